Context: an optimization exercise on an open-source flow, tuned for small area. The choices shown serve that exercise and are no tape-out recipe.
Only simulation tests tie the RTL to the original design; equivalence was not proved.
The runs stand in the order in which they began. Some may have run side by side, so a run need not build on the results above it, and the first need not be the original design.
Not every run is shown, and edits may drop behaviour that the tests do not exercise.
No driver is modelled on the clock port, so clocking that relies on it looks cheaper here than on a real chip.
Power and IR drop assume default switching activity.

$ cat flow/design.v
module tslfs_core (
    input  wire         clk,
    input  wire         rst,           
    input  wire [9:0]   cmd,           
    input  wire [63:0]  now,
    input  wire [63:0]  period,
    output wire [1:0]   res_stage,     
    output wire [2:0]   res_err,       
    output wire         res_boundary,
    output wire         res_frame_valid,
    output wire [7:0]   res_frame_len,
    output wire [1:0]   res_decision,  
    output wire [31:0]  res_dropped_since_last,
    output wire [511:0] res_payload,   
    output reg  [64:0]  next_allowed,
    output wire [31:0]  dropped_count,
    output reg  [31:0]  malformed_count,
    output reg  [31:0]  framing_err_count,
    output reg  [31:0]  truncated_count
);
    wire       do_reset = rst | cmd[9];
    wire       do_feed  = ~do_reset & cmd[8];
    wire [7:0] b        = cmd[7:0];
    reg  [8:0]   c;         
    reg          bnd_r;     
    reg          poison_r;  
    reg          head_r;    
    reg  [1:0]   m;         
    reg          fed;       
    reg  [495:0] pl;        
    reg          zr;        
    reg  [31:0]  dr;        
    wire [8:0] ce       = bnd_r ? 9'd1 : c;       
    wire       poison_e = poison_r & ~bnd_r;
    wire       head_e   = head_r | bnd_r;
    wire overflow  = (ce == 9'd255);
    wire boundary  = (m == 2'd3) && (b == 8'h58);
    wire poisoned  = poison_e | overflow;
    wire frame     = boundary & ~poisoned & head_e;
    wire malformed = boundary & ~poisoned & ~head_e;
    wire long      = ce[7] | ce[6];                
    wire decode_ok = frame & long;
    wire truncated = frame & ~long;
    wire ge        = {1'b0, now} >= next_allowed;
    wire admit     = decode_ok & ge;
    wire drop      = decode_ok & ~ge;
    wire first2    = ce[8] | (ce == 9'd0);           
    wire lt64      = ce[8] | (~ce[7] & ~ce[6] & ~(&ce[5:0]));
    function [31:0] sat_inc(input [31:0] v);
        sat_inc = (v == 32'hFFFF_FFFF) ? v : v + 32'd1;
    endfunction
    always @(posedge clk)
        if (cmd[8] & lt64) pl <= {b, pl[495:8]};
    assign dropped_count = dr & {32{~zr}};
    always @(posedge clk)
        dr <= dropped_count + {31'd0, do_feed & drop & ~(&dropped_count)};
    always @(posedge clk) begin
        if (do_reset) begin
            c                 <= 9'h1FF;
            bnd_r             <= 1'b0;
            poison_r          <= 1'b0;
            head_r            <= 1'b1;
            m                 <= 2'd0;
            fed               <= 1'b0;
            zr                <= 1'b1;
            next_allowed      <= 65'd0;
            malformed_count   <= 32'd0;
            framing_err_count <= 32'd0;
            truncated_count   <= 32'd0;
        end else if (do_feed) begin
            fed      <= 1'b1;
            poison_r <= poisoned;
            m        <= (b == 8'h40) ? 2'd1 :
                        (m == 2'd1 && b == 8'h0A) ? 2'd2 :
                        (m == 2'd2 && b == 8'h58) ? 2'd3 : 2'd0;
            if (boundary) begin
                bnd_r <= 1'b1;
            end else begin
                bnd_r  <= 1'b0;
                c      <= overflow ? 9'd3 : ce + 9'd1;
                head_r <= head_e & ~(first2 & (b != 8'h58));
            end
            if (overflow)  framing_err_count <= sat_inc(framing_err_count);
            if (malformed) malformed_count   <= sat_inc(malformed_count);
            if (truncated) truncated_count   <= sat_inc(truncated_count);
            if (decode_ok) zr <= admit;
            if (admit) next_allowed <= {1'b0, now} + {1'b0, period};
        end else begin
            fed <= 1'b0;
        end
    end
    wire o_bnd   = fed & bnd_r;
    wire o_good  = o_bnd & ~poison_r & head_r;
    wire o_malf  = o_bnd & ~poison_r & ~head_r;
    wire o_ovf   = fed & (bnd_r ? (&c[7:0]) : (poison_r & (c[7:0] == 8'd3)));
    wire o_long  = c[7] | c[6];
    wire o_dec   = o_good & o_long;
    wire o_trunc = o_good & ~o_long;
    assign res_stage              = {o_dec, o_good};
    assign res_err                = {1'b0, o_malf | o_trunc, o_ovf | o_trunc};
    assign res_boundary           = o_bnd;
    assign res_frame_valid        = o_good;
    assign res_frame_len          = c[7:0];
    assign res_decision           = {o_dec & ~zr, o_dec & zr};
    assign res_dropped_since_last = dr;
    assign res_payload            = {pl, 16'h5858};
endmodule
$ cat flow/run.sh
#!/bin/bash
# synth_recipe.tcl (not shown) runs the flow's synth.tcl, then flattens the netlist and writes it again
# the make line also repeats each setting of config.mk as NAME=value (left out here)
make -C /OpenROAD-flow-scripts/flow DESIGN_CONFIG=/design/flow/config.mk WORK_HOME=/design/flow/orfs CLKGATE_MAP_FILE= SYNTH_SCRIPT=/design/flow/synth_recipe.tcl finish
$ cat flow/config.mk
export PLATFORM = sky130hd
export DESIGN_NAME = tslfs_core
export DESIGN_NICKNAME = tslfs_core
export VERILOG_FILES = /design/flow/design.v
export SDC_FILE = /design/flow/constraint.sdc
export NUM_CORES = 4
export LEC_CHECK = 0
export ABC_AREA = 1
export CAP_MARGIN = 20
export CORE_MARGIN = 2
export CORE_UTILIZATION = 60
export SLEW_MARGIN = 20
export SYNTH_MEMORY_MAX_BITS = 4096
$ cat flow/constraint.sdc
create_clock -name core_clock -period 10.0 [get_ports {clk}]
set_input_delay 2.0000 -clock core_clock [delete_from_list [all_inputs] [get_ports {clk}]]
set_output_delay 2.0000 -clock core_clock [all_outputs]
set_load 0.01 [all_outputs]
==> results of run 1 <==
[cell families after synthesis]
logic type / Yosys count / share of synthesized area [%]
simple gates: 1918 / 23.4
compound gates: 271 / 4.23
buf+inv: 642 / 7.58
other cells: 2 / 0.0222
xor+xnor: 131 / 3.39
flops: 705 / 56.3
fa+ha+maj: 136 / 5.05
[cell usage after synthesis, drive strengths merged (33+ instances only)]
library cell | count | area (um2)
a21oi | 210 | 1050
buf | 58 | 374
clkbuf | 35 | 131
dfxtp | 209 | 4180
edfxtp | 496 | 14900
ha | 135 | 1690
inv | 548 | 2060
nand2 | 1106 | 4160
nand3 | 193 | 971
nand4 | 84 | 532
nor2 | 412 | 1570
nor3 | 89 | 483
o21ai | 33 | 165
xnor2 | 60 | 526
xor2 | 71 | 622
==> notes.md, run 1 <==
status -> aborted with a tool error
Fail Step -> I/O pin placement (3_2_place_iop)
tool error -> [ERROR PPL-0024] Number of IO pins (894) exceeds maximum number of available positions (870). Increase the die perimeter from 966.46um to 1215.84um.
Synth cell types -> 50
EDFF count, synth -> 496
chip width -> 242 um
Avg Cell Area, Syn -> 8.90 um2
ys async rst share -> 0%
synthesized instance count -> 3805
row count -> 87
Synth Warn # -> 1
top_reg_cell synth -> edfxtp_1
synthesized area -> 33900 um2
post-synthesis sequential area ratio -> 56.3%
starting density of the core -> 60.4%
Die Span Y -> 242 um
Seq cells post-synth -> 705
==> run 2, diff against run 1 <==
--- a/flow/design.v
+++ b/flow/design.v
@@ -41,19 +41,399 @@
     wire long      = ce[7] | ce[6];                
     wire decode_ok = frame & long;
     wire truncated = frame & ~long;
-    wire ge        = {1'b0, now} >= next_allowed;
+    wire ge        = ~next_allowed[64] & ge64;
     wire admit     = decode_ok & ge;
     wire drop      = decode_ok & ~ge;
     wire first2    = ce[8] | (ce == 9'd0);           
     wire lt64      = ce[8] | (~ce[7] & ~ce[6] & ~(&ce[5:0]));
-    function [31:0] sat_inc(input [31:0] v);
-        sat_inc = (v == 32'hFFFF_FFFF) ? v : v + 32'd1;
+    wire [63:0] sum_x = now ^ period;
+    wire [63:0] sum_g0 = now & period;
+    wire sum_G0 = sum_g0[1] | (sum_x[1] & sum_g0[0]);
+    wire sum_P0 = sum_x[1] & sum_x[0];
+    wire sum_G1 = sum_g0[3] | (sum_x[3] & sum_g0[2]);
+    wire sum_P1 = sum_x[3] & sum_x[2];
+    wire sum_G2 = sum_g0[5] | (sum_x[5] & sum_g0[4]);
+    wire sum_P2 = sum_x[5] & sum_x[4];
+    wire sum_G3 = sum_g0[7] | (sum_x[7] & sum_g0[6]);
+    wire sum_P3 = sum_x[7] & sum_x[6];
+    wire sum_G4 = sum_g0[9] | (sum_x[9] & sum_g0[8]);
+    wire sum_P4 = sum_x[9] & sum_x[8];
+    wire sum_G5 = sum_g0[11] | (sum_x[11] & sum_g0[10]);
+    wire sum_P5 = sum_x[11] & sum_x[10];
+    wire sum_G6 = sum_g0[13] | (sum_x[13] & sum_g0[12]);
+    wire sum_P6 = sum_x[13] & sum_x[12];
+    wire sum_G7 = sum_g0[15] | (sum_x[15] & sum_g0[14]);
+    wire sum_P7 = sum_x[15] & sum_x[14];
+    wire sum_G8 = sum_g0[17] | (sum_x[17] & sum_g0[16]);
+    wire sum_P8 = sum_x[17] & sum_x[16];
+    wire sum_G9 = sum_g0[19] | (sum_x[19] & sum_g0[18]);
+    wire sum_P9 = sum_x[19] & sum_x[18];
+    wire sum_G10 = sum_g0[21] | (sum_x[21] & sum_g0[20]);
+    wire sum_P10 = sum_x[21] & sum_x[20];
+    wire sum_G11 = sum_g0[23] | (sum_x[23] & sum_g0[22]);
+    wire sum_P11 = sum_x[23] & sum_x[22];
+    wire sum_G12 = sum_g0[25] | (sum_x[25] & sum_g0[24]);
+    wire sum_P12 = sum_x[25] & sum_x[24];
+    wire sum_G13 = sum_g0[27] | (sum_x[27] & sum_g0[26]);
+    wire sum_P13 = sum_x[27] & sum_x[26];
+    wire sum_G14 = sum_g0[29] | (sum_x[29] & sum_g0[28]);
+    wire sum_P14 = sum_x[29] & sum_x[28];
+    wire sum_G15 = sum_g0[31] | (sum_x[31] & sum_g0[30]);
+    wire sum_P15 = sum_x[31] & sum_x[30];
+    wire sum_G16 = sum_g0[33] | (sum_x[33] & sum_g0[32]);
+    wire sum_P16 = sum_x[33] & sum_x[32];
+    wire sum_G17 = sum_g0[35] | (sum_x[35] & sum_g0[34]);
+    wire sum_P17 = sum_x[35] & sum_x[34];
+    wire sum_G18 = sum_g0[37] | (sum_x[37] & sum_g0[36]);
+    wire sum_P18 = sum_x[37] & sum_x[36];
+    wire sum_G19 = sum_g0[39] | (sum_x[39] & sum_g0[38]);
+    wire sum_P19 = sum_x[39] & sum_x[38];
+    wire sum_G20 = sum_g0[41] | (sum_x[41] & sum_g0[40]);
+    wire sum_P20 = sum_x[41] & sum_x[40];
+    wire sum_G21 = sum_g0[43] | (sum_x[43] & sum_g0[42]);
+    wire sum_P21 = sum_x[43] & sum_x[42];
+    wire sum_G22 = sum_g0[45] | (sum_x[45] & sum_g0[44]);
+    wire sum_P22 = sum_x[45] & sum_x[44];
+    wire sum_G23 = sum_g0[47] | (sum_x[47] & sum_g0[46]);
+    wire sum_P23 = sum_x[47] & sum_x[46];
+    wire sum_G24 = sum_g0[49] | (sum_x[49] & sum_g0[48]);
+    wire sum_P24 = sum_x[49] & sum_x[48];
+    wire sum_G25 = sum_g0[51] | (sum_x[51] & sum_g0[50]);
+    wire sum_P25 = sum_x[51] & sum_x[50];
+    wire sum_G26 = sum_g0[53] | (sum_x[53] & sum_g0[52]);
+    wire sum_P26 = sum_x[53] & sum_x[52];
+    wire sum_G27 = sum_g0[55] | (sum_x[55] & sum_g0[54]);
+    wire sum_P27 = sum_x[55] & sum_x[54];
+    wire sum_G28 = sum_g0[57] | (sum_x[57] & sum_g0[56]);
+    wire sum_P28 = sum_x[57] & sum_x[56];
+    wire sum_G29 = sum_g0[59] | (sum_x[59] & sum_g0[58]);
+    wire sum_P29 = sum_x[59] & sum_x[58];
+    wire sum_G30 = sum_g0[61] | (sum_x[61] & sum_g0[60]);
+    wire sum_P30 = sum_x[61] & sum_x[60];
+    wire sum_G31 = sum_g0[63] | (sum_x[63] & sum_g0[62]);
+    wire sum_P31 = sum_x[63] & sum_x[62];
+    wire sum_G32 = sum_G1 | (sum_P1 & sum_G0);
+    wire sum_P32 = sum_P1 & sum_P0;
+    wire sum_G33 = sum_G3 | (sum_P3 & sum_G2);
+    wire sum_P33 = sum_P3 & sum_P2;
+    wire sum_G34 = sum_G5 | (sum_P5 & sum_G4);
+    wire sum_P34 = sum_P5 & sum_P4;
+    wire sum_G35 = sum_G7 | (sum_P7 & sum_G6);
+    wire sum_P35 = sum_P7 & sum_P6;
+    wire sum_G36 = sum_G9 | (sum_P9 & sum_G8);
+    wire sum_P36 = sum_P9 & sum_P8;
+    wire sum_G37 = sum_G11 | (sum_P11 & sum_G10);
+    wire sum_P37 = sum_P11 & sum_P10;
+    wire sum_G38 = sum_G13 | (sum_P13 & sum_G12);
+    wire sum_P38 = sum_P13 & sum_P12;
+    wire sum_G39 = sum_G15 | (sum_P15 & sum_G14);
+    wire sum_P39 = sum_P15 & sum_P14;
+    wire sum_G40 = sum_G17 | (sum_P17 & sum_G16);
+    wire sum_P40 = sum_P17 & sum_P16;
+    wire sum_G41 = sum_G19 | (sum_P19 & sum_G18);
+    wire sum_P41 = sum_P19 & sum_P18;
+    wire sum_G42 = sum_G21 | (sum_P21 & sum_G20);
+    wire sum_P42 = sum_P21 & sum_P20;
+    wire sum_G43 = sum_G23 | (sum_P23 & sum_G22);
+    wire sum_P43 = sum_P23 & sum_P22;
+    wire sum_G44 = sum_G25 | (sum_P25 & sum_G24);
+    wire sum_P44 = sum_P25 & sum_P24;
+    wire sum_G45 = sum_G27 | (sum_P27 & sum_G26);
+    wire sum_P45 = sum_P27 & sum_P26;
+    wire sum_G46 = sum_G29 | (sum_P29 & sum_G28);
+    wire sum_P46 = sum_P29 & sum_P28;
+    wire sum_G47 = sum_G31 | (sum_P31 & sum_G30);
+    wire sum_P47 = sum_P31 & sum_P30;
+    wire sum_G48 = sum_G33 | (sum_P33 & sum_G32);
+    wire sum_P48 = sum_P33 & sum_P32;
+    wire sum_G49 = sum_G35 | (sum_P35 & sum_G34);
+    wire sum_P49 = sum_P35 & sum_P34;
+    wire sum_G50 = sum_G37 | (sum_P37 & sum_G36);
+    wire sum_P50 = sum_P37 & sum_P36;
+    wire sum_G51 = sum_G39 | (sum_P39 & sum_G38);
+    wire sum_P51 = sum_P39 & sum_P38;
+    wire sum_G52 = sum_G41 | (sum_P41 & sum_G40);
+    wire sum_P52 = sum_P41 & sum_P40;
+    wire sum_G53 = sum_G43 | (sum_P43 & sum_G42);
+    wire sum_P53 = sum_P43 & sum_P42;
+    wire sum_G54 = sum_G45 | (sum_P45 & sum_G44);
+    wire sum_P54 = sum_P45 & sum_P44;
+    wire sum_G55 = sum_G47 | (sum_P47 & sum_G46);
+    wire sum_P55 = sum_P47 & sum_P46;
+    wire sum_G56 = sum_G49 | (sum_P49 & sum_G48);
+    wire sum_P56 = sum_P49 & sum_P48;
+    wire sum_G57 = sum_G51 | (sum_P51 & sum_G50);
+    wire sum_P57 = sum_P51 & sum_P50;
+    wire sum_G58 = sum_G53 | (sum_P53 & sum_G52);
+    wire sum_P58 = sum_P53 & sum_P52;
+    wire sum_G59 = sum_G55 | (sum_P55 & sum_G54);
+    wire sum_P59 = sum_P55 & sum_P54;
+    wire sum_G60 = sum_G57 | (sum_P57 & sum_G56);
+    wire sum_P60 = sum_P57 & sum_P56;
+    wire sum_G61 = sum_G59 | (sum_P59 & sum_G58);
+    wire sum_P61 = sum_P59 & sum_P58;
+    wire sum_G62 = sum_G61 | (sum_P61 & sum_G60);
+    wire sum_P62 = sum_P61 & sum_P60;
+    wire sum_G63 = sum_G58 | (sum_P58 & sum_G60);
+    wire sum_P63 = sum_P58 & sum_P60;
+    wire sum_G64 = sum_G50 | (sum_P50 & sum_G56);
+    wire sum_P64 = sum_P50 & sum_P56;
+    wire sum_G65 = sum_G52 | (sum_P52 & sum_G60);
+    wire sum_P65 = sum_P52 & sum_P60;
+    wire sum_G66 = sum_G54 | (sum_P54 & sum_G63);
+    wire sum_P66 = sum_P54 & sum_P63;
+    wire sum_G67 = sum_G34 | (sum_P34 & sum_G48);
+    wire sum_P67 = sum_P34 & sum_P48;
+    wire sum_G68 = sum_G36 | (sum_P36 & sum_G56);
+    wire sum_P68 = sum_P36 & sum_P56;
+    wire sum_G69 = sum_G38 | (sum_P38 & sum_G64);
+    wire sum_P69 = sum_P38 & sum_P64;
+    wire sum_G70 = sum_G40 | (sum_P40 & sum_G60);
+    wire sum_P70 = sum_P40 & sum_P60;
+    wire sum_G71 = sum_G42 | (sum_P42 & sum_G65);
+    wire sum_P71 = sum_P42 & sum_P65;
+    wire sum_G72 = sum_G44 | (sum_P44 & sum_G63);
+    wire sum_P72 = sum_P44 & sum_P63;
+    wire sum_G73 = sum_G46 | (sum_P46 & sum_G66);
+    wire sum_P73 = sum_P46 & sum_P66;
+    wire sum_G74 = sum_G2 | (sum_P2 & sum_G32);
+    wire sum_P74 = sum_P2 & sum_P32;
+    wire sum_G75 = sum_G4 | (sum_P4 & sum_G48);
+    wire sum_P75 = sum_P4 & sum_P48;
+    wire sum_G76 = sum_G6 | (sum_P6 & sum_G67);
+    wire sum_P76 = sum_P6 & sum_P67;
+    wire sum_G77 = sum_G8 | (sum_P8 & sum_G56);
+    wire sum_P77 = sum_P8 & sum_P56;
+    wire sum_G78 = sum_G10 | (sum_P10 & sum_G68);
+    wire sum_P78 = sum_P10 & sum_P68;
+    wire sum_G79 = sum_G12 | (sum_P12 & sum_G64);
+    wire sum_P79 = sum_P12 & sum_P64;
+    wire sum_G80 = sum_G14 | (sum_P14 & sum_G69);
+    wire sum_P80 = sum_P14 & sum_P69;
+    wire sum_G81 = sum_G16 | (sum_P16 & sum_G60);
+    wire sum_P81 = sum_P16 & sum_P60;
+    wire sum_G82 = sum_G18 | (sum_P18 & sum_G70);
+    wire sum_P82 = sum_P18 & sum_P70;
+    wire sum_G83 = sum_G20 | (sum_P20 & sum_G65);
+    wire sum_P83 = sum_P20 & sum_P65;
+    wire sum_G84 = sum_G22 | (sum_P22 & sum_G71);
+    wire sum_P84 = sum_P22 & sum_P71;
+    wire sum_G85 = sum_G24 | (sum_P24 & sum_G63);
+    wire sum_P85 = sum_P24 & sum_P63;
+    wire sum_G86 = sum_G26 | (sum_P26 & sum_G72);
+    wire sum_P86 = sum_P26 & sum_P72;
+    wire sum_G87 = sum_G28 | (sum_P28 & sum_G66);
+    wire sum_P87 = sum_P28 & sum_P66;
+    wire sum_G88 = sum_G30 | (sum_P30 & sum_G73);
+    wire sum_P88 = sum_P30 & sum_P73;
+    wire sum_G89 = sum_g0[2] | (sum_x[2] & sum_G0);
+    wire sum_P89 = sum_x[2] & sum_P0;
+    wire sum_G90 = sum_g0[4] | (sum_x[4] & sum_G32);
+    wire sum_P90 = sum_x[4] & sum_P32;
+    wire sum_G91 = sum_g0[6] | (sum_x[6] & sum_G74);
+    wire sum_P91 = sum_x[6] & sum_P74;
+    wire sum_G92 = sum_g0[8] | (sum_x[8] & sum_G48);
+    wire sum_P92 = sum_x[8] & sum_P48;
+    wire sum_G93 = sum_g0[10] | (sum_x[10] & sum_G75);
+    wire sum_P93 = sum_x[10] & sum_P75;
+    wire sum_G94 = sum_g0[12] | (sum_x[12] & sum_G67);
+    wire sum_P94 = sum_x[12] & sum_P67;
+    wire sum_G95 = sum_g0[14] | (sum_x[14] & sum_G76);
+    wire sum_P95 = sum_x[14] & sum_P76;
+    wire sum_G96 = sum_g0[16] | (sum_x[16] & sum_G56);
+    wire sum_P96 = sum_x[16] & sum_P56;
+    wire sum_G97 = sum_g0[18] | (sum_x[18] & sum_G77);
+    wire sum_P97 = sum_x[18] & sum_P77;
+    wire sum_G98 = sum_g0[20] | (sum_x[20] & sum_G68);
+    wire sum_P98 = sum_x[20] & sum_P68;
+    wire sum_G99 = sum_g0[22] | (sum_x[22] & sum_G78);
+    wire sum_P99 = sum_x[22] & sum_P78;
+    wire sum_G100 = sum_g0[24] | (sum_x[24] & sum_G64);
+    wire sum_P100 = sum_x[24] & sum_P64;
+    wire sum_G101 = sum_g0[26] | (sum_x[26] & sum_G79);
+    wire sum_P101 = sum_x[26] & sum_P79;
+    wire sum_G102 = sum_g0[28] | (sum_x[28] & sum_G69);
+    wire sum_P102 = sum_x[28] & sum_P69;
+    wire sum_G103 = sum_g0[30] | (sum_x[30] & sum_G80);
+    wire sum_P103 = sum_x[30] & sum_P80;
+    wire sum_G104 = sum_g0[32] | (sum_x[32] & sum_G60);
+    wire sum_P104 = sum_x[32] & sum_P60;
+    wire sum_G105 = sum_g0[34] | (sum_x[34] & sum_G81);
+    wire sum_P105 = sum_x[34] & sum_P81;
+    wire sum_G106 = sum_g0[36] | (sum_x[36] & sum_G70);
+    wire sum_P106 = sum_x[36] & sum_P70;
+    wire sum_G107 = sum_g0[38] | (sum_x[38] & sum_G82);
+    wire sum_P107 = sum_x[38] & sum_P82;
+    wire sum_G108 = sum_g0[40] | (sum_x[40] & sum_G65);
+    wire sum_P108 = sum_x[40] & sum_P65;
+    wire sum_G109 = sum_g0[42] | (sum_x[42] & sum_G83);
+    wire sum_P109 = sum_x[42] & sum_P83;
+    wire sum_G110 = sum_g0[44] | (sum_x[44] & sum_G71);
+    wire sum_P110 = sum_x[44] & sum_P71;
+    wire sum_G111 = sum_g0[46] | (sum_x[46] & sum_G84);
+    wire sum_P111 = sum_x[46] & sum_P84;
+    wire sum_G112 = sum_g0[48] | (sum_x[48] & sum_G63);
+    wire sum_P112 = sum_x[48] & sum_P63;
+    wire sum_G113 = sum_g0[50] | (sum_x[50] & sum_G85);
+    wire sum_P113 = sum_x[50] & sum_P85;
+    wire sum_G114 = sum_g0[52] | (sum_x[52] & sum_G72);
+    wire sum_P114 = sum_x[52] & sum_P72;
+    wire sum_G115 = sum_g0[54] | (sum_x[54] & sum_G86);
+    wire sum_P115 = sum_x[54] & sum_P86;
+    wire sum_G116 = sum_g0[56] | (sum_x[56] & sum_G66);
+    wire sum_P116 = sum_x[56] & sum_P66;
+    wire sum_G117 = sum_g0[58] | (sum_x[58] & sum_G87);
+    wire sum_P117 = sum_x[58] & sum_P87;
+    wire sum_G118 = sum_g0[60] | (sum_x[60] & sum_G73);
+    wire sum_P118 = sum_x[60] & sum_P73;
+    wire sum_G119 = sum_g0[62] | (sum_x[62] & sum_G88);
+    wire sum_P119 = sum_x[62] & sum_P88;
+    wire [64:0] sum = {sum_G62, sum_x ^ {sum_G119 , sum_G88 , sum_G118 , sum_G73 , sum_G117 , sum_G87 , sum_G116 , sum_G66 , sum_G115 , sum_G86 , sum_G114 , sum_G72 , sum_G113 , sum_G85 , sum_G112 , sum_G63 , sum_G111 , sum_G84 , sum_G110 , sum_G71 , sum_G109 , sum_G83 , sum_G108 , sum_G65 , sum_G107 , sum_G82 , sum_G106 , sum_G70 , sum_G105 , sum_G81 , sum_G104 , sum_G60 , sum_G103 , sum_G80 , sum_G102 , sum_G69 , sum_G101 , sum_G79 , sum_G100 , sum_G64 , sum_G99 , sum_G78 , sum_G98 , sum_G68 , sum_G97 , sum_G77 , sum_G96 , sum_G56 , sum_G95 , sum_G76 , sum_G94 , sum_G67 , sum_G93 , sum_G75 , sum_G92 , sum_G48 , sum_G91 , sum_G74 , sum_G90 , sum_G32 , sum_G89 , sum_G0 , sum_g0[0], 1'b0}};
+    wire [63:0] ge64_g = now & ~next_allowed[63:0];
+    wire [63:0] ge64_p = now | ~next_allowed[63:0];
+    wire ge64_G0 = ge64_g[1] | (ge64_p[1] & ge64_g[0]);
+    wire ge64_P0 = ge64_p[1] & ge64_p[0];
+    wire ge64_G1 = ge64_g[3] | (ge64_p[3] & ge64_g[2]);
+    wire ge64_P1 = ge64_p[3] & ge64_p[2];
+    wire ge64_G2 = ge64_g[5] | (ge64_p[5] & ge64_g[4]);
+    wire ge64_P2 = ge64_p[5] & ge64_p[4];
+    wire ge64_G3 = ge64_g[7] | (ge64_p[7] & ge64_g[6]);
+    wire ge64_P3 = ge64_p[7] & ge64_p[6];
+    wire ge64_G4 = ge64_g[9] | (ge64_p[9] & ge64_g[8]);
+    wire ge64_P4 = ge64_p[9] & ge64_p[8];
+    wire ge64_G5 = ge64_g[11] | (ge64_p[11] & ge64_g[10]);
+    wire ge64_P5 = ge64_p[11] & ge64_p[10];
+    wire ge64_G6 = ge64_g[13] | (ge64_p[13] & ge64_g[12]);
+    wire ge64_P6 = ge64_p[13] & ge64_p[12];
+    wire ge64_G7 = ge64_g[15] | (ge64_p[15] & ge64_g[14]);
+    wire ge64_P7 = ge64_p[15] & ge64_p[14];
+    wire ge64_G8 = ge64_g[17] | (ge64_p[17] & ge64_g[16]);
+    wire ge64_P8 = ge64_p[17] & ge64_p[16];
+    wire ge64_G9 = ge64_g[19] | (ge64_p[19] & ge64_g[18]);
+    wire ge64_P9 = ge64_p[19] & ge64_p[18];
+    wire ge64_G10 = ge64_g[21] | (ge64_p[21] & ge64_g[20]);
+    wire ge64_P10 = ge64_p[21] & ge64_p[20];
+    wire ge64_G11 = ge64_g[23] | (ge64_p[23] & ge64_g[22]);
+    wire ge64_P11 = ge64_p[23] & ge64_p[22];
+    wire ge64_G12 = ge64_g[25] | (ge64_p[25] & ge64_g[24]);
+    wire ge64_P12 = ge64_p[25] & ge64_p[24];
+    wire ge64_G13 = ge64_g[27] | (ge64_p[27] & ge64_g[26]);
+    wire ge64_P13 = ge64_p[27] & ge64_p[26];
+    wire ge64_G14 = ge64_g[29] | (ge64_p[29] & ge64_g[28]);
+    wire ge64_P14 = ge64_p[29] & ge64_p[28];
+    wire ge64_G15 = ge64_g[31] | (ge64_p[31] & ge64_g[30]);
+    wire ge64_P15 = ge64_p[31] & ge64_p[30];
+    wire ge64_G16 = ge64_g[33] | (ge64_p[33] & ge64_g[32]);
+    wire ge64_P16 = ge64_p[33] & ge64_p[32];
+    wire ge64_G17 = ge64_g[35] | (ge64_p[35] & ge64_g[34]);
+    wire ge64_P17 = ge64_p[35] & ge64_p[34];
+    wire ge64_G18 = ge64_g[37] | (ge64_p[37] & ge64_g[36]);
+    wire ge64_P18 = ge64_p[37] & ge64_p[36];
+    wire ge64_G19 = ge64_g[39] | (ge64_p[39] & ge64_g[38]);
+    wire ge64_P19 = ge64_p[39] & ge64_p[38];
+    wire ge64_G20 = ge64_g[41] | (ge64_p[41] & ge64_g[40]);
+    wire ge64_P20 = ge64_p[41] & ge64_p[40];
+    wire ge64_G21 = ge64_g[43] | (ge64_p[43] & ge64_g[42]);
+    wire ge64_P21 = ge64_p[43] & ge64_p[42];
+    wire ge64_G22 = ge64_g[45] | (ge64_p[45] & ge64_g[44]);
+    wire ge64_P22 = ge64_p[45] & ge64_p[44];
+    wire ge64_G23 = ge64_g[47] | (ge64_p[47] & ge64_g[46]);
+    wire ge64_P23 = ge64_p[47] & ge64_p[46];
+    wire ge64_G24 = ge64_g[49] | (ge64_p[49] & ge64_g[48]);
+    wire ge64_P24 = ge64_p[49] & ge64_p[48];
+    wire ge64_G25 = ge64_g[51] | (ge64_p[51] & ge64_g[50]);
+    wire ge64_P25 = ge64_p[51] & ge64_p[50];
+    wire ge64_G26 = ge64_g[53] | (ge64_p[53] & ge64_g[52]);
+    wire ge64_P26 = ge64_p[53] & ge64_p[52];
+    wire ge64_G27 = ge64_g[55] | (ge64_p[55] & ge64_g[54]);
+    wire ge64_P27 = ge64_p[55] & ge64_p[54];
+    wire ge64_G28 = ge64_g[57] | (ge64_p[57] & ge64_g[56]);
+    wire ge64_P28 = ge64_p[57] & ge64_p[56];
+    wire ge64_G29 = ge64_g[59] | (ge64_p[59] & ge64_g[58]);
+    wire ge64_P29 = ge64_p[59] & ge64_p[58];
+    wire ge64_G30 = ge64_g[61] | (ge64_p[61] & ge64_g[60]);
+    wire ge64_P30 = ge64_p[61] & ge64_p[60];
+    wire ge64_G31 = ge64_g[63] | (ge64_p[63] & ge64_g[62]);
+    wire ge64_P31 = ge64_p[63] & ge64_p[62];
+    wire ge64_G32 = ge64_G1 | (ge64_P1 & ge64_G0);
+    wire ge64_P32 = ge64_P1 & ge64_P0;
+    wire ge64_G33 = ge64_G3 | (ge64_P3 & ge64_G2);
+    wire ge64_P33 = ge64_P3 & ge64_P2;
+    wire ge64_G34 = ge64_G5 | (ge64_P5 & ge64_G4);
+    wire ge64_P34 = ge64_P5 & ge64_P4;
+    wire ge64_G35 = ge64_G7 | (ge64_P7 & ge64_G6);
+    wire ge64_P35 = ge64_P7 & ge64_P6;
+    wire ge64_G36 = ge64_G9 | (ge64_P9 & ge64_G8);
+    wire ge64_P36 = ge64_P9 & ge64_P8;
+    wire ge64_G37 = ge64_G11 | (ge64_P11 & ge64_G10);
+    wire ge64_P37 = ge64_P11 & ge64_P10;
+    wire ge64_G38 = ge64_G13 | (ge64_P13 & ge64_G12);
+    wire ge64_P38 = ge64_P13 & ge64_P12;
+    wire ge64_G39 = ge64_G15 | (ge64_P15 & ge64_G14);
+    wire ge64_P39 = ge64_P15 & ge64_P14;
+    wire ge64_G40 = ge64_G17 | (ge64_P17 & ge64_G16);
+    wire ge64_P40 = ge64_P17 & ge64_P16;
+    wire ge64_G41 = ge64_G19 | (ge64_P19 & ge64_G18);
+    wire ge64_P41 = ge64_P19 & ge64_P18;
+    wire ge64_G42 = ge64_G21 | (ge64_P21 & ge64_G20);
+    wire ge64_P42 = ge64_P21 & ge64_P20;
+    wire ge64_G43 = ge64_G23 | (ge64_P23 & ge64_G22);
+    wire ge64_P43 = ge64_P23 & ge64_P22;
+    wire ge64_G44 = ge64_G25 | (ge64_P25 & ge64_G24);
+    wire ge64_P44 = ge64_P25 & ge64_P24;
+    wire ge64_G45 = ge64_G27 | (ge64_P27 & ge64_G26);
+    wire ge64_P45 = ge64_P27 & ge64_P26;
+    wire ge64_G46 = ge64_G29 | (ge64_P29 & ge64_G28);
+    wire ge64_P46 = ge64_P29 & ge64_P28;
+    wire ge64_G47 = ge64_G31 | (ge64_P31 & ge64_G30);
+    wire ge64_P47 = ge64_P31 & ge64_P30;
+    wire ge64_G48 = ge64_G33 | (ge64_P33 & ge64_G32);
+    wire ge64_P48 = ge64_P33 & ge64_P32;
+    wire ge64_G49 = ge64_G35 | (ge64_P35 & ge64_G34);
+    wire ge64_P49 = ge64_P35 & ge64_P34;
+    wire ge64_G50 = ge64_G37 | (ge64_P37 & ge64_G36);
+    wire ge64_P50 = ge64_P37 & ge64_P36;
+    wire ge64_G51 = ge64_G39 | (ge64_P39 & ge64_G38);
+    wire ge64_P51 = ge64_P39 & ge64_P38;
+    wire ge64_G52 = ge64_G41 | (ge64_P41 & ge64_G40);
+    wire ge64_P52 = ge64_P41 & ge64_P40;
+    wire ge64_G53 = ge64_G43 | (ge64_P43 & ge64_G42);
+    wire ge64_P53 = ge64_P43 & ge64_P42;
+    wire ge64_G54 = ge64_G45 | (ge64_P45 & ge64_G44);
+    wire ge64_P54 = ge64_P45 & ge64_P44;
+    wire ge64_G55 = ge64_G47 | (ge64_P47 & ge64_G46);
+    wire ge64_P55 = ge64_P47 & ge64_P46;
+    wire ge64_G56 = ge64_G49 | (ge64_P49 & ge64_G48);
+    wire ge64_P56 = ge64_P49 & ge64_P48;
+    wire ge64_G57 = ge64_G51 | (ge64_P51 & ge64_G50);
+    wire ge64_P57 = ge64_P51 & ge64_P50;
+    wire ge64_G58 = ge64_G53 | (ge64_P53 & ge64_G52);
+    wire ge64_P58 = ge64_P53 & ge64_P52;
+    wire ge64_G59 = ge64_G55 | (ge64_P55 & ge64_G54);
+    wire ge64_P59 = ge64_P55 & ge64_P54;
+    wire ge64_G60 = ge64_G57 | (ge64_P57 & ge64_G56);
+    wire ge64_P60 = ge64_P57 & ge64_P56;
+    wire ge64_G61 = ge64_G59 | (ge64_P59 & ge64_G58);
+    wire ge64_P61 = ge64_P59 & ge64_P58;
+    wire ge64_G62 = ge64_G61 | (ge64_P61 & ge64_G60);
+    wire ge64_P62 = ge64_P61 & ge64_P60;
+    wire ge64 = ge64_G62 | ge64_P62;
+    function [31:0] cnt_next(input [31:0] v, input inc, input clr);
+        reg [32:0] t;
+        integer j;
+        begin
+            t[0]  = inc & ~(&v);
+            for (j = 0; j < 16; j = j + 1) t[j+1] = t[j] & v[j];
+            t[16] = t[0] & (&v[15:0]);
+            for (j = 16; j < 32; j = j + 1) t[j+1] = t[j] & v[j];
+            cnt_next = (v ^ t[31:0]) & {32{~clr}};
+        end
     endfunction
     always @(posedge clk)
         if (cmd[8] & lt64) pl <= {b, pl[495:8]};
     assign dropped_count = dr & {32{~zr}};
     always @(posedge clk)
-        dr <= dropped_count + {31'd0, do_feed & drop & ~(&dropped_count)};
+        dr <= cnt_next(dropped_count, do_feed & drop, 1'b0);
     always @(posedge clk) begin
         if (do_reset) begin
             c                 <= 9'h1FF;
@@ -64,9 +444,6 @@
             fed               <= 1'b0;
             zr                <= 1'b1;
             next_allowed      <= 65'd0;
-            malformed_count   <= 32'd0;
-            framing_err_count <= 32'd0;
-            truncated_count   <= 32'd0;
         end else if (do_feed) begin
             fed      <= 1'b1;
             poison_r <= poisoned;
@@ -80,14 +457,16 @@
                 c      <= overflow ? 9'd3 : ce + 9'd1;
                 head_r <= head_e & ~(first2 & (b != 8'h58));
             end
-            if (overflow)  framing_err_count <= sat_inc(framing_err_count);
-            if (malformed) malformed_count   <= sat_inc(malformed_count);
-            if (truncated) truncated_count   <= sat_inc(truncated_count);
             if (decode_ok) zr <= admit;
-            if (admit) next_allowed <= {1'b0, now} + {1'b0, period};
+            if (admit) next_allowed <= sum;
         end else begin
             fed <= 1'b0;
         end
+    end
+    always @(posedge clk) begin
+        framing_err_count <= cnt_next(framing_err_count, do_feed & overflow,  do_reset);
+        malformed_count   <= cnt_next(malformed_count,   do_feed & malformed, do_reset);
+        truncated_count   <= cnt_next(truncated_count,   do_feed & truncated, do_reset);
     end
     wire o_bnd   = fed & bnd_r;
     wire o_good  = o_bnd & ~poison_r & head_r;
==> flow/flow/run.sh (new file) <==
#!/bin/bash
# Standard ORFS layout, with the port buffers made of the smallest buffer cell
# (every input and output port still gets its own buffer).
set -euo pipefail
bash standard.sh BUFFER_PORTS_ARGS="-buffer_cell sky130_fd_sc_hd__buf_1" finish > orfs_make.log 2>&1
==> flow/standard.sh (new file) <==
#!/bin/bash
# synth_recipe.tcl (not shown) runs the flow's synth.tcl, then flattens the netlist and writes it again
# the make line also repeats each setting of config.mk as NAME=value (left out here)
make -C /OpenROAD-flow-scripts/flow DESIGN_CONFIG=/design/flow/config.mk WORK_HOME=/design/flow/orfs CLKGATE_MAP_FILE= SYNTH_SCRIPT=/design/flow/synth_recipe.tcl "${@:-finish}"
--- a/flow/config.mk
+++ b/flow/config.mk
@@ -8,6 +8,7 @@
 export ABC_AREA = 1
 export CAP_MARGIN = 20
 export CORE_MARGIN = 2
-export CORE_UTILIZATION = 60
+export CORE_UTILIZATION = 40
+export CTS_BUF_LIST = sky130_fd_sc_hd__clkbuf_4 sky130_fd_sc_hd__clkbuf_2
 export SLEW_MARGIN = 20
 export SYNTH_MEMORY_MAX_BITS = 4096
removed: flow/run.sh
==> run 2 against run 1 <==
  * The run now finishes clean
  * Area after synthesis fell by 16%
  * Synthesized cell count fell by 38%
==> notes.md, run 2 <==
Area after DPL -> 32800 um2
Port Buf Inserts -> 876
Worst-path clk slew -> 0.07 ns
WL/cell -> 19.6 um
Synth Warn # -> 1
Tightest Hold Check Type -> register to register
cells taking the most area after synthesis -> edfxtp_1 52%, dfxtp_1 15%, ha_1 8.1%, inv_1 4.8%, nand2_1 4.3%
Avg Cell Area, Syn -> 12.1 um2
routed wire length -> 87.7 mm
CTS HTree Levels -> 4
Max Fclk -> 0.175 GHz
starting density of the core -> 40.6%
gpl congestion -> 0.920
clk root buf -> clkbuf_4
WS Path Type -> input pin to register
Max-Cap Viols -> 0
first-pass GRT wire length -> 125 mm
most frequent CP cell -> ha_1
GRT Total Usage -> 22.8%
Die Span Y -> 271 um
endpoints failing hold -> 0
cts repair resizes -> 0
period utilization -> 57.1%
Post CTS Setup Buffer Count -> 0
Largest regs -> pl: 496 flops, next_allowed: 65 flops
via count -> 21.1k
worst vdd ir -> 156 uV
Yosys top cell area share -> 52.1%
Synth cell types -> 46
max reg flops -> 496
Gate power share -> 8.5%
core area -> 70400 um2
Yosys top cell by area -> edfxtp_1
element type at the critical path end -> register
initial antenna violation count -> 7
top_reg_cell synth -> edfxtp_1
synthesized instance count -> 2367
Setup violations, final -> 0
crit path DAT -> 6.60 ns
CP required -> 10.89 ns
Total Nets Final -> 3733
Synth top cells by count -> 496 x edfxtp_1, 367 x inv_1, 331 x nand2_1
Multi-input gate area -> 7670 um2
cell-internal power -> 4760 uW
sequential power share -> 53.2%
Fin Clk Skew -> 0.0903 ns
Total Power -> 6480 uW
GR peak layer -> met2
first drt pass iteration count -> 5
row count -> 97
vias in the first global route -> 19.8k
hold_buf cts -> 0
Seq cells post-synth -> 705
Sw Share -> 26.5%
grt met2 use -> 39.8%
ys async rst share -> 0%
status -> no timing/DRC/antenna violations
met1 usage -> 25.4%
hpwl dp -> 66.5 mm
CTS Buf Count -> 181
routing usage on met3 -> 7.71%
chip width -> 271 um
post-synthesis sequential area ratio -> 66.8%
EDFF count, synth -> 496
post-layout min period -> 5.71 ns
fin area -> 35200 um2
Crit path largest cell delay -> 0.64 ns
share of layout cells above drive strength 1 -> 9.58%
Die ar. -> 73600 um2
most common cell after layout, fill and taps aside -> buf_1
Static Leak -> 0.0140 uW
crit-path max FO -> 68
Final Core Density -> 49.9%
WHS -> 0.375 ns
worst skew pair latency -> 1.02 ns
Sw Pwr -> 1720 uW
startpoint types -> input pin
relative slew slack -> 39.4%
DR DRC count -> 0
Layout area overhead -> 23.1%
RSZ-0062 raised after global routing -> no
Vias/cell -> 4.71
CTS max path bufs -> 3
Reg with most FFs -> pl
clk sinks -> 705
fillers -> 6512
DR iter-0 viols -> 1382
Worst Max-Slew Pin Slew -> 0.909 ns
commonest non-fill, non-tap cells in the layout -> 876 x buf_1, 496 x edfxtp_1, 366 x inv_1
FF+latch area -> 19100 um2
PD cells -> 184 nW/um2
num ports -> 894
CTS tree -> built
crit-path leading delay family -> adder cells
antenna-violating nets left -> 0
largest net degree at the start of global routing -> 175
worst path bufs/invs -> 2
clock network power share -> 38.4%
count leader, synth -> edfxtp_1
gr ovfl total -> 0
Max Slew Vio Count -> 0
synthesized area -> 28600 um2
slowest cell on the critical path -> buf_4
-- run 2: final timing paths --
check / cells after the start / to / start / slack [ns]
worst max-delay path: 28 / dr[31] / cmd[6] / 4.29
worst min-delay path: 0 / pl[158] / pl[166] / 0.37
worst min register to register: 0 / pl[158] / pl[166] / 0.37
worst max register to register: 28 / dr[31] / bnd_r / 4.59
-- run 2: area by class of cell --
| type | count | share of cell area [%] |
|---|---|---|
| Timing Repair Buffer | 889 | 9.75 |
| Inverter | 385 | 4.11 |
| Tap cell | 940 | 3.35 |
| Antenna cell | 14 | 0.0997 |
| Sequential cell | 705 | 54.3 |
| Clock buffer | 264 | 5.64 |
| Multi-Input combinational cell | 1214 | 21.8 |
| Clock inverter | 59 | 0.968 |
-- run 2: power groups by stage --
stage | sequential, uW | clock (uW) | combinational, uW
finish | 3440 | 2480 | 550
global route | 3460 | 2720 | 602
CTS | 3440 | 2580 | 552
detailed placement | 3510 | 0 | 551
global placement | 3500 | 0 | 554
floorplan | 3590 | 0 | 232
-- run 2: kinds of logic after synthesis --
kind of cell | after synthesis | share of synthesized area [%]
buf+inv | 463 | 6.67
other cells | 2 | 0.0263
compound gates | 145 | 2.95
simple gates | 793 | 11.9
xor+xnor | 42 | 1.29
flops | 705 | 66.8
fa+ha+maj | 217 | 10.3
-- run 2: worst reg2reg max path, delay by kind of cell, from the launching register on --
kind,cells,cell delay (ns)
xor gates and xnor gates,1,0.15
DFF,1,0.58
adders and majority gates,16,2.88
and+or+nand+nor,9,1.18
buffers and inverters,2,0.45
-- run 2: per-stage QoR --
stage,worst slack [ns],std cells,TNS [ns]
after CTS,4.27,4455,0
after floorplan,-0.635,2382,-315.03
after global routing,3.75,4467,0
after global placement,3.27,4132,0
after detailed placement,3.15,4132,0
final,4.29,4470,0
-- run 2: metal layers --
metal	share of wire (%)	wire, um	vias to the layer above
met5	0	0	-
met2	51	44700	893
met4	2.8	2470	0
met3	8.8	7750	153
li1	-	-	10100
met1	37	32700	9961
==> run 3, diff against run 2 <==
==> flow/flow/run.sh (replaced) <==
#!/bin/bash
# Standard ORFS layout with two changes:
#  - every input and output port still gets its own buffer, made of the smallest buffer cell;
#  - clock tree: small clock buffers in small sink clusters, no dummy loads.
set -euo pipefail
bash standard.sh \
  BUFFER_PORTS_ARGS="-buffer_cell sky130_fd_sc_hd__buf_1" \
  CTS_ARGS="-sink_clustering_enable -repair_clock_nets -dont_use_dummy_load -buf_list sky130_fd_sc_hd__clkbuf_4 -sink_clustering_size 10 -sink_clustering_max_diameter 35" \
  finish > orfs_make.log 2>&1
--- a/flow/config.mk
+++ b/flow/config.mk
@@ -9,6 +9,5 @@
 export CAP_MARGIN = 20
 export CORE_MARGIN = 2
 export CORE_UTILIZATION = 40
-export CTS_BUF_LIST = sky130_fd_sc_hd__clkbuf_4 sky130_fd_sc_hd__clkbuf_2
 export SLEW_MARGIN = 20
 export SYNTH_MEMORY_MAX_BITS = 4096
==> run 3 against run 2 <==
  * Register-to-register slack lost 0.02 ns
  * Power shrank 16%
  * Clock-buffer cell count shrank 152
  * Clock power shrank 43%
  * Design area shrank 4.2%
  * Area after synthesis is the same
  * Largest cell class unchanged
  * Routed wire length shrank 2.4%
  * Worst hold slack lost 0.029 ns
  * Non-clock buffer count is the same
  * First-iteration DRC count shrank 4.0%
  * Still clean on timing, DRC and antenna
  * Critical path depth is the same
  * Final cell count shrank 4.8%
==> notes.md, run 3 <==
routed wire length -> 85.6 mm
min-delay src -> pl[328]
CP required -> 10.77 ns
Reg2Reg Capture Point -> dr[31]
fillers -> 6626
FF+latch area -> 19100 um2
relative slew slack -> 37.6%
placed cell count -> 4132
Vias/cell -> 4.78
largest net degree at the start of global routing -> 175
first-pass GRT wire length -> 122 mm
Post CTS Setup Buffer Count -> 0
Die Span Y -> 271 um
starting density of the core -> 40.6%
Die ar. -> 73600 um2
element type at the critical path end -> register
endpoints failing hold -> 0
period utilization -> 58.7%
Max Slew Vio Count -> 0
hold path endpoint -> pl[320]
via count -> 20.4k
most common cell after layout, fill and taps aside -> buf_1
count leader, synth -> edfxtp_1
gpl congestion -> 0.920
max reg flops -> 496
top_reg_cell synth -> edfxtp_1
CTS max path bufs -> 3
first drt pass iteration count -> 5
worst path bufs/invs -> 2
RR Startpoint -> bnd_r
hold depth -> 0
share of layout cells above drive strength 1 -> 5.02%
cts repair resizes -> 0
num ports -> 894
clk root buf -> clkbuf_4
crit-path max FO -> 68
CTS tree -> built
XOR/XNOR Fraction of Synth Area -> 1.29%
Seq cells post-synth -> 705
Max-Cap Viols -> 0
EDFF count, synth -> 496
DR DRC count -> 0
Yosys top cell by area -> edfxtp_1
CTS Buf Count -> 112
Reg with most FFs -> pl
RSZ-0062 raised after global routing -> no
row count -> 97
Total Power -> 5410 uW
Largest regs -> pl: 496 flops, next_allowed: 65 flops
Setup violations, final -> 0
cells taking the most area after synthesis -> edfxtp_1 52%, dfxtp_1 15%, ha_1 8.1%, inv_1 4.8%, nand2_1 4.3%
status -> no timing/DRC/antenna violations
post-layout min period -> 5.87 ns
most frequent CP cell -> ha_1
R2R depth -> 28
Simple-Gate Fraction of Synth Area -> 11.9%
Cell Count, Final, Fillers Out -> 4254
ys async rst share -> 0%
crit path DAT -> 6.64 ns
Port Buf Inserts -> 876
antenna-violating nets left -> 0
Yosys top cell area share -> 52.1%
Tightest Hold Check Type -> register to register
Crit path largest cell delay -> 0.65 ns
crit-path leading delay family -> adder cells
hpwl dp -> 66.5 mm
PD cells -> 161 nW/um2
core area -> 70400 um2
reg2reg setup slack -> 4.57 ns
post-synthesis sequential area ratio -> 66.8%
GRT Total Usage -> 22.1%
Synth top cells by count -> 496 x edfxtp_1, 367 x inv_1, 331 x nand2_1
Max Fclk -> 0.170 GHz
Static Leak -> 0.0131 uW
clk sinks -> 705
worst vdd ir -> 115 uV
synthesized instance count -> 2367
largest family of logic cells by synthesized area -> simple AND/OR/NAND/NOR gates
Synth cell types -> 46
Fin Clk Skew -> 0.127 ns
Layout area overhead -> 17.9%
CTS HTree Levels -> 3
Multi-input gate area -> 7670 um2
Worst-path clk slew -> 0.08 ns
worst skew pair latency -> 0.89 ns
Worst Max-Slew Pin Slew -> 0.935 ns
vias in the first global route -> 18.9k
adder-cell share of the synthesized area -> 10.3%
Total Nets Final -> 3664
slowest cell on the critical path -> buf_4
synthesized area -> 28600 um2
DR iter-0 viols -> 1327
chip width -> 271 um
hold_buf cts -> 0
commonest non-fill, non-tap cells in the layout -> 876 x buf_1, 496 x edfxtp_1, 366 x inv_1
fin area -> 33700 um2
WL/cell -> 20.1 um
Area after DPL -> 32800 um2
WHS -> 0.345 ns
Synth Warn # -> 1
gr ovfl total -> 0
WS Path Type -> input pin to register
initial antenna violation count -> 8
mux cell area share after synthesis -> 0%
startpoint types -> input pin
Avg Cell Area, Syn -> 12.1 um2
compound-cell area share of the yosys netlist -> 2.95%
## run 3: area by class of cell
cell class,instances,area share (%)
flip-flops and latches,705,56.7
multi-input cells,1214,22.8
repair buffers,889,10.2
inverters,385,4.30
well taps,940,3.49
clock buffers,112,2.50
diodes,9,0.0669
## run 3: layer usage
layer	vias up	share of wire, %	GRT usage, %
met4	2	2.9	7.19
met5	-	0.022	0
met1	9652	37	25.0
met2	785	51	39.4
li1	9769	-	-
met3	146	8.8	7.27
## run 3: cell families (layout without fill, tap and decap cells)
family | Yosys count | in the layout
other | 2 | 26
AND/OR/NAND/NOR | 793 | 793
XOR/XNOR | 42 | 42
buffers and inverters | 463 | 1386
adder cells (fa/ha/maj) | 217 | 217
AO/OA/AOI/OAI | 145 | 145
flip-flops | 705 | 705
## run 3: worst max path at each step
stage / start / to / depth (start not counted)
floorplan: cmd[8] / pl[0] / 2
global placement: cmd[6] / dr[31] / 28
detailed placement: cmd[6] / dr[31] / 28
CTS: cmd[6] / dr[31] / 28
global route: cmd[3] / dr[31] / 28
finish: cmd[6] / dr[31] / 28
## run 3: where the power goes
part	internal, uW	switching (uW)
sequential	3330	104
combinational	165	385
clock	507	916
total	4010	1400
## run 3: worst reg2reg max path, delay by kind of cell, from the launching register on
kind	cells	cell delay, ns
XOR/XNOR	1	0.15
adder cells (fa/ha/maj)	16	2.90
AND/OR/NAND/NOR	9	1.18
buffers and inverters	2	0.45
flip-flops	1	0.58
## run 3: through the flow
| stage | setup slack (ns) | setup TNS (ns) | utilization (%) |
|---|---|---|---|
| 3_3_place_gp | 3.27 | 0 | 46.6 |
| 6_report | 4.13 | 0 | 47.8 |
| 3_5_place_dp | 3.15 | 0 | 46.6 |
| 5_1_grt | 3.64 | 0 | 47.8 |
| 2_1_floorplan | -0.635 | -315.03 | - |
| 4_1_cts | 4.15 | 0 | 47.7 |
==> run 4, diff against run 3 <==
--- a/flow/design.v
+++ b/flow/design.v
@@ -443,7 +443,6 @@
             m                 <= 2'd0;
             fed               <= 1'b0;
             zr                <= 1'b1;
-            next_allowed      <= 65'd0;
         end else if (do_feed) begin
             fed      <= 1'b1;
             poison_r <= poisoned;
@@ -458,11 +457,12 @@
                 head_r <= head_e & ~(first2 & (b != 8'h58));
             end
             if (decode_ok) zr <= admit;
-            if (admit) next_allowed <= sum;
         end else begin
             fed <= 1'b0;
         end
     end
+    always @(posedge clk)
+        if (do_reset | (do_feed & admit)) next_allowed <= sum & {65{~do_reset}};
     always @(posedge clk) begin
         framing_err_count <= cnt_next(framing_err_count, do_feed & overflow,  do_reset);
         malformed_count   <= cnt_next(malformed_count,   do_feed & malformed, do_reset);
--- a/flow/config.mk
+++ b/flow/config.mk
@@ -5,7 +5,6 @@
 export SDC_FILE = /design/flow/constraint.sdc
 export NUM_CORES = 4
 export LEC_CHECK = 0
-export ABC_AREA = 1
 export CAP_MARGIN = 20
 export CORE_MARGIN = 2
 export CORE_UTILIZATION = 40
==> run 4 against run 3 <==
  * Still clean
  * Worst hold slack better by 0.0034 ns
  * Maximum frequency down 13%
  * Clock skew up 0.025 ns
  * Synthesized cell count down 27%
  * Area after synthesis down 3.8%
  * Flip-flop and latch count unchanged
  * Clock power about the same
  * Critical path depth down 3
  * Die area down 3.7%
  * Register-to-register slack worse by 0.65 ns
  * Non-clock buffer count down 4
  * Final cell count down 16%
  * Largest power group unchanged
  * Highest routed layer unchanged
==> notes.md, run 4 <==
gr ovfl total -> 0
GRT Total Usage -> 22.0%
worst vdd ir -> 92.4 uV
max reg flops -> 496
CTS HTree Levels -> 3
most common cell after layout, fill and taps aside -> buf_1
num ports -> 894
hold_buf cts -> 0
min-delay src -> pl[161]
placed cell count -> 3447
CTS max path bufs -> 3
Seq cells post-synth -> 705
first drt pass iteration count -> 5
relative slew slack -> 35.8%
WHS -> 0.349 ns
Synth cell types -> 71
RR Startpoint -> bnd_r
Vias/cell -> 5.12
antenna-violating nets left -> 0
synthesized instance count -> 1717
CP startpoint -> now[58]
commonest non-fill, non-tap cells in the layout -> 876 x buf_1, 561 x edfxtp_1, 185 x ha_1
WL/cell -> 22.9 um
Avg Cell Area, Syn -> 16.0 um2
CTS tree -> built
routed wire length -> 81.8 mm
share of layout cells above drive strength 1 -> 5.34%
element type at the critical path end -> register
Synth top cells by count -> 561 x edfxtp_1, 185 x ha_1, 144 x dfxtp_1
Layout area overhead -> 18.7%
DR iter-0 viols -> 1373
Tightest Hold Check Type -> register to register
Die ar. -> 70800 um2
Worst-path clk slew -> 0.10 ns
Max-Cap Viols -> 0
PD cells -> 172 nW/um2
clk sinks -> 705
CP required -> 10.66 ns
startpoint types -> input pin
Static Leak -> 0.0123 uW
initial antenna violation count -> 15
Port Buf Inserts -> 876
Yosys top cell area share -> 61.3%
crit-path max FO -> 4
clk root buf -> clkbuf_4
post-synthesis sequential area ratio -> 71.8%
Yosys top cell by area -> edfxtp_1
worst skew pair latency -> 0.89 ns
post-layout min period -> 6.76 ns
Total Power -> 5610 uW
Synth Warn # -> 1
cells taking the most area after synthesis -> edfxtp_1 61%, dfxtp_1 10%, ha_1 8.4%, and2_1 2.8%, fa_1 2.3%
Post CTS Setup Buffer Count -> 0
Cell Count, Final, Fillers Out -> 3571
top_reg_cell synth -> edfxtp_1
period utilization -> 67.6%
synthesized area -> 27500 um2
first-pass GRT wire length -> 116 mm
Max Fclk -> 0.148 GHz
DR DRC count -> 0
row count -> 96
crit path DAT -> 7.42 ns
vias in the first global route -> 17.9k
status -> no timing/DRC/antenna violations
core area -> 68300 um2
gpl congestion -> 0.960
ys async rst share -> 0%
Worst Max-Slew Pin Slew -> 0.963 ns
cts repair resizes -> 0
via count -> 18.3k
setup TNS -> 0 ns
largest net degree at the start of global routing -> 184
Setup violations, final -> 0
hpwl dp -> 64.1 mm
Fin Clk Skew -> 0.153 ns
endpoints failing hold -> 0
starting density of the core -> 40.2%
Die Span Y -> 266 um
Largest regs -> pl: 496 flops, next_allowed: 65 flops
Max Slew Vio Count -> 0
CTS Buf Count -> 113
RSZ-0062 raised after global routing -> no
EDFF count, synth -> 561
count leader, synth -> edfxtp_1
Reg with most FFs -> pl
chip width -> 266 um
WS Path Type -> input pin to register
Total Nets Final -> 3037
[run 4: cell count changes after synthesis, moves of 18 or more]
cell / change
dfxtp_1: -65
nand2_1: -295
nor2b_1: +57
edfxtp_1: +65
nand2b_1: +20
inv_1: -298
nor2_1: -188
nand3_1: -33
o21ai_0: -30
inv_2: -18
nand4_1: -59
and2_1: +124
[run 4: path summary, 6_finish.rpt]
kind                   to  slack [ns]  cells past startpoint
setup / recovery   dr[31]        3.24                     25
hold reg to reg   pl[153]        0.35                      0
setup reg to reg   dr[31]        3.92                     27
hold / removal    pl[153]        0.35                      0
[run 4: area by class of cell]
class / instances / area (um2)
Antenna cell: 11 / 27.5
Clock buffer: 113 / 848
Fill cell: 6200 / 35700
Inverter: 70 / 263
Multi-Input combinational cell: 905 / 7290
Sequential cell: 705 / 19700
Tap cell: 882 / 1100
Timing Repair Buffer: 885 / 3380
[run 4: metrics by stage]
stage	cell area (um2)	worst slack (ns)	utilization (%)
after global routing	32600	3.01	47.8
after global placement	31800	2.64	46.5
final	32600	3.24	47.8
after floorplan	27600	-0.748	-
after detailed placement	31800	2.50	46.5
after CTS	32600	3.40	47.7
[run 4: cell families (layout without fill, tap and decap cells)]
kind of cell | after synthesis | in the layout | share of synthesized area [%]
AO/OA/AOI/OAI | 180 | 180 | 4.63
XOR/XNOR | 39 | 39 | 1.24
adder cells (fa/ha/maj) | 232 | 232 | 11.3
buffers and inverters | 122 | 1068 | 2.03
flip-flops | 705 | 705 | 71.8
multiplexers | 2 | 2 | 0.0728
other | 2 | 28 | 0.0273
AND/OR/NAND/NOR | 435 | 435 | 8.93
[run 4: where the power goes]
part / internal, uW / switching, uW / total, uW
Sequential: 3410 / 128 / 3540
Clock: 512 / 919 / 1430
Combinational: 203 / 441 / 644
[run 4: worst max-delay path, cell delays in order]
cell      delay, ns
buf_1          0.20
inv_1          0.07
a222oi_1       0.49
nand4_1        0.31
or4_1          0.63
a21o_1         0.23
a41oi_1        0.24
nor3_2         0.15
and4b_1        0.21
ha_1           0.19
ha_1           0.20
ha_1           0.19
ha_1           0.18
ha_1           0.19
ha_1           0.18
ha_1           0.18
ha_1           0.18
ha_1           0.18
ha_1           0.18
ha_1           0.18
ha_1           0.18
ha_1           0.18
ha_1           0.18
ha_1           0.19
xor2_1         0.15
[run 4: routing by layer]
metal  part of all wire, %  vias to the layer above  routed length, um  GRT usage (%)
met4                   4.0                       12               3240           9.28
met1                    37                     8965              30200           25.2
li1                      -                     8256                  -              -
met5                 0.089                        -                 73              0
met3                   9.4                      197               7650           8.23
met2                    50                      837              40600           37.1
==> run 5, diff against run 4 <==
--- a/flow/config.mk
+++ b/flow/config.mk
@@ -8,5 +8,6 @@
 export CAP_MARGIN = 20
 export CORE_MARGIN = 2
 export CORE_UTILIZATION = 40
+export PLACE_DENSITY = 0.8
 export SLEW_MARGIN = 20
 export SYNTH_MEMORY_MAX_BITS = 4096
==> run 5 against run 4 <==
  * Maximum frequency up 3.2%
  * Combinational power is 2% lower
  * Clock skew rose by 0.026 ns
  * Register-to-register slack gained 0.02 ns
  * Largest cell class unchanged
==> notes.md, run 5 <==
Post CTS Setup Buffer Count -> 0
GRT Total Usage -> 21.2%
EDFF count, synth -> 561
clk root buf -> clkbuf_4
Total Power -> 5540 uW
WHS -> 0.350 ns
Multi-input gate area -> 7290 um2
synthesized instance count -> 1717
element type at the critical path end -> register
chip width -> 266 um
first drt pass iteration count -> 5
post-synthesis sequential area ratio -> 71.8%
gpl congestion -> 0.968
ys async rst share -> 0%
WS Path Type -> input pin to register
vias in the first global route -> 17.5k
worst skew pair latency -> 0.90 ns
Max-Cap Viols -> 0
Synth Warn # -> 1
Avg Cell Area, Syn -> 16.0 um2
Crit path largest cell delay -> 0.61 ns
cts repair resizes -> 0
Max Fclk -> 0.153 GHz
Worst-path clk slew -> 0.10 ns
most common cell after layout, fill and taps aside -> buf_1
initial antenna violation count -> 8
num ports -> 894
Die ar. -> 70800 um2
Total Nets Final -> 3029
gr ovfl total -> 0
routed wire length -> 79.0 mm
most frequent CP cell -> ha_1
Worst Max-Slew Pin Slew -> 1.11 ns
count leader, synth -> edfxtp_1
Yosys top cell area share -> 61.3%
endpoints failing hold -> 0
CTS tree -> built
Synth top cells by count -> 561 x edfxtp_1, 185 x ha_1, 144 x dfxtp_1
worst path bufs/invs -> 2
CP required -> 10.78 ns
antenna-violating nets left -> 0
Port Buf Inserts -> 876
Largest regs -> pl: 496 flops, next_allowed: 65 flops
relative slew slack -> 26.2%
DR DRC count -> 0
row count -> 96
commonest non-fill, non-tap cells in the layout -> 876 x buf_1, 561 x edfxtp_1, 185 x ha_1
CTS max path bufs -> 3
FF+latch area -> 19700 um2
Vias/cell -> 5.17
synthesized area -> 27500 um2
starting density of the core -> 40.2%
CTS HTree Levels -> 3
core area -> 68300 um2
max reg flops -> 496
Seq cells post-synth -> 705
Layout area overhead -> 18.5%
via count -> 18.4k
period utilization -> 65.5%
worst vdd ir -> 125 uV
PD cells -> 170 nW/um2
RSZ-0062 raised after global routing -> no
first-pass GRT wire length -> 111 mm
crit path DAT -> 7.33 ns
Tightest Hold Check Type -> register to register
startpoint types -> input pin
hpwl dp -> 61.9 mm
share of layout cells above drive strength 1 -> 5.06%
largest net degree at the start of global routing -> 195
Synth cell types -> 71
Fin Clk Skew -> 0.179 ns
post-layout min period -> 6.55 ns
WL/cell -> 22.2 um
slowest cell on the critical path -> or4_1
cells taking the most area after synthesis -> edfxtp_1 61%, dfxtp_1 10%, ha_1 8.4%, and2_1 2.8%, fa_1 2.3%
hold_buf cts -> 0
crit-path leading delay family -> adder cells
Yosys top cell by area -> edfxtp_1
clk sinks -> 705
Reg with most FFs -> pl
Setup violations, final -> 0
top_reg_cell synth -> edfxtp_1
Die Span Y -> 266 um
status -> no timing/DRC/antenna violations
DR iter-0 viols -> 1456
fillers -> 5967
Max Slew Vio Count -> 0
crit-path max FO -> 4
CTS Buf Count -> 105
Static Leak -> 0.0123 uW
run 5: cell type report:
type	count	share of cell area (%)
sequential	705	60.5
timing repair buffer	885	10.4
multi-input combinational	905	22.4
tap	882	3.39
inverter	70	0.806
antenna	9	0.0691
clock buffer	105	2.42
run 5: worst register-to-register path, stage by stage (launching register included):
cell	delay (ns)
dfxtp_1	0.72
nor2_1	0.17
inv_1	0.09
ha_1	0.22
and3_1	0.19
nand3_1	0.16
nor3_1	0.56
nor2_1	0.18
nand3_1	0.15
or3_1	0.31
inv_1	0.10
and4b_1	0.20
ha_1	0.18
ha_1	0.18
ha_1	0.18
ha_1	0.18
ha_1	0.18
ha_1	0.18
ha_1	0.18
ha_1	0.19
ha_1	0.19
ha_1	0.18
ha_1	0.18
ha_1	0.19
ha_1	0.18
ha_1	0.18
ha_1	0.19
xor2_1	0.16
run 5: cell families after synthesis:
logic type      after synthesis  synth area share (%)
compound gates              180                  4.63
xor+xnor                     39                  1.24
fa+ha+maj                   232                  11.3
buf+inv                     122                  2.03
flops                       705                  71.8
mux                           2                0.0728
other cells                   2                0.0273
simple gates                435                  8.93
run 5: through the flow:
| stage | setup slack (ns) | cell area (um2) | setup TNS (ns) | utilization, % | instances |
|---|---|---|---|---|---|
| floorplan | -0.748 | 27600 | -370.87 | - | 1732 |
| global placement | 2.70 | 31800 | 0 | 46.5 | 3447 |
| detailed placement | 2.59 | 31800 | 0 | 46.5 | 3447 |
| CTS | 3.59 | 32600 | 0 | 47.6 | 3552 |
| global route | 3.24 | 32600 | 0 | 47.7 | 3558 |
| finish | 3.45 | 32600 | 0 | 47.7 | 3561 |
run 5: final timing paths:
check,start,endpoint,slack [ns],depth (start not counted)
max,now[58],dr[31],3.45,25
min,pl[151],pl[143],0.35,0
max reg2reg,bnd_r,dr[31],3.94,27
min reg2reg,pl[151],pl[143],0.35,0
run 5: per-layer routing:
metal  global-route usage [%]  up-vias  wire [um]  share of wire, %
met3                     6.60      191       6980               8.8
met1                     24.2     8974      28400                36
met2                     36.6      960      40000                51
met4                     9.35        6       3570               4.5
met5                        0        -         41             0.052
li1                         -     8263          -                 -
run 5: power by group:
part           internal, uW  leakage [uW]  switching (uW)
Combinational           203       0.00509             430
Clock                   478      0.000483             887
Sequential             3410       0.00668             138
Total                  4090        0.0123            1460
==> run 6, diff against run 5 <==
==> flow/flow/run.sh (replaced) <==
#!/bin/bash
set -uo pipefail
PORTS="-buffer_cell sky130_fd_sc_hd__buf_1"
bash standard.sh BUFFER_PORTS_ARGS="$PORTS" place > orfs_place.log 2>&1 || exit 1

export TRY_DIR=$PWD/orfs/results/$FLOW_PLATFORM/tslfs_core/base
B="-sink_clustering_enable -repair_clock_nets -dont_use_dummy_load"
CANDS=(
  "$B -buf_list sky130_fd_sc_hd__clkbuf_4 -sink_clustering_size 10 -sink_clustering_max_diameter 35"
  "$B -buf_list sky130_fd_sc_hd__clkbuf_4 -sink_clustering_size 12 -sink_clustering_max_diameter 40"
  "$B -buf_list sky130_fd_sc_hd__clkbuf_4 -sink_clustering_size 10 -sink_clustering_max_diameter 45"
  "$B -buf_list sky130_fd_sc_hd__clkbuf_4 -sink_clustering_size 12 -sink_clustering_max_diameter 50"
  "$B -buf_list sky130_fd_sc_hd__clkbuf_4 -sink_clustering_size 8 -sink_clustering_max_diameter 30"
  "$B -buf_list sky130_fd_sc_hd__clkbuf_2 -sink_clustering_size 6 -sink_clustering_max_diameter 25"
  "$B -buf_list sky130_fd_sc_hd__clkbuf_8 -sink_clustering_size 20 -sink_clustering_max_diameter 50"
  "$B -buf_list sky130_fd_sc_hd__clkbuf_8 -sink_clustering_size 16 -sink_clustering_max_diameter 50"
)
LIMIT=0.105
best=""; best_area=""
i=0
for a in "${CANDS[@]}"; do
  TRY_ARGS="$a" openroad -no_init -exit flow/cts_try.tcl > cts_try_$i.log 2>&1 &
  i=$((i+1))
  if (( i % 4 == 0 )); then wait; fi
done
wait
i=0
for a in "${CANDS[@]}"; do
  r=$(grep TRY_RESULT cts_try_$i.log | tail -1)
  echo "$i | $a | $r" >> cts_choice.log
  if [[ -n "$r" ]]; then
    area=$(echo "$r" | awk '{print $2}'); slew=$(echo "$r" | awk '{print $3}')
    if awk -v s="$slew" -v l="$LIMIT" 'BEGIN{exit !(s <= l)}'; then
      if [[ -z "$best" ]] || awk -v a="$area" -v b="$best_area" 'BEGIN{exit !(a < b)}'; then
        best="$a"; best_area="$area"
      fi
    fi
  fi
  i=$((i+1))
done
if [[ -z "$best" ]]; then best="${CANDS[4]}"; fi
echo "chosen: $best" >> cts_choice.log
bash standard.sh BUFFER_PORTS_ARGS="$PORTS" CTS_ARGS="$best" finish > orfs_finish.log 2>&1
==> flow/flow/cts_try.tcl (new file) <==
# Trial clock tree on the placed design: prints the clock cells' area and the worst
# flip-flop clock-pin slew for the clock_tree_synthesis arguments in TRY_ARGS.
set plat $::env(FLOW_HOME)/platforms/$::env(FLOW_PLATFORM)
read_liberty $plat/lib/sky130_fd_sc_hd__tt_025C_1v80.lib
read_db $::env(TRY_DIR)/3_place.odb
read_sdc $::env(TRY_DIR)/3_place.sdc
source $plat/setRC.tcl
eval clock_tree_synthesis $::env(TRY_ARGS)
estimate_parasitics -placement
set area 0.0
set n 0
foreach inst [get_cells *] {
  set m [get_property $inst ref_name]
  if {[string match "*clkbuf*" $m] || [string match "*clkinv*" $m]} {
    set master [[ord::get_db] findMaster $m]
    set area [expr {$area + [$master getWidth] * [$master getHeight] / 1.0e6}]
    incr n
  }
}
set worst 0.0
foreach p [get_pins -hierarchical */CLK] {
  set s [get_property $p slew_max]
  if {$s > $worst} { set worst $s }
}
puts [format "TRY_RESULT %.3f %.5f %d" $area $worst $n]
==> run 6 against run 5 <==
  * Still clean on timing, DRC and antenna
  * Clock power about the same
  * Global-route usage unchanged
  * Clock-buffer cell count unchanged
  * Maximum frequency unchanged
  * Routed wire length unchanged
  * Critical endpoint unchanged
==> notes.md, run 6 <==
Synth cell types -> 71
setup TNS -> 0 ns
gpl congestion -> 0.968
RR Startpoint -> bnd_r
post-layout min period -> 6.55 ns
EDFF count, synth -> 561
CTS Buf Count -> 105
Reg with most FFs -> pl
synthesized area -> 27500 um2
via count -> 18.4k
first drt pass iteration count -> 5
fin area -> 32600 um2
DR iter-0 viols -> 1456
Yosys top cell by area -> edfxtp_1
hpwl dp -> 61.9 mm
cts repair resizes -> 0
Yosys top cell area share -> 61.3%
initial antenna violation count -> 8
period utilization -> 65.5%
startpoint types -> input pin
endpoints failing hold -> 0
Vias/cell -> 5.17
first-pass GRT wire length -> 111 mm
Synth top cells by count -> 561 x edfxtp_1, 185 x ha_1, 144 x dfxtp_1
fillers -> 5967
DR DRC count -> 0
top_reg_cell synth -> edfxtp_1
Worst Max-Slew Pin Slew -> 1.11 ns
num ports -> 894
reg2reg setup slack -> 3.94 ns
vias in the first global route -> 17.5k
chip width -> 266 um
worst skew pair latency -> 0.90 ns
Die ar. -> 70800 um2
min-delay src -> pl[151]
PD cells -> 170 nW/um2
Largest regs -> pl: 496 flops, next_allowed: 65 flops
Total Nets Final -> 3029
CTS tree -> built
status -> no timing/DRC/antenna violations
Cell Count, Final, Fillers Out -> 3561
synthesized instance count -> 1717
GRT Total Usage -> 21.2%
CP required -> 10.78 ns
element type at the critical path end -> register
placed cell count -> 3447
Tightest Hold Check Type -> register to register
count leader, synth -> edfxtp_1
crit-path max FO -> 4
Die Span Y -> 266 um
routed wire length -> 79.0 mm
Max-Cap Viols -> 0
ys async rst share -> 0%
WL/cell -> 22.2 um
Fin Clk Skew -> 0.179 ns
Seq cells post-synth -> 705
Max Fclk -> 0.153 GHz
post-synthesis sequential area ratio -> 71.8%
RSZ-0062 raised after global routing -> no
gr ovfl total -> 0
relative slew slack -> 26.2%
Static Leak -> 0.0123 uW
WS Path Type -> input pin to register
most common cell after layout, fill and taps aside -> buf_1
Port Buf Inserts -> 876
cells taking the most area after synthesis -> edfxtp_1 61%, dfxtp_1 10%, ha_1 8.4%, and2_1 2.8%, fa_1 2.3%
CP startpoint -> now[58]
share of layout cells above drive strength 1 -> 5.06%
Avg Cell Area, Syn -> 16.0 um2
Worst-path clk slew -> 0.10 ns
starting density of the core -> 40.2%
antenna-violating nets left -> 0
crit path DAT -> 7.33 ns
core area -> 68300 um2
commonest non-fill, non-tap cells in the layout -> 876 x buf_1, 561 x edfxtp_1, 185 x ha_1
worst vdd ir -> 125 uV
Area after DPL -> 31800 um2
Post CTS Setup Buffer Count -> 0
Setup violations, final -> 0
Max Slew Vio Count -> 0
Synth Warn # -> 1
largest net degree at the start of global routing -> 195
Total Power -> 5540 uW
hold_buf cts -> 0
clk sinks -> 705
Layout area overhead -> 18.5%
row count -> 96
max reg flops -> 496
[run 6: worst paths after layout]
| kind | end | cells past startpoint |
|---|---|---|
| max | dr[31] | 25 |
| min | pl[143] | 0 |
| max reg2reg | dr[31] | 27 |
| min reg2reg | pl[143] | 0 |
[run 6: worst max-delay path, cell delays in order]
cell and delay (ns):
buf_1 0.23, inv_1 0.07, a222oi_1 0.47, nand4_1 0.31, or4_1 0.61, a21o_1 0.21, a2111oi_4 0.20, nor3_2 0.15
and4b_1 0.20, ha_1 0.18, ha_1 0.18, ha_1 0.18, ha_1 0.18, ha_1 0.18, ha_1 0.18, ha_1 0.18
ha_1 0.19, ha_1 0.19, ha_1 0.18, ha_1 0.18, ha_1 0.19, ha_1 0.18, ha_1 0.18, ha_1 0.19
xor2_1 0.16
[run 6: stage by stage]
step                      utilization, %  hold WS, ns  setup slack (ns)
final                               47.7        0.350              3.45
after detailed placement            46.5        0.430              2.59
after global routing                47.7        0.389              3.24
after floorplan                        -        0.476            -0.748
after CTS                           47.6        0.357              3.59
after global placement              46.5        0.426              2.70
[run 6: power by group]
group          total, uW  switching [uW]  internal [uW]
combinational        633             430            203
clock               1360             887            478
sequential          3550             138           3410
[run 6: cell families (layout without fill, tap and decap cells)]
family	after synthesis	in the layout	synth area share, %
AO/OA/AOI/OAI	180	180	4.63
XOR/XNOR	39	39	1.24
adder cells (fa/ha/maj)	232	232	11.3
buffers and inverters	122	1060	2.03
flip-flops	705	705	71.8
multiplexers	2	2	0.0728
other	2	26	0.0273
AND/OR/NAND/NOR	435	435	8.93
[run 6: routing by layer]
layer	routed length [um]	vias up	global-route usage, %
met2	40000	960	36.6
met5	41	-	0
met1	28400	8974	24.2
met3	6980	191	6.60
met4	3570	6	9.35
li1	-	8263	-
[run 6: area by class of cell]
type / count / area [um2] / area share, %
antenna: 9 / 22.5 / 0.0691
clock buffer: 105 / 788 / 2.42
inverter: 70 / 263 / 0.806
multi-input combinational: 905 / 7290 / 22.4
sequential: 705 / 19700 / 60.5
tap: 882 / 1100 / 3.39
timing repair buffer: 885 / 3390 / 10.4
==> run 7, diff against run 6 <==
--- a/flow/config.mk
+++ b/flow/config.mk
@@ -8,6 +8,6 @@
 export CAP_MARGIN = 20
 export CORE_MARGIN = 2
 export CORE_UTILIZATION = 40
-export PLACE_DENSITY = 0.8
+export PLACE_DENSITY = 0.95
 export SLEW_MARGIN = 20
 export SYNTH_MEMORY_MAX_BITS = 4096
==> run 7 against run 6 <==
  * Flip-flop and latch count is the same
  * Final cell count increased by 0.14%
  * Sequential power about the same
  * Largest cell class unchanged
  * Utilization is essentially flat
  * Worst hold slack better by 0.0045 ns
  * Design area about the same
  * Sequential share of layout area hardly changed
==> notes.md, run 7 <==
starting density of the core -> 40.2%
CP required -> 10.77 ns
crit path DAT -> 7.46 ns
most frequent CP cell -> ha_1
Static Leak -> 0.0123 uW
gr ovfl total -> 0
relative slew slack -> 30.9%
Seq cells post-synth -> 705
Synth Warn # -> 1
Worst-path clk slew -> 0.10 ns
element type at the critical path end -> register
max reg flops -> 496
Synth cell types -> 71
Largest regs -> pl: 496 flops, next_allowed: 65 flops
WL/cell -> 24.4 um
fillers -> 5718
Gate power share -> 11.6%
slowest cell on the critical path -> or4_1
CTS Buf Count -> 108
WS Path Type -> input pin to register
worst skew pair latency -> 0.94 ns
crit-path max FO -> 4
PD cells -> 172 nW/um2
Setup violations, final -> 0
Layout area overhead -> 18.6%
Worst Setup EP -> dr[31]
Die Span Y -> 266 um
gpl congestion -> 0.928
CP startpoint -> now[58]
top_reg_cell synth -> edfxtp_1
Total Nets Final -> 3031
share of layout cells above drive strength 1 -> 5.13%
Area after DPL -> 31800 um2
hold_buf cts -> 0
cells taking the most area after synthesis -> edfxtp_1 61%, dfxtp_1 10%, ha_1 8.4%, and2_1 2.8%, fa_1 2.3%
Tightest Hold Check Type -> register to register
Reg2Reg Capture Point -> malformed_count[31]
Port Buf Inserts -> 876
fin area -> 32600 um2
hpwl dp -> 68.4 mm
Reg with most FFs -> pl
sequential power share -> 63.6%
Sw Share -> 26.7%
FF+latch area -> 19700 um2
Synth top cells by count -> 561 x edfxtp_1, 185 x ha_1, 144 x dfxtp_1
Max Fclk -> 0.150 GHz
initial antenna violation count -> 10
cell-internal power -> 4100 uW
R2R depth -> 27
Worst Max-Slew Pin Slew -> 1.04 ns
clk sinks -> 705
commonest non-fill, non-tap cells in the layout -> 876 x buf_1, 561 x edfxtp_1, 185 x ha_1
status -> no timing/DRC/antenna violations
Max-Cap Viols -> 0
DR DRC count -> 0
core area -> 68300 um2
Crit path largest cell delay -> 0.63 ns
post-layout min period -> 6.69 ns
cts repair resizes -> 0
Yosys top cell area share -> 61.3%
Post CTS Setup Buffer Count -> 0
first-pass GRT wire length -> 121 mm
synthesized instance count -> 1717
GRT Total Usage -> 23.4%
clock network power share -> 24.8%
RSZ-0062 raised after global routing -> no
Max Slew Vio Count -> 0
antenna-violating nets left -> 0
row count -> 96
first drt pass iteration count -> 6
count leader, synth -> edfxtp_1
CTS tree -> built
num ports -> 894
vias in the first global route -> 18.5k
Die ar. -> 70800 um2
routed wire length -> 86.9 mm
RR Startpoint -> bnd_r
reg2reg setup slack -> 3.97 ns
via count -> 19.0k
Avg Cell Area, Syn -> 16.0 um2
WHS -> 0.355 ns
Vias/cell -> 5.34
Final Core Density -> 47.7%
endpoints failing hold -> 0
Yosys top cell by area -> edfxtp_1
Fin Clk Skew -> 0.191 ns
chip width -> 266 um
Sw Pwr -> 1490 uW
period utilization -> 66.9%
worst vdd ir -> 139 uV
DR iter-0 viols -> 1958
post-synthesis sequential area ratio -> 71.8%
synthesized area -> 27500 um2
most common cell after layout, fill and taps aside -> buf_1
largest net degree at the start of global routing -> 174
EDFF count, synth -> 561
ys async rst share -> 0%
Multi-input gate area -> 7290 um2
startpoint types -> input pin
## run 7: logic make-up after synthesis
| kind of cell | after synthesis | share of synthesized area (%) |
|---|---|---|
| mux | 2 | 0.0728 |
| simple gates | 435 | 8.93 |
| compound gates | 180 | 4.63 |
| xor+xnor | 39 | 1.24 |
| other cells | 2 | 0.0273 |
| flops | 705 | 71.8 |
| buf+inv | 122 | 2.03 |
| fa+ha+maj | 232 | 11.3 |
## run 7: power groups by stage
stage | sequential [uW] | clock (uW) | combinational [uW]
6_report | 3560 | 1390 | 648
5_1_grt | 3580 | 1530 | 701
4_1_cts | 3560 | 1430 | 644
3_5_place_dp | 3620 | 0 | 644
3_3_place_gp | 3600 | 0 | 627
2_1_floorplan | 3690 | 0 | 262
## run 7: metal layers
| metal | global-route usage, % | routed length [um] |
|---|---|---|
| met1 | 26.1 | 30500 |
| met2 | 39.9 | 42600 |
| met3 | 7.83 | 9010 |
| met4 | 11.8 | 4760 |
| met5 | 0 | 39 |
## run 7: worst min path at each step
stage | from | end | slack, ns | cells after the start
floorplan | m[1] | m[1] | 0.48 | 2
global placement | pl[442] | pl[434] | 0.43 | 0
detailed placement | pl[217] | pl[209] | 0.43 | 0
CTS | pl[416] | pl[408] | 0.36 | 0
global route | pl[98] | pl[90] | 0.37 | 0
finish | pl[416] | pl[408] | 0.35 | 0
## run 7: layout make-up
type / count / area share [%]
Multi-Input combinational cell: 905 / 22.4
Timing Repair Buffer: 884 / 10.4
Tap cell: 882 / 3.38
Inverter: 70 / 0.806
Antenna cell: 12 / 0.0921
Clock buffer: 108 / 2.49
Sequential cell: 705 / 60.5
## run 7: through the flow
step	total power, uW	cells	TNS (ns)	worst slack [ns]
after CTS	5630	3554	0	3.48
final	5600	3566	0	3.31
after detailed placement	4260	3446	0	2.46
after global placement	4230	3446	0	2.53
after floorplan	3950	1732	-370.87	-0.748
after global routing	5810	3564	0	3.20
## run 7: critical path: cells and delay by family
kind / cells / cell delay (ns)
AO/OA/AOI/OAI: 3 / 0.94
AND/OR/NAND/NOR: 4 / 1.34
adder cells (fa/ha/maj): 15 / 2.74
buffers and inverters: 2 / 0.28
XOR/XNOR: 1 / 0.15
==> run 8, diff against run 7 <==
==> flow/flow/run.sh (replaced) <==
#!/bin/bash
# Standard ORFS layout with three changes:
#  - before floorplanning, the combinational logic between the registers is re-mapped for
#    area with OpenROAD's restructure (flow/rmp.tcl); timing is repaired by the later steps;
#  - every input and output port still gets its own buffer, made of the smallest buffer cell;
#  - clock tree: small clock buffers in small sink clusters, no dummy loads.
set -euo pipefail
bash standard.sh \
  PRE_FLOORPLAN_TCL="$PWD/flow/rmp.tcl" \
  BUFFER_PORTS_ARGS="-buffer_cell sky130_fd_sc_hd__buf_1" \
  CTS_ARGS="-sink_clustering_enable -repair_clock_nets -dont_use_dummy_load -buf_list sky130_fd_sc_hd__clkbuf_4 -sink_clustering_size 10 -sink_clustering_max_diameter 35" \
  finish > orfs_make.log 2>&1
==> flow/flow/rmp.tcl (new file) <==
# Area recovery on the synthesized netlist: OpenROAD's restructure re-maps the
# combinational logic between the registers with ABC for area (registers untouched).
set_dont_use $::env(DONT_USE_CELLS)
file mkdir $::env(OBJECTS_DIR)/rmp
restructure -target area \
  -liberty_file $::env(PLATFORM_DIR)/lib/sky130_fd_sc_hd__tt_025C_1v80.lib \
  -tielo_port sky130_fd_sc_hd__conb_1/LO -tiehi_port sky130_fd_sc_hd__conb_1/HI \
  -work_dir $::env(OBJECTS_DIR)/rmp -abc_logfile $::env(OBJECTS_DIR)/rmp/abc.log
report_design_area
--- a/flow/config.mk
+++ b/flow/config.mk
@@ -8,6 +8,6 @@
 export CAP_MARGIN = 20
 export CORE_MARGIN = 2
 export CORE_UTILIZATION = 40
-export PLACE_DENSITY = 0.95
+export PLACE_DENSITY = 0.8
 export SLEW_MARGIN = 20
 export SYNTH_MEMORY_MAX_BITS = 4096
removed: flow/flow/cts_try.tcl
==> run 8 against run 7 <==
  * The run now fails in floorplan (2_1_floorplan)
  * Area after synthesis is 4.9% lower
  * Synthesized cell count is 14% higher
==> notes.md, run 8 <==
synthesized area -> 26100 um2
row count -> 93
Avg Cell Area, Syn -> 13.4 um2
starting density of the core -> 40.5%
Fail Step -> floorplan (2_1_floorplan)
chip width -> 260 um
status -> aborted with a tool error
synthesized instance count -> 1950
Die Span Y -> 260 um
tool error -> [ERROR EST-0104] inconsistent parasitics state
Synth Warn # -> 1
==> run 9, diff against run 8 <==
==> flow/flow/run.sh (replaced) <==
#!/bin/bash
# Standard ORFS layout with three changes:
#  - after floorplanning, the combinational logic between the registers is re-mapped for
#    area with OpenROAD's restructure (flow/rmp.tcl); timing is repaired by the later steps;
#  - every input and output port still gets its own buffer, made of the smallest buffer cell;
#  - clock tree: small clock buffers in small sink clusters, no dummy loads.
set -euo pipefail
bash standard.sh \
  POST_FLOORPLAN_TCL="$PWD/flow/rmp.tcl" \
  BUFFER_PORTS_ARGS="-buffer_cell sky130_fd_sc_hd__buf_1" \
  CTS_ARGS="-sink_clustering_enable -repair_clock_nets -dont_use_dummy_load -buf_list sky130_fd_sc_hd__clkbuf_4 -sink_clustering_size 10 -sink_clustering_max_diameter 35" \
  finish > orfs_make.log 2>&1
==> run 9 against run 8 <==
  * The run now finishes clean
  * Synthesized cell count is 12% lower
  * Area after synthesis is 5.2% higher
==> notes.md, run 9 <==
period utilization -> 86.9%
CTS tree -> built
Avg Cell Area, Syn -> 16.0 um2
final setup margin -> 1.31 ns
slowest cell on the critical path -> nor2_1
element type at the critical path end -> register
Fin Clk Skew -> 0.229 ns
starting density of the core -> 40.2%
Total Nets Final -> 3091
EDFF count, synth -> 561
crit path DAT -> 9.52 ns
share of layout cells above drive strength 1 -> 4.04%
largest net degree at the start of global routing -> 165
Total Power -> 5420 uW
Setup violations, final -> 0
row count -> 96
Sw Pwr -> 1410 uW
hold depth -> 0
Static Leak -> 0.00987 uW
Vias/cell -> 5.32
placed cell count -> 3726
hpwl dp -> 63.0 mm
Simple-Gate Fraction of Synth Area -> 8.93%
adder-cell share of the synthesized area -> 11.3%
initial antenna violation count -> 11
Place WS -> 0.666 ns
GRT Total Usage -> 21.5%
first drt pass iteration count -> 8
Post CTS Setup Buffer Count -> 0
clk sinks -> 705
vias in the first global route -> 18.6k
Largest regs -> pl: 496 flops, next_allowed: 65 flops
Gate power share -> 10.5%
gr ovfl total -> 0
Max Fclk -> 0.115 GHz
count leader, synth -> edfxtp_1
worst skew pair latency -> 0.93 ns
num ports -> 894
cell-internal power -> 4010 uW
Final Core Density -> 46.1%
core area -> 68300 um2
worst vdd ir -> 135 uV
status -> no timing/DRC/antenna violations
Seq cells post-synth -> 705
R2R depth -> 44
CTS max path bufs -> 3
synthesized area -> 27500 um2
fillers -> 6046
post-synthesis sequential area ratio -> 71.8%
Synth cell types -> 71
clock network power share -> 25.2%
CTS Buf Count -> 105
Max Slew Vio Count -> 0
Yosys top cell area share -> 61.3%
post-layout min period -> 8.69 ns
commonest non-fill, non-tap cells in the layout -> 876 x buf_1, 561 x edfxtp_1, 292 x nor2_1
XOR/XNOR Fraction of Synth Area -> 1.24%
startpoint types -> input pin
clk root buf -> clkbuf_4
CP required -> 10.83 ns
cts repair resizes -> 0
top_reg_cell synth -> edfxtp_1
Worst-path clk slew -> 0.10 ns
relative slew slack -> 33.5%
DR DRC count -> 0
WL/cell -> 21.2 um
Max-Cap Viols -> 0
gpl congestion -> 0.988
max reg flops -> 496
Worst Max-Slew Pin Slew -> 0.997 ns
largest family of logic cells by synthesized area -> adder cells
first-pass GRT wire length -> 114 mm
Die ar. -> 70800 um2
crit-path max FO -> 4
RSZ-0062 raised after global routing -> no
hold_buf cts -> 0
chip width -> 266 um
WS Path Type -> input pin to register
Synth top cells by count -> 561 x edfxtp_1, 185 x ha_1, 144 x dfxtp_1
Tightest Hold Check Type -> register to register
Sw Share -> 26.0%
DR iter-0 viols -> 1789
Crit path largest cell delay -> 0.41 ns
endpoints failing hold -> 0
via count -> 20.5k
Cell Count, Final, Fillers Out -> 3844
Layout area overhead -> 14.6%
CTS HTree Levels -> 3
synthesized instance count -> 1717
Port Buf Inserts -> 876
Synth Warn # -> 1
routed wire length -> 81.4 mm
cells taking the most area after synthesis -> edfxtp_1 61%, dfxtp_1 10%, ha_1 8.4%, and2_1 2.8%, fa_1 2.3%
PD cells -> 172 nW/um2
Reg with most FFs -> pl
most frequent CP cell -> nor2_1
Die Span Y -> 266 um
sequential power share -> 64.3%
most common cell after layout, fill and taps aside -> buf_1
Yosys top cell by area -> edfxtp_1
ys async rst share -> 0%
mux cell area share after synthesis -> 0.0728%
compound-cell area share of the yosys netlist -> 4.63%
antenna-violating nets left -> 0
## run 9: through the flow
stage	cell area (um2)	TNS, ns	hold slack [ns]
floorplan	27600	-370.87	0.476
global placement	30700	0	0.426
detailed placement	30700	0	0.431
CTS	31500	0	0.395
global route	31500	0	0.381
finish	31500	0	0.402
## run 9: final timing paths
kind	startpoint	end	slack (ns)
worst min register to register	pl[419]	pl[411]	0.40
worst min-delay path	pl[419]	pl[411]	0.40
worst max-delay path	now[1]	dr[30]	1.31
worst max register to register	bnd_r	malformed_count[30]	2.28
## run 9: area by class of cell
class	instances	area, um2	area share (%)
diodes	13	32.5	0.103
repair buffers	886	3390	10.8
clock buffers	105	788	2.50
multi-input cells	1023	5600	17.8
well taps	882	1100	3.50
flip-flops and latches	705	19700	62.6
inverters	230	866	2.75
## run 9: kinds of logic (layout without fill, tap and decap cells)
kind of cell | count (synthesis) | in the layout
flip-flops | 705 | 705
buffers and inverters | 122 | 1221
AND/OR/NAND/NOR | 435 | 520
adder cells (fa/ha/maj) | 232 | 0
AO/OA/AOI/OAI | 180 | 458
other | 2 | 47
XOR/XNOR | 39 | 11
multiplexers | 2 | 0
## run 9: metal layers
| layer | track usage [%] | wire length, um |
|---|---|---|
| met1 | 24.9 | 29100 |
| met2 | 35.5 | 39200 |
| met3 | 7.48 | 9360 |
| met4 | 10.9 | 3710 |
| met5 | 0 | 59 |
## run 9: power groups by stage
stage	registers [uW]	logic, uW	clock network, uW
6_report	3480	570	1360
5_1_grt	3500	610	1530
4_1_cts	3480	561	1420
3_5_place_dp	3550	561	0
3_3_place_gp	3540	552	0
2_1_floorplan	3690	262	0
## run 9: worst max-delay path: cells and delay by family
kind / cells / cell delay, ns
AO/OA/AOI/OAI: 13 / 2.13
AND/OR/NAND/NOR: 30 / 5.01
buffers and inverters: 4 / 0.35

static timing again, ports no longer ideal:
In the flow no input, the clock included, has a driving cell. The finished layouts below were timed again as built, in two steps.
Step 1 (the two cells are an assumption about what drives the block):
set clk [get_ports {clk}]
set_driving_cell -lib_cell sky130_fd_sc_hd__clkbuf_16 $clk
set_driving_cell -lib_cell sky130_fd_sc_hd__buf_2 [delete_from_list [all_inputs] $clk]
Step 2, shift: input delay + t, output delay - t, t = (earliest + latest rising clock arrival at the registers) / 2. This alone moves slack from input paths to output paths.
Three values: no drivers, after step 1, after step 2; two values: the first two.
run | t (ns) | setup slack, ns | clock arrival spread, ns
run 2 | 1.034 | 4.291 / 4.329 / 3.295 | 0.100 / 0.100
run 3 | 0.891 | 4.134 / 4.172 / 3.280 | 0.145 / 0.145
run 4 | 0.875 | 3.242 / 3.278 / 2.403 | 0.162 / 0.162
run 5 | 0.859 | 3.448 / 3.464 / 2.604 | 0.179 / 0.179
run 6 | 0.859 | 3.448 / 3.464 / 2.604 | 0.179 / 0.179
run 7 | 0.895 | 3.313 / 3.354 / 2.459 | 0.211 / 0.211
run 9 | 0.873 | 1.309 / 1.350 / 0.478 | 0.229 / 0.229
After both steps setup and hold are still met in every run listed. For run 2, which loses most, drivers alone change the setup slack by +0.038 ns; drivers and shift together by -0.996 ns.
